Source: an optimization exercise on an open RTL-to-GDS flow (aim: small area, a short achievable clock period and few clock cycles per item). Production flows keep margins and buffers that such runs may drop.
Where RTL was checked, it was by simulation tests only, not by an equivalence proof against the original.
The runs stand in the order in which they began. Some may have run side by side, so a run need not build on the results above it, and the first need not be the original design.
Not every run is shown, and edits may drop behaviour that the tests do not exercise.
Only the layout flow was run in run 4; the RTL was not checked for function there.

==> flow/design.v <==
module huf_table (
    input  wire        clk,
    input  wire        rst,             
    input  wire        in_valid,
    output wire        in_ready,
    input  wire [4:0]  in_sym,
    input  wire        in_last,         
    output wire        out_valid,
    input  wire        out_ready,
    output wire [4:0]  out_sym,         
    output wire [4:0]  out_len,         
    output wire [30:0] out_code,        
    output wire        out_error,       
    output wire        out_last         
);
    localparam NS = 32;                 
    localparam NN = 2 * NS - 1;         
    localparam S_COUNT = 3'd0;
    localparam S_SCAN  = 3'd1;
    localparam S_MERGE = 3'd2;
    localparam S_WALK  = 3'd3;
    localparam S_EMIT  = 3'd4;
    reg  [2:0]  state;
    reg  [NS-1:0] seen;
    reg  [4:0]    seq_of [0:NS-1];      
    reg  [4:0]    order  [0:NS-1];      
    reg  [5:0]    k;                    
    reg  [11:0]   w      [0:NN-1];      
    reg  [5:0]    parent [0:NN-1];
    reg  [NN-1:0] side;                 
    reg  [NN-1:0] alive;                
    reg  [5:0]    nn;                   
    reg  [5:0]    idx;
    reg           v1, v2;
    reg  [5:0]    m1, m2;
    reg  [4:0]    leaf;
    reg  [5:0]    node;
    reg  [4:0]    len;
    reg  [30:0]   code;
    reg           err;
    wire [5:0]    root = 2 * k - 6'd2;
    wire [5:0]    k_after = seen[in_sym] ? k : k + 6'd1;
    assign in_ready = (state == S_COUNT);
    wire   in_fire  = in_valid && in_ready;
    assign out_valid = (state == S_EMIT);
    assign out_sym   = order[leaf];
    assign out_len   = len;
    assign out_code  = code;
    assign out_error = err;
    assign out_last  = err || ({1'b0, leaf} == k - 6'd1);
    wire   out_fire  = out_valid && out_ready;
    wire [11:0] w_idx  = w[idx];
    wire        lt1    = !v1 || (w_idx < w[m1]);
    wire        lt2    = !v2 || (w_idx < w[m2]);
    integer i;
    always @(posedge clk) begin
        if (rst) begin
            state <= S_COUNT;
            seen  <= 0;
            k     <= 0;
            err   <= 1'b0;
            alive <= 0;
            side  <= 0;
            nn    <= 0;
            idx   <= 0;
            v1    <= 1'b0;
            v2    <= 1'b0;
            m1    <= 0;
            m2    <= 0;
            leaf  <= 0;
            node  <= 0;
            len   <= 0;
            code  <= 0;
        end else begin
            case (state)
            S_COUNT: begin
                if (in_fire) begin
                    if (!seen[in_sym]) begin
                        seen[in_sym]   <= 1'b1;
                        seq_of[in_sym] <= k[4:0];
                        order[k[4:0]]  <= in_sym;
                        w[k]           <= 12'd1;
                        alive[k]       <= 1'b1;
                    end else begin
                        w[seq_of[in_sym]] <= w[seq_of[in_sym]] + 12'd1;
                    end
                    if (in_last) begin
                        if (k_after == 6'd1) begin
                            err   <= 1'b1;
                            leaf  <= 0;
                            len   <= 0;
                            code  <= 0;
                            state <= S_EMIT;
                        end else begin
                            nn    <= k_after;
                            idx   <= 0;
                            v1    <= 1'b0;
                            v2    <= 1'b0;
                            state <= S_SCAN;
                        end
                    end
                    if (!seen[in_sym])
                        k <= k + 6'd1;
                end
            end
            S_SCAN: begin
                if (alive[idx]) begin
                    if (lt1) begin
                        m2 <= m1;
                        v2 <= v1;
                        m1 <= idx;
                        v1 <= 1'b1;
                    end else if (lt2) begin
                        m2 <= idx;
                        v2 <= 1'b1;
                    end
                end
                if (idx == nn - 6'd1)
                    state <= S_MERGE;
                else
                    idx <= idx + 6'd1;
            end
            S_MERGE: begin
                w[nn]      <= w[m1] + w[m2];
                parent[m1] <= nn;
                parent[m2] <= nn;
                side[m1]   <= 1'b0;
                side[m2]   <= 1'b1;
                alive[m1]  <= 1'b0;
                alive[m2]  <= 1'b0;
                alive[nn]  <= 1'b1;
                nn         <= nn + 6'd1;
                idx        <= 0;
                v1         <= 1'b0;
                v2         <= 1'b0;
                if (nn == root) begin
                    leaf  <= 0;
                    node  <= 0;
                    len   <= 0;
                    code  <= 0;
                    state <= S_WALK;
                end else begin
                    state <= S_SCAN;
                end
            end
            S_WALK: begin
                if (node == root) begin
                    state <= S_EMIT;
                end else begin
                    code[len] <= side[node];
                    len       <= len + 5'd1;
                    node      <= parent[node];
                end
            end
            S_EMIT: begin
                if (out_fire) begin
                    if (out_last) begin
                        seen  <= 0;
                        k     <= 0;
                        err   <= 1'b0;
                        alive <= 0;
                        state <= S_COUNT;
                    end else begin
                        leaf  <= leaf + 5'd1;
                        node  <= {1'b0, leaf + 5'd1};
                        len   <= 0;
                        code  <= 0;
                        state <= S_WALK;
                    end
                end
            end
            default: state <= S_COUNT;
            endcase
        end
    end
endmodule
==> flow/run.sh <==
#!/bin/bash
# synth_recipe.tcl (not shown) runs the flow's synth.tcl, then flattens the netlist and writes it again
# the make line also repeats each setting of config.mk as NAME=value (left out here)
make -C /OpenROAD-flow-scripts/flow DESIGN_CONFIG=/design/flow/config.mk WORK_HOME=/design/flow/orfs CLKGATE_MAP_FILE= SYNTH_SCRIPT=/design/flow/synth_recipe.tcl finish
==> flow/config.mk <==
export PLATFORM = sky130hd
export DESIGN_NAME = huf_table
export DESIGN_NICKNAME = huf_table
export VERILOG_FILES = /design/flow/design.v
export SDC_FILE = /design/flow/constraint.sdc
export NUM_CORES = 4
export LEC_CHECK = 0
export CAP_MARGIN = 20
export CORE_MARGIN = 2
export CORE_UTILIZATION = 40
export SLEW_MARGIN = 20
==> flow/constraint.sdc <==
create_clock -name core_clock -period 10.0 [get_ports {clk}]
set_input_delay 2.0000 -clock core_clock [delete_from_list [all_inputs] [get_ports {clk}]]
set_output_delay 2.0000 -clock core_clock [all_outputs]
set_load 0.01 [all_outputs]
==> flow_metrics.env, run 1 <==
export IMPL_grt_pass1_vias=58063
export IMPL_hold_depth=2
export IMPL_worstHoldStart="seen[26]"
export IMPL_synth_edf_count=1454
export IMPL_layout_nets=6071
export IMPL_slew_headroom_pct=16.44
export IMPL_vias=59495
export IMPL_critPathLaunchType="primary input"
export IMPL_cts_tree="done"
export IMPL_final_setup_viol_count=0
export IMPL_synthFlopType="edfxtp_1"
export IMPL_fillers=19189
export IMPL_yosys_warnings=2
export IMPL_cts_htree_levels=4
export IMPL_synthAdderAreaFrac_pct=0.9322
export IMPL_endpoint_kind="register"
export IMPL_hold_path_endpoint="seen[26]"
export IMPL_synth_compound_area_share_pct=7.712
export IMPL_grt_pass1_wl_um=415900
export IMPL_setup_tns_final_ns=0
export IMPL_status="no timing/DRC/antenna violations"
export IMPL_skew_ns=0.06507
export IMPL_die_y_um=476.7
export IMPL_min_path_type="reg2reg"
export IMPL_finalHoldViolCount=0
export IMPL_placedCellCount=8783
export IMPL_synthArstFlopShare_pct=0
export IMPL_syn_inst=6039
export IMPL_io_buffers=54
export IMPL_clk_latency_ns=0.87
export IMPL_instances_no_fill=9124
export IMPL_syn_cell_area_um2=89390
export IMPL_period_minus_slack_ns=7.816
export IMPL_rows=173
export IMPL_grt_max_degree=121
export IMPL_die_w_um=476.7
export IMPL_r2r_setup_slack_ns=3.10
export IMPL_ys_types=103
export IMPL_fp_coreArea_um2=222300
export IMPL_reg2reg_depth=18
export IMPL_rsz0062_at_grt="no"
export IMPL_drc=0
export IMPL_synthSimpleGateAreaFrac_pct=7.403
export IMPL_synth_area_mux_share_pct=25.64
export IMPL_worstPathMaxFanout=56
export IMPL_cts_sinks=1724
export IMPL_fin_area_um2=99740
export IMPL_max_clock_freq_mhz=127.9
export IMPL_cts_root_buf="clkbuf_16"
export IMPL_cts_buffer_depth=3
export IMPL_routedWlPerCell_um=31.28
export IMPL_synth_comb_area_leader="multiplexers"
export IMPL_drtIter0Drc=8793
export IMPL_synth_xor_area_share_pct=0.7838
export IMPL_place_hpwl_um=185500
export IMPL_clkTransAtPathRegs_ns=0.06
export IMPL_cap_violations=0
export IMPL_ios=55
export IMPL_required_ns=10.65
export IMPL_grt_remaining_overflow=0
export IMPL_gp_congestion=0.9749
export IMPL_cts_resized_gates=0
export IMPL_areaGrowthSynthToFinish_pct=11.58
export IMPL_worst_slew_pin_slew_ns=1.247
export IMPL_hold_ws_ns=0.4658
export IMPL_grt_util_all_layers_pct=24.68
export IMPL_arrival_ns=8.47
export IMPL_cts_setup_buffers=0
export IMPL_criticalPathCategory="in2reg"
export IMPL_viasPerCell=6.521
export IMPL_grt_antenna_before_repair=8
export IMPL_drive_above_1_share_pct=25.69
export IMPL_place_area_um2=93600
export IMPL_die_area_um2=227300
export IMPL_cts_buffers=183
export IMPL_drtAntennaViolNets=0
export IMPL_firstDrtPassIters=8
export IMPL_synth_seq_cells=1724
export IMPL_finalCritPeriodShare_pct=78.16
export IMPL_drv_slew=0
export IMPL_cts_hold_buf=0
export IMPL_seq_area_frac_synth_pct=54.89
export IMPL_syn_avg_cell_area_um2=14.80
export IMPL_routed_wl_um=285400
export IMPL_initial_core_util_pct=40.21
how the worst max path moves through the flow:
stage / from / end / slack, ns / depth (start not counted)
floorplan: in_sym[1] / w[0][11] / 0.44 / 23
detailed placement: in_sym[2] / w[58][5] / 1.45 / 16
finish: in_sym[2] / w[37][10] / 2.18 / 19
CTS: in_sym[2] / w[59][5] / 2.30 / 16
global placement: in_sym[2] / w[40][6] / 1.59 / 19
global route: in_sym[2] / w[53][5] / 1.86 / 16
critical path, stage by stage:
cell and delay (ns):
buf_4 0.42, buf_4 0.59, nor2b_1 0.35, a22oi_1 0.28
o221ai_1 0.17, or4_1 0.78, o21ai_1 0.46, nand2_1 0.10
buf_4 0.21, a2111o_1 0.38, o31ai_1 0.69, inv_1 0.21
ha_1 0.26, inv_1 0.16, nor3b_1 0.10, nand4_1 0.17
xnor2_1 0.12, o22ai_4 0.52, buf_4 0.37
cell usage after synthesis, types with 27 or more instances:
cell type / n / area share (%)
edfxtp_1: 1454 / 49
mux4_2: 946 / 24
nand2_1: 529 / 2.2
nor2_1: 407 / 1.7
o21ai_0: 289 / 1.6
a21oi_1: 284 / 1.6
clkbuf_1: 278 / 1.2
dfxtp_1: 270 / 6.0
a22oi_1: 130 / 1.1
mux2i_1: 117 / 1.3
buf_1: 105 / 0.44
nand3_1: 95 / 0.53
inv_1: 77 / 0.32
nor3_1: 71 / 0.40
nor2b_1: 67 / 0.47
and3_1: 65 / 0.45
ha_1: 65 / 0.91
buf_2: 57 / 0.32
a211oi_1: 54 / 0.45
xnor2_1: 53 / 0.52
o22ai_1: 39 / 0.27
and2_1: 35 / 0.24
mux2_2: 35 / 0.44
nand2b_1: 32 / 0.22
a22o_1: 30 / 0.29
nand3b_1: 30 / 0.25
xor2_1: 27 / 0.26
sequential cells by signal (all words and copies together) (netlist names), named ones only:
register  flops
alive        63
code         31
err           1
idx           6
k             6
leaf          5
len           5
m1            6
m2            6
nn            6
node          6
order       160
parent      378
seen         32
seq_of      160
side         63
state         3
v1            1
v2            1
w           756
layer usage:
metal  up-vias  share of wire, %  global-route usage [%]
li1      24371                 -                       -
met1     30603                39                   33.43
met2      3797                45                   37.77
met3       716                10                   5.579
met4         8               5.4                   11.78
met5         -             0.019                       0
logic make-up after synthesis:
kind of cell | after synthesis
AO/OA/AOI/OAI | 1074
XOR/XNOR | 80
adder cells (fa/ha/maj) | 66
buffers and inverters | 555
flip-flops | 1724
multiplexers | 1101
AND/OR/NAND/NOR | 1439
layout make-up:
class	instances	area [µm²]	area share [%]
repair buffers	248	2158	2.164
diodes	3	7.507	0.007527
clock inverters	115	1175	1.178
multi-input cells	3760	38330	38.43
well taps	2975	3722	3.732
clock buffers	221	4918	4.931
inverters	78	292.8	0.2935
flip-flops and latches	1724	49140	49.26
stage by stage:
step | utilization (%) | setup slack (ns)
floorplan | - | 0.4427
global placement | 42.08 | 1.585
detailed placement | 42.11 | 1.449
CTS | 44.85 | 2.297
global route | 44.86 | 1.863
finish | 44.87 | 2.184
placed cells by master (no fill, tap or decap), types with 18 or more instances in the layout:
cell / netlist / layout
a211oi_1: 54 / 53
a21o_1: 20 / 20
a21oi_1: 284 / 282
a22o_1: 30 / 29
a22oi_1: 130 / 130
a31oi_1: 21 / 21
a32oi_1: 23 / 23
and2_1: 35 / 34
and3_1: 65 / 65
buf_4: 19 / 181
clkbuf_1: 278 / 25
clkbuf_16: 0 / 190
clkdlybuf4s50_1: 0 / 48
clkinv_1: 0 / 34
clkinv_2: 0 / 29
dfxtp_1: 270 / 242
edfxtp_1: 1454 / 1454
ha_1: 65 / 65
inv_1: 77 / 77
mux2_2: 35 / 35
mux2i_1: 117 / 116
mux4_2: 946 / 946
nand2_1: 529 / 528
nand2b_1: 32 / 32
nand3_1: 95 / 95
nand3b_1: 30 / 30
nand4_1: 18 / 18
nor2_1: 407 / 388
nor2b_1: 67 / 67
nor3_1: 71 / 65
o21ai_0: 289 / 288
o221ai_1: 25 / 25
o22ai_1: 39 / 29
xnor2_1: 53 / 53
xor2_1: 27 / 27
Testbench counts, summed over its fixed seeds: cycles 120,342, messages 128.
Power of run 1 is not shown: the default activity estimate is doubtful for this run.
==> run 2, diff against run 1 <==
==> flow/design.v (replaced) <==
module huf_table (
    input  wire        clk,
    input  wire        rst,             
    input  wire        in_valid,
    output wire        in_ready,
    input  wire [4:0]  in_sym,
    input  wire        in_last,         
    output wire        out_valid,
    input  wire        out_ready,
    output wire [4:0]  out_sym,         
    output wire [4:0]  out_len,         
    output wire [30:0] out_code,        
    output wire        out_error,       
    output wire        out_last         
);
    localparam S_CNT  = 2'd0;
    localparam S_WAIT = 2'd1;
    localparam S_RANK = 2'd2;
    localparam S_MRG  = 2'd3;
    integer i;
    reg  [1:0]  st;
    reg         in_rdy;
    assign in_ready = in_rdy;
    wire        in_fire = in_valid && in_rdy;
    reg         s_v, s_last;
    reg  [4:0]  s_sym;
    reg  [11:0] cnt  [0:31];            
    reg  [4:0]  ord  [0:31];            
    reg  [31:0] vld;                    
    reg  [5:0]  rk   [0:31];            
    reg  [5:0]  k;
    reg  [11:0] q    [0:15];
    reg  [4:0]  fc;                     
    reg  [5:0]  ip   [0:29];
    function key_lt(input [11:0] a, input [4:0] at, input [11:0] b, input [4:0] bt);
        integer j;
        reg c;
        begin
            c = at < bt;
            for (j = 0; j < 12; j = j + 1)
                c = (~a[j] & b[j]) | (~(a[j] ^ b[j]) & c);
            key_lt = c;
        end
    endfunction
    reg  [31:0] hit;
    always @* begin
        for (i = 0; i < 32; i = i + 1)
            hit[i] = vld[i] && (ord[i] == s_sym);
    end
    wire        anyhit = |hit;
    reg  [4:0]  t;
    reg         bv;
    reg  [11:0] bw;
    reg  [4:0]  bt;
    reg  [5:0]  p;                      
    reg  [1:0]  lq_n;
    reg  [11:0] lq_w  [0:2];
    reg  [4:0]  lq_id [0:2];
    reg  [4:0]  m;                      
    reg  [4:0]  h;                      
    reg  [31:0] msel;
    always @* begin
        for (i = 0; i < 32; i = i + 1)
            msel[i] = vld[i] && (rk[i][4:0] == p[4:0]);
    end
    reg  [31:0] sel;
    always @* begin
        case (st)
        S_CNT:   sel = hit;
        S_RANK:  sel = 32'd1 << t;
        default: sel = msel;
        endcase
    end
    reg  [11:0] rd;
    reg  [4:0]  rid;
    always @* begin
        rd  = 12'd0;
        rid = 5'd0;
        for (i = 0; i < 32; i = i + 1) begin
            if (sel[i]) begin
                rd  = rd | cnt[i];
                rid = rid | i[4:0];
            end
        end
    end
    wire [11:0] L1 = lq_w[0];
    wire [11:0] L2 = lq_w[1];
    wire [11:0] F1 = q[0];
    wire [11:0] F2 = q[1];
    wire        hasL1 = lq_n != 2'd0;
    wire        hasL2 = lq_n[1];
    wire        hasF1 = fc != 5'd0;
    wire        hasF2 = fc[4:1] != 4'd0;
    wire        firstL  = hasL1 && (!hasF1 || L1 <= F1);
    wire        secLL   = hasL2 && (!hasF1 || L2 <= F1);    
    wire        secFL   = hasL1 && (!hasF2 || L1 <= F2);    
    wire        ext_done = (p == k);
    wire        mready  = hasL2 || ext_done || (lq_n == 2'd1 && !firstL);
    wire        mfire   = (st == S_MRG) && mready;
    wire        c_LL = firstL && secLL;
    wire        c_LF = (firstL && !secLL) || (!firstL && secFL);
    wire        c_FF = !firstL && !secFL;
    wire [1:0]  lpop = !mfire ? 2'd0 : c_LL ? 2'd2 : c_LF ? 2'd1 : 2'd0;
    wire [1:0]  fpop = !mfire ? 2'd0 : c_FF ? 2'd2 : c_LF ? 2'd1 : 2'd0;
    wire [11:0] sum  = c_LL ? (L1 + L2) : c_LF ? (L1 + F1) : (F1 + F2);
    wire [1:0]  lq_left = lq_n - lpop;
    wire        issue = (st == S_MRG) && !ext_done && (lq_left != 2'd3);
    wire        last_merge = (m == k[4:0] - 5'd2);
    reg         eb;                     
    reg         ew;                     
    reg  [4:0]  e;                      
    reg  [5:0]  ek;
    reg  [4:0]  cm;                     
    reg         ci;                     
    reg  [4:0]  ln;
    reg  [15:0] cd;
    reg         ov, oerr, olast;
    reg  [4:0]  osym;
    reg  [4:0]  ord_o [0:31];
    assign out_valid = ov;
    assign out_sym   = osym;
    assign out_len   = ln;
    assign out_code  = {15'd0, cd};
    assign out_error = oerr;
    assign out_last  = olast;
    wire   out_fire  = ov && out_ready;
    wire [5:0]  wv   = ci ? ip[cm] : rk[e];
    wire [4:0]  eroot = ek[4:0] - 5'd2;
    wire [4:0]  e1   = e + 5'd1;
    wire        start_emit = (st == S_MRG) && mfire && last_merge;
    always @(posedge clk) begin
        if (rst) begin
            st     <= S_CNT;
            in_rdy <= 1'b1;
            s_v    <= 1'b0;
            s_last <= 1'b0;
            vld    <= 32'd0;
            k      <= 6'd0;
            bv     <= 1'b0;
            lq_n   <= 2'd0;
            eb     <= 1'b0;
            ew     <= 1'b0;
            ov     <= 1'b0;
        end else begin
            s_v <= in_fire;
            if (in_fire) begin
                s_sym  <= in_sym;
                s_last <= in_last;
                if (in_last)
                    in_rdy <= 1'b0;
            end
            case (st)
            S_CNT: begin
                if (s_v) begin
                    if (anyhit) begin
                        for (i = 0; i < 32; i = i + 1)
                            if (hit[i]) cnt[i] <= rd + 12'd1;
                    end else begin
                        cnt[k[4:0]] <= 12'd1;
                        ord[k[4:0]] <= s_sym;
                        vld[k[4:0]] <= 1'b1;
                        k <= k + 6'd1;
                    end
                    if (s_last)
                        st <= S_WAIT;
                end
            end
            S_WAIT: begin
                if (!eb) begin
                    if (k == 6'd1) begin
                        eb    <= 1'b1;
                        ov    <= 1'b1;
                        oerr  <= 1'b1;
                        olast <= 1'b1;
                        osym  <= ord[0];
                        ln    <= 5'd0;
                        cd    <= 16'd0;
                        vld   <= 32'd0;
                        k     <= 6'd0;
                        st    <= S_CNT;
                        in_rdy <= 1'b1;
                    end else begin
                        for (i = 0; i < 32; i = i + 1)
                            rk[i] <= 6'd0;
                        t  <= 5'd0;
                        st <= S_RANK;
                    end
                end
            end
            S_RANK: begin
                bv <= 1'b1;
                bw <= rd;
                bt <= t;
                t  <= t + 5'd1;
                if (bv && bt == k[4:0] - 5'd1) begin
                    bv   <= 1'b0;
                    p    <= 6'd0;
                    m    <= 5'd0;
                    h    <= 5'd0;
                    fc   <= 5'd0;
                    lq_n <= 2'd0;
                    st   <= S_MRG;
                end
            end
            S_MRG: begin
                if (mfire) begin
                    if (firstL) rk[lq_id[0]] <= {1'b0, m};
                    else        ip[h]        <= {1'b0, m};
                    if (c_LL)        rk[lq_id[1]]  <= {1'b1, m};
                    else if (c_LF) begin
                        if (firstL)  ip[h]         <= {1'b1, m};
                        else         rk[lq_id[0]]  <= {1'b1, m};
                    end else         ip[h + 5'd1]  <= {1'b1, m};
                    m <= m + 5'd1;
                    h <= h + fpop;
                    begin : q_upd
                        integer j;
                        for (j = 0; j < 16; j = j + 1) begin
                            if (j == fc - fpop)
                                q[j] <= sum;
                            else if (fpop == 2'd1)
                                q[j] <= (j < 15) ? q[j + 1] : 12'd0;
                            else if (fpop == 2'd2)
                                q[j] <= (j < 14) ? q[j + 2] : 12'd0;
                        end
                    end
                    fc <= fc - fpop + 5'd1;
                    if (last_merge) begin
                        for (i = 0; i < 32; i = i + 1)
                            ord_o[i] <= ord[i];
                        ek    <= k;
                        eb    <= 1'b1;
                        ew    <= 1'b1;
                        e     <= 5'd0;
                        ci    <= 1'b0;
                        ln    <= 5'd0;
                        cd    <= 16'd0;
                        oerr  <= 1'b0;
                        olast <= 1'b0;
                        osym  <= ord[0];
                        k     <= 6'd0;
                        st    <= S_CNT;
                        in_rdy <= 1'b1;
                    end
                end
                begin : lq_upd
                    reg [11:0] nw [0:2];
                    reg [4:0]  ni [0:2];
                    integer j;
                    for (j = 0; j < 3; j = j + 1) begin
                        nw[j] = lq_w[j];
                        ni[j] = lq_id[j];
                    end
                    if (lpop == 2'd1) begin
                        nw[0] = lq_w[1]; ni[0] = lq_id[1];
                        nw[1] = lq_w[2]; ni[1] = lq_id[2];
                    end else if (lpop == 2'd2) begin
                        nw[0] = lq_w[2]; ni[0] = lq_id[2];
                    end
                    if (issue) begin
                        nw[lq_left] = rd;
                        ni[lq_left] = rid;
                    end
                    for (j = 0; j < 3; j = j + 1) begin
                        lq_w[j]  <= nw[j];
                        lq_id[j] <= ni[j];
                    end
                    lq_n <= lq_left + {1'b0, issue};
                end
                if (issue) begin
                    p <= p + 6'd1;
                    for (i = 0; i < 32; i = i + 1)
                        if (msel[i]) vld[i] <= 1'b0;
                end
            end
            endcase
            if (bv) begin
                for (i = 0; i < 32; i = i + 1)
                    if (vld[i] && key_lt(bw, bt, cnt[i], i[4:0]))
                        rk[i] <= rk[i] + 6'd1;
            end
            if (ew) begin
                cd[ln] <= wv[5];
                ln     <= ln + 5'd1;
                if (wv[4:0] == eroot) begin
                    ew <= 1'b0;
                    ov <= 1'b1;
                end else begin
                    cm <= wv[4:0];
                    ci <= 1'b1;
                end
            end
            if (out_fire) begin
                ov <= 1'b0;
                if (olast) begin
                    eb <= 1'b0;
                end else begin
                    e     <= e1;
                    osym  <= ord_o[e1];
                    olast <= ({1'b0, e1} == ek - 6'd1);
                    ln    <= 5'd0;
                    cd    <= 16'd0;
                    ci    <= 1'b0;
                    ew    <= 1'b1;
                end
            end
        end
    end
endmodule
==> run 2 against run 1 <==
  * Critical path type is now reg2reg
  * Routed wire length increased by 40%
  * Sequential share of layout area fell by 8.2 points
  * Largest cell class is now multi-input gates
  * Setup slack improved by 0.72 ns
  * Critical path depth down 4
  * Critical endpoint is now cnt[16][7]
  * Cell area shrank 4.5%
  * Clock-buffer cell count is 9 higher
  * Still clean on timing, DRC and antenna
  * Die area decreased by 4.7%
  * Utilization up 0.11 points
==> flow_metrics.env, run 2 <==
export IMPL_status="no timing/DRC/antenna violations"
export IMPL_worstReg2RegEnd="cnt[16][7]"
export IMPL_final_setup_viol_count=0
export IMPL_synthSimpleGateAreaFrac_pct=15.43
export IMPL_max_clock_freq_mhz=140.9
export IMPL_slew_headroom_pct=11.32
export IMPL_final_common_cell="edfxtp_1"
export IMPL_rsz0062_at_grt="no"
export IMPL_fp_coreArea_um2=211900
export IMPL_firstDrtPassIters=7
export IMPL_drv_slew=0
export IMPL_grt_util_all_layers_pct=35.83
export IMPL_grt_pass1_wl_um=549100
export IMPL_rows=169
export IMPL_grt_remaining_overflow=0
export IMPL_yosysTopAreaCell="edfxtp_1"
export IMPL_r2r_setup_slack_ns=2.90
export IMPL_criticalPathCategory="reg2reg"
export IMPL_ys_types=105
export IMPL_grt_antenna_before_repair=48
export IMPL_viasPerCell=6.549
export IMPL_io_buffers=39
export IMPL_skew_ns=0.07395
export IMPL_regMostFlops="cnt"
export IMPL_routed_wl_um=398800
export IMPL_cts_sinks=1471
export IMPL_grt_max_degree=143
export IMPL_worst_slew_pin_slew_ns=1.330
export IMPL_finalHoldViolCount=0
export IMPL_reg_top3="cnt x384, q x192, rk x192"
export IMPL_reg2reg_depth=15
export IMPL_layout_nets=8809
export IMPL_cts_buffer_depth=3
export IMPL_synthFlopType="edfxtp_1"
export IMPL_cts_hold_buf=0
export IMPL_drtAntennaViolNets=0
export IMPL_synth_compound_area_share_pct=14.84
export IMPL_cts_root_buf="clkbuf_16"
export IMPL_cts_resized_gates=0
export IMPL_crit_end="cnt[16][7]"
export IMPL_synth_edf_count=966
export IMPL_drtIter0Drc=11701
export IMPL_synthAdderAreaFrac_pct=7.710
export IMPL_cts_buffers=173
export IMPL_drc=0
export IMPL_arrival_ns=7.89
export IMPL_place_hpwl_um=290100
export IMPL_seq_area_frac_synth_pct=45.92
export IMPL_yosys_warnings=7
export IMPL_gp_congestion=1.143
export IMPL_die_w_um=465.5
export IMPL_period_minus_slack_ns=7.096
export IMPL_cap_violations=0
export IMPL_r2r_start="s_sym[3]"
export IMPL_cts_setup_buffers=0
export IMPL_grt_pass1_vias=68136
export IMPL_largest_reg_flops=384
export IMPL_endpoint_kind="register"
export IMPL_finalCritPeriodShare_pct=70.96
export IMPL_initial_core_util_pct=40.21
export IMPL_synth_top_cells_by_area="edfxtp_1 34%, dfxtp_1 12%, ha_1 7.6%"
export IMPL_synth_comb_area_leader="simple AND/OR/NAND/NOR gates"
export IMPL_syn_inst=8345
export IMPL_synth_seq_cells=1471
export IMPL_clkTransAtPathRegs_ns=0.06
export IMPL_die_y_um=465.5
export IMPL_cts_tree="done"
export IMPL_synth_most_common_cell="edfxtp_1"
export IMPL_worstPathMaxFanout=33
export IMPL_synth_xor_area_share_pct=5.428
export IMPL_areaGrowthSynthToFinish_pct=11.86
export IMPL_synthTopCellsByCount="966 x edfxtp_1, 955 x nand2_1, 571 x a21oi_1, 569 x nand3_1, 517 x ha_1"
export IMPL_clk_latency_ns=0.90
export IMPL_cts_htree_levels=4
export IMPL_syn_cell_area_um2=85200
export IMPL_synthArstFlopShare_pct=0
export IMPL_ios=55
export IMPL_netlist_area_leader_share_pct=34.05
export IMPL_crit_path_start="s_sym[3]"
export IMPL_final_cell_mix="966 x edfxtp_1, 953 x nand2_1, 566 x nand3_1"
export IMPL_vias=73809
export IMPL_critPathLaunchType="register"
export IMPL_setup_tns_final_ns=0
export IMPL_synth_area_mux_share_pct=7.198
export IMPL_drive_above_1_share_pct=11.49
export IMPL_routedWlPerCell_um=35.38
export IMPL_syn_avg_cell_area_um2=10.21
export IMPL_die_area_um2=216700
export IMPL_min_path_type="reg2reg"
export IMPL_required_ns=10.79
==> run 2: worst min-delay path by stage <==
stage,from,to,cells after the start
6_report,ord[29][2],ord_o[29][2],0
5_1_grt,ord[31][3],ord_o[31][3],0
4_1_cts,ord[29][2],ord_o[29][2],0
3_5_place_dp,cm[1],register,2
3_3_place_gp,cm[1],register,2
2_1_floorplan,k[3],ek[3],0
==> run 2: per-stage QoR <==
| stage | setup slack, ns | hold slack (ns) | area, µm² | utilization, % | instances |
|---|---|---|---|---|---|
| floorplan | 2.078 | 0.4064 | 85250 | - | 8359 |
| global placement | 2.617 | 0.4340 | 89170 | 42.08 | 10918 |
| detailed placement | 2.855 | 0.4443 | 89290 | 42.14 | 10921 |
| CTS | 2.958 | 0.4601 | 95180 | 44.92 | 11242 |
| global route | 2.435 | 0.4710 | 95230 | 44.95 | 11245 |
| finish | 2.904 | 0.4539 | 95300 | 44.98 | 11271 |
==> run 2: kinds of logic (layout without fill, tap and decap cells) <==
| kind of cell | Yosys count | count (layout) |
|---|---|---|
| DFF | 1471 | 1471 |
| muxes | 446 | 446 |
| adders and majority gates | 522 | 522 |
| and+or+nand+nor | 2755 | 2755 |
| xor gates and xnor gates | 528 | 528 |
| AOI/OAI and AO/OA | 1928 | 1928 |
| buffers and inverters | 694 | 758 |
| other | 1 | 42 |
==> run 2: final cells by class <==
type | count | area, µm²
antenna | 27 | 67.56
clock buffer | 230 | 4767
clock inverter | 91 | 1126
fill | 19816 | 116600
inverter | 161 | 604.3
multi-input combinational | 6194 | 43740
sequential | 1471 | 39130
tap | 2821 | 3530
timing repair buffer | 276 | 2337
==> run 2: critical path, cell delays in order, from the launching register on <==
cell and delay [ns]:
edfxtp_1 0.60, buf_12 0.28, buf_4 0.30, xnor2_1 0.15, nand4_1 0.33, o31ai_2 0.89
and2_1 0.60, a22oi_1 0.30, and3_1 0.30, nand4_1 0.22, buf_4 0.40, buf_4 0.57
nand4_2 0.41, o21bai_4 0.83, nand3_1 0.50, a21oi_1 0.24
==> run 2: per-layer routing <==
metal | share of wire [%] | up-vias | global-route usage (%)
met2 | 41 | 5037 | 51.66
met3 | 12 | 1092 | 10.83
met4 | 7.3 | 22 | 21.72
met5 | 0.037 | - | 0
li1 | - | 31244 | -
met1 | 39 | 36414 | 47.05
Testbench counts for the RTL of run 2, summed over its fixed seeds: cycles 41,569, messages 128.
Power of run 2 is not shown: the default activity estimate is doubtful for this run.
==> run 3, diff against run 2 <==
--- a/flow/config.mk
+++ b/flow/config.mk
@@ -6,6 +6,8 @@
 export NUM_CORES = 4
 export LEC_CHECK = 0
-export CAP_MARGIN = 20
+export ABC_CLOCK_PERIOD_IN_PS = 4000
+export CAP_MARGIN = 30
 export CORE_MARGIN = 2
 export CORE_UTILIZATION = 40
+export SETUP_SLACK_MARGIN = 5
 export SLEW_MARGIN = 20
==> run 3 against run 2 <==
  * Still clean
  * Clock skew is 0.019 ns lower
  * Clock-buffer cell count is 5 lower
  * Area after synthesis stayed put
  * Die area stayed put
  * Sequential share of layout area is 1.8 points lower
  * Critical path type unchanged
  * Largest cell class unchanged
==> flow_metrics.env, run 3 <==
export IMPL_viasPerCell=6.607
export IMPL_die_area_um2=216700
export IMPL_synth_most_common_cell="edfxtp_1"
export IMPL_endpoint_kind="register"
export IMPL_syn_avg_cell_area_um2=10.21
export IMPL_vias=76210
export IMPL_place_hpwl_um=281700
export IMPL_finalCritPeriodShare_pct=51.93
export IMPL_cap_violations=0
export IMPL_finalHoldViolCount=0
export IMPL_max_clock_freq_mhz=192.6
export IMPL_criticalPathCategory="reg2reg"
export IMPL_worstPathMaxFanout=35
export IMPL_cts_tree="done"
export IMPL_clkTransAtPathRegs_ns=0.06
export IMPL_synthTopCellsByCount="966 x edfxtp_1, 955 x nand2_1, 571 x a21oi_1, 569 x nand3_1, 517 x ha_1"
export IMPL_rsz0062_at_grt="yes"
export IMPL_rows=169
export IMPL_required_ns=10.77
export IMPL_syn_inst=8345
export IMPL_grt_antenna_before_repair=43
export IMPL_yosysTopAreaCell="edfxtp_1"
export IMPL_die_w_um=465.5
export IMPL_status="no timing/DRC/antenna violations"
export IMPL_dp_slack_ns=3.027
export IMPL_setup_ws_ns=4.807
export IMPL_cts_root_buf="clkbuf_16"
export IMPL_synth_top_cells_by_area="edfxtp_1 34%, dfxtp_1 12%, ha_1 7.6%"
export IMPL_cts_htree_levels=4
export IMPL_final_setup_viol_count=0
export IMPL_firstDrtPassIters=8
export IMPL_gp_congestion=1.174
export IMPL_grt_pass1_vias=69835
export IMPL_syn_cell_area_um2=85200
export IMPL_drtIter0Drc=11903
export IMPL_drc=0
export IMPL_final_common_cell="edfxtp_1"
export IMPL_synth_edf_count=966
export IMPL_skew_ns=0.05448
export IMPL_cts_buffer_depth=3
export IMPL_routedWlPerCell_um=34.52
export IMPL_setup_tns_final_ns=0
export IMPL_netlist_area_leader_share_pct=34.05
export IMPL_grt_max_degree=163
export IMPL_drv_slew=0
export IMPL_ys_types=105
export IMPL_io_buffers=39
export IMPL_routed_wl_um=398200
export IMPL_cts_buffers=169
export IMPL_drtAntennaViolNets=0
export IMPL_ios=55
export IMPL_grt_pass1_wl_um=544500
export IMPL_largest_reg_flops=384
export IMPL_cts_sinks=1471
export IMPL_final_cell_mix="966 x edfxtp_1, 937 x nand2_1, 558 x nand3_1"
export IMPL_cts_hold_buf=0
export IMPL_layout_nets=9069
export IMPL_drive_above_1_share_pct=16.80
export IMPL_r2r_setup_slack_ns=4.81
export IMPL_period_minus_slack_ns=5.193
export IMPL_min_path_type="reg2reg"
export IMPL_grt_remaining_overflow=0
export IMPL_clk_latency_ns=0.89
export IMPL_reg_top3="cnt x384, q x192, rk x192"
export IMPL_seq_area_frac_synth_pct=45.92
export IMPL_worst_slew_pin_slew_ns=1.106
export IMPL_arrival_ns=5.96
export IMPL_grt_util_all_layers_pct=35.26
export IMPL_yosys_warnings=7
export IMPL_critPathLaunchType="register"
export IMPL_die_y_um=465.5
export IMPL_initial_core_util_pct=40.21
export IMPL_synthFlopType="edfxtp_1"
export IMPL_synthArstFlopShare_pct=0
export IMPL_regMostFlops="cnt"
export IMPL_fp_coreArea_um2=211900
export IMPL_areaGrowthSynthToFinish_pct=17.11
export IMPL_synth_seq_cells=1471
export IMPL_slew_headroom_pct=25.68
## run 3: cell counts after synthesis
Identical to the previous run, type by type.
## run 3: kinds of logic (layout without fill, tap and decap cells)
group	after synthesis	count (layout)	synth area share (%)
simple gates	2755	2756	15.43
fa+ha+maj	522	522	7.710
xor+xnor	528	528	5.428
buf+inv	694	1011	3.475
mux	446	446	7.198
flops	1471	1471	45.92
other cells	1	50	0.004402
compound gates	1928	1930	14.84
## run 3: through the flow
| step | instance area [µm²] | util, % | hold slack (ns) | instances |
|---|---|---|---|---|
| after floorplan | 85390 | - | 0.4064 | 8359 |
| after global placement | 89190 | 42.10 | 0.4353 | 10918 |
| after detailed placement | 89540 | 42.26 | 0.4510 | 10949 |
| after CTS | 97720 | 46.12 | 0.4650 | 11382 |
| after global routing | 99690 | 47.05 | 0.4716 | 11503 |
| final | 99770 | 47.09 | 0.4562 | 11535 |
## run 3: repair_timing
item	CTS	global route
setup buffers	117	89
gates resized for setup	316	200
pin swaps	61	65
setup endpoints to repair	1259	1089
hold endpoints to repair	0	0
gates cloned	3	14
## run 3: final timing paths
path         cells after the start   endpoint   from
max                             12  cnt[4][5]   p[0]
min                              2   register  cm[1]
max reg2reg                     12  cnt[4][5]   p[0]
min reg2reg                      2   register  cm[1]
## run 3: critical path, cell delays in order, from the launching register on
cell and delay, ns:
edfxtp_1 0.38, buf_6 0.43, xnor2_1 0.16, nand4_1 0.34, nor3_1 0.20, o21ai_0 0.63
nand4_1 0.37, nor4_4 0.75, nand3_4 0.36, and4_1 0.37, nand3_4 0.69, nand3_1 0.18
a21oi_1 0.19
## run 3: per-layer routing
layer | share of wire [%] | routed length, µm | GRT usage, % | vias to the layer above
met2 | 41 | 163800 | 50.52 | 5492
li1 | - | - | - | 31794
met1 | 38 | 150600 | 45.45 | 37476
met3 | 13 | 51260 | 11.44 | 1418
met5 | 0.045 | 181 | 0.02196 | -
met4 | 8.1 | 32370 | 22.93 | 30
## run 3: layout make-up
cell class	count	area, µm²
repair buffers	537	5147
diodes	35	87.58
flip-flops and latches	1471	39140
multi-input cells	6197	45550
inverters	161	638.1
fillers	19461	112100
clock inverters	88	1008
well taps	2821	3530
clock buffers	225	4672
Power of run 3 is not shown: the default activity estimate is doubtful for this run.
==> run 4, diff against run 3 <==
--- a/flow/design.v
+++ b/flow/design.v
@@ -19,4 +19,15 @@
     localparam S_MRG  = 2'd3;
     integer i;
+    function key_lt(input [11:0] a, input [4:0] at, input [11:0] b, input [4:0] bt);
+        integer j;
+        reg c;
+        begin
+            c = at < bt;
+            for (j = 0; j < 12; j = j + 1)
+                c = (~a[j] & b[j]) | (~(a[j] ^ b[j]) & c);
+            key_lt = c;
+        end
+    endfunction
+    reg         rst_r;
     reg  [1:0]  st;
     reg         in_rdy;
@@ -25,4 +36,5 @@
     reg         s_v, s_last;
     reg  [4:0]  s_sym;
+    reg         c_v, c_new, c_last;
     reg  [11:0] cnt  [0:31];            
     reg  [4:0]  ord  [0:31];            
@@ -30,17 +42,17 @@
     reg  [5:0]  rk   [0:31];            
     reg  [5:0]  k;
-    reg  [11:0] q    [0:15];
-    reg  [4:0]  fc;                     
-    reg  [5:0]  ip   [0:29];
-    function key_lt(input [11:0] a, input [4:0] at, input [11:0] b, input [4:0] bt);
-        integer j;
-        reg c;
-        begin
-            c = at < bt;
-            for (j = 0; j < 12; j = j + 1)
-                c = (~a[j] & b[j]) | (~(a[j] ^ b[j]) & c);
-            key_lt = c;
+    reg  [31:0] rsel;
+    reg  [11:0] rd;
+    reg  [4:0]  rid;
+    always @* begin
+        rd  = 12'd0;
+        rid = 5'd0;
+        for (i = 0; i < 32; i = i + 1) begin
+            if (rsel[i]) begin
+                rd  = rd | cnt[i];
+                rid = rid | i[4:0];
+            end
         end
-    endfunction
+    end
     reg  [31:0] hit;
     always @* begin
@@ -49,9 +61,12 @@
     end
     wire        anyhit = |hit;
-    reg  [4:0]  t;
-    reg         bv;
+    wire [31:0] knew   = 32'd1 << k[4:0];
+    reg  [5:0]  t;                      
+    reg         r1, r2;                 
+    reg  [4:0]  r1t;
     reg  [11:0] bw;
     reg  [4:0]  bt;
     reg  [5:0]  p;                      
+    reg         x;                      
     reg  [1:0]  lq_n;
     reg  [11:0] lq_w  [0:2];
@@ -59,4 +74,7 @@
     reg  [4:0]  m;                      
     reg  [4:0]  h;                      
+    reg  [11:0] q    [0:15];            
+    reg  [4:0]  fc;
+    reg  [5:0]  ip   [0:29];            
     reg  [31:0] msel;
     always @* begin
@@ -64,24 +82,4 @@
             msel[i] = vld[i] && (rk[i][4:0] == p[4:0]);
     end
-    reg  [31:0] sel;
-    always @* begin
-        case (st)
-        S_CNT:   sel = hit;
-        S_RANK:  sel = 32'd1 << t;
-        default: sel = msel;
-        endcase
-    end
-    reg  [11:0] rd;
-    reg  [4:0]  rid;
-    always @* begin
-        rd  = 12'd0;
-        rid = 5'd0;
-        for (i = 0; i < 32; i = i + 1) begin
-            if (sel[i]) begin
-                rd  = rd | cnt[i];
-                rid = rid | i[4:0];
-            end
-        end
-    end
     wire [11:0] L1 = lq_w[0];
     wire [11:0] L2 = lq_w[1];
@@ -95,6 +93,6 @@
     wire        secLL   = hasL2 && (!hasF1 || L2 <= F1);    
     wire        secFL   = hasL1 && (!hasF2 || L1 <= F2);    
-    wire        ext_done = (p == k);
-    wire        mready  = hasL2 || ext_done || (lq_n == 2'd1 && !firstL);
+    wire        lv_out  = (p == k) && !x;                   
+    wire        mready  = hasL2 || lv_out || (lq_n == 2'd1 && !firstL);
     wire        mfire   = (st == S_MRG) && mready;
     wire        c_LL = firstL && secLL;
@@ -105,5 +103,6 @@
     wire [11:0] sum  = c_LL ? (L1 + L2) : c_LF ? (L1 + F1) : (F1 + F2);
     wire [1:0]  lq_left = lq_n - lpop;
-    wire        issue = (st == S_MRG) && !ext_done && (lq_left != 2'd3);
+    wire [1:0]  lq_fill = lq_left + {1'b0, x};              
+    wire        issue = (st == S_MRG) && (p != k) && (lq_fill != 2'd3);
     wire        last_merge = (m == k[4:0] - 5'd2);
     reg         eb;                     
@@ -125,17 +124,30 @@
     assign out_last  = olast;
     wire   out_fire  = ov && out_ready;
-    wire [5:0]  wv   = ci ? ip[cm] : rk[e];
+    wire [5:0]  wv    = ci ? ip[cm] : rk[e];
     wire [4:0]  eroot = ek[4:0] - 5'd2;
-    wire [4:0]  e1   = e + 5'd1;
-    wire        start_emit = (st == S_MRG) && mfire && last_merge;
+    wire [4:0]  e1    = e + 5'd1;
     always @(posedge clk) begin
+        rst_r <= rst;
         if (rst) begin
-            st     <= S_CNT;
+            in_rdy <= 1'b0;
+        end else if (rst_r) begin
             in_rdy <= 1'b1;
+        end else begin
+            if (in_fire && in_last)
+                in_rdy <= 1'b0;
+            if ((st == S_WAIT && !eb && k == 6'd1) || (mfire && last_merge))
+                in_rdy <= 1'b1;
+        end
+    end
+    always @(posedge clk) begin
+        if (rst_r) begin
+            st     <= S_CNT;
             s_v    <= 1'b0;
-            s_last <= 1'b0;
+            c_v    <= 1'b0;
             vld    <= 32'd0;
             k      <= 6'd0;
-            bv     <= 1'b0;
+            r1     <= 1'b0;
+            r2     <= 1'b0;
+            x      <= 1'b0;
             lq_n   <= 2'd0;
             eb     <= 1'b0;
@@ -147,23 +159,23 @@
                 s_sym  <= in_sym;
                 s_last <= in_last;
-                if (in_last)
-                    in_rdy <= 1'b0;
             end
-            case (st)
-            S_CNT: begin
-                if (s_v) begin
-                    if (anyhit) begin
-                        for (i = 0; i < 32; i = i + 1)
-                            if (hit[i]) cnt[i] <= rd + 12'd1;
-                    end else begin
-                        cnt[k[4:0]] <= 12'd1;
-                        ord[k[4:0]] <= s_sym;
-                        vld[k[4:0]] <= 1'b1;
-                        k <= k + 6'd1;
-                    end
-                    if (s_last)
-                        st <= S_WAIT;
+            c_v <= s_v;
+            if (s_v) begin
+                c_new  <= !anyhit;
+                c_last <= s_last;
+                rsel   <= anyhit ? hit : knew;
+                if (!anyhit) begin
+                    ord[k[4:0]] <= s_sym;
+                    vld[k[4:0]] <= 1'b1;
+                    k <= k + 6'd1;
                 end
             end
+            if (c_v) begin
+                for (i = 0; i < 32; i = i + 1)
+                    if (rsel[i]) cnt[i] <= c_new ? 12'd1 : rd + 12'd1;
+                if (c_last)
+                    st <= S_WAIT;
+            end
+            case (st)
             S_WAIT: begin
                 if (!eb) begin
@@ -179,9 +191,8 @@
                         k     <= 6'd0;
                         st    <= S_CNT;
-                        in_rdy <= 1'b1;
                     end else begin
                         for (i = 0; i < 32; i = i + 1)
                             rk[i] <= 6'd0;
-                        t  <= 5'd0;
+                        t  <= 6'd0;
                         st <= S_RANK;
                     end
@@ -189,11 +200,17 @@
             end
             S_RANK: begin
-                bv <= 1'b1;
+                r1  <= 1'b0;
+                if (t != k) begin
+                    rsel <= 32'd1 << t[4:0];
+                    r1   <= 1'b1;
+                    r1t  <= t[4:0];
+                    t    <= t + 6'd1;
+                end
+                r2 <= r1;
                 bw <= rd;
-                bt <= t;
-                t  <= t + 5'd1;
-                if (bv && bt == k[4:0] - 5'd1) begin
-                    bv   <= 1'b0;
+                bt <= r1t;
+                if (r2 && !r1) begin
                     p    <= 6'd0;
+                    x    <= 1'b0;
                     m    <= 5'd0;
                     h    <= 5'd0;
@@ -241,5 +258,4 @@
                         k     <= 6'd0;
                         st    <= S_CNT;
-                        in_rdy <= 1'b1;
                     end
                 end
@@ -258,5 +274,5 @@
                         nw[0] = lq_w[2]; ni[0] = lq_id[2];
                     end
-                    if (issue) begin
+                    if (x) begin
                         nw[lq_left] = rd;
                         ni[lq_left] = rid;
@@ -266,14 +282,17 @@
                         lq_id[j] <= ni[j];
                     end
-                    lq_n <= lq_left + {1'b0, issue};
+                    lq_n <= lq_fill;
                 end
+                x <= issue;
                 if (issue) begin
-                    p <= p + 6'd1;
+                    rsel <= msel;
+                    p    <= p + 6'd1;
                     for (i = 0; i < 32; i = i + 1)
                         if (msel[i]) vld[i] <= 1'b0;
                 end
             end
+            default: ;
             endcase
-            if (bv) begin
+            if (r2) begin
                 for (i = 0; i < 32; i = i + 1)
                     if (vld[i] && key_lt(bw, bt, cnt[i], i[4:0]))
@@ -306,4 +325,6 @@
             end
         end
+        if (rst)
+            ov <= 1'b0;
     end
 endmodule
==> run 4 against run 3 <==
  * Synthesized cell count fell by 14%
  * Area after synthesis decreased by 1.2%
  * Sequential share of layout area is 5.7 points higher
  * Cell area decreased by 1.3%
  * Flip-flop and latch count grew 44
  * Highest routed layer unchanged
  * Cell count decreased by 10%
  * Still clean
==> flow_metrics.env, run 4 <==
export IMPL_arrival_ns=5.90
export IMPL_criticalPathCategory="reg2reg"
export IMPL_cts_sinks=1515
export IMPL_routedWlPerCell_um=30.01
export IMPL_clkTransAtPathRegs_ns=0.06
export IMPL_rsz0062_at_grt="yes"
export IMPL_synth_top_cells_by_area="edfxtp_1 50%, ha_1 7.7%, xor2_1 3.6%"
export IMPL_status="no timing/DRC/antenna violations"
export IMPL_final_setup_viol_count=0
export IMPL_firstDrtPassIters=7
export IMPL_final_common_cell="edfxtp_1"
export IMPL_synthTopCellsByCount="1391 x edfxtp_1, 521 x ha_1, 439 x nand2_1, 409 x nor2_1, 362 x o21ai_0"
export IMPL_reg_top3="cnt x384, q x192, rk x192"
export IMPL_min_path_type="reg2reg"
export IMPL_cts_tree="done"
export IMPL_skew_ns=0.05837
export IMPL_ys_types=99
export IMPL_period_minus_slack_ns=5.318
export IMPL_drive_above_1_share_pct=16.44
export IMPL_drtIter0Drc=9528
export IMPL_endpoint_kind="register"
export IMPL_cap_violations=0
export IMPL_synth_most_common_cell="edfxtp_1"
export IMPL_reg2reg_depth=21
export IMPL_syn_cell_area_um2=84170
export IMPL_cts_htree_levels=4
export IMPL_layout_nets=7906
export IMPL_yosysTopAreaCell="edfxtp_1"
export IMPL_regMostFlops="cnt"
export IMPL_synthFlopType="edfxtp_1"
export IMPL_largest_reg_flops=384
export IMPL_setup_tns_final_ns=0
export IMPL_yosys_warnings=8
export IMPL_final_cell_mix="1391 x edfxtp_1, 506 x ha_1, 419 x nand2_1"
export IMPL_required_ns=10.58
export IMPL_grt_pass1_vias=60816
export IMPL_grt_antenna_before_repair=21
export IMPL_drc=0
export IMPL_grt_pass1_wl_um=438900
export IMPL_critPathLaunchType="register"
export IMPL_synth_seq_cells=1515
export IMPL_cts_buffers=172
export IMPL_drv_slew=0
export IMPL_io_buffers=39
export IMPL_grt_util_all_layers_pct=27.73
export IMPL_die_y_um=462.7
export IMPL_finalCritPeriodShare_pct=53.18
export IMPL_drtAntennaViolNets=0
export IMPL_die_w_um=462.7
export IMPL_seq_area_frac_synth_pct=52.58
export IMPL_areaGrowthSynthToFinish_pct=17.02
export IMPL_syn_inst=7147
export IMPL_grt_max_degree=167
export IMPL_place_hpwl_um=214900
export IMPL_slew_headroom_pct=22.91
export IMPL_cts_root_buf="clkbuf_16"
export IMPL_worst_slew_pin_slew_ns=1.148
export IMPL_rows=168
export IMPL_cts_buffer_depth=3
export IMPL_hold_depth=0
export IMPL_worstPathMaxFanout=8
export IMPL_fp_coreArea_um2=209400
export IMPL_netlist_area_leader_share_pct=49.63
export IMPL_ios=55
export IMPL_synth_edf_count=1391
export IMPL_vias=65181
export IMPL_clk_latency_ns=0.88
export IMPL_synthArstFlopShare_pct=0
export IMPL_gp_congestion=0.9975
export IMPL_initial_core_util_pct=40.20
export IMPL_max_clock_freq_mhz=188.1
export IMPL_syn_avg_cell_area_um2=11.78
export IMPL_viasPerCell=6.307
export IMPL_routed_wl_um=310200
export IMPL_finalHoldViolCount=0
export IMPL_grt_remaining_overflow=0
export IMPL_die_area_um2=214100
run 4: logic make-up (layout without fill, tap and decap cells):
family	count (synthesis)	in the layout	synth area share, %
compound gates	1632	1633	13.13
xor+xnor	507	507	5.310
fa+ha+maj	526	526	7.864
buf+inv	589	925	2.769
flops	1515	1515	52.58
mux	385	385	6.306
other cells	1	30	0.004455
simple gates	1992	2008	12.04
run 4: area by class of cell:
type / instances / area [µm²]
antenna: 15 / 37.54
clock buffer: 219 / 4613
clock inverter: 99 / 1151
fill: 18596 / 110900
inverter: 148 / 606.8
multi-input combinational: 5074 / 39830
sequential: 1515 / 44270
tap: 2805 / 3510
timing repair buffer: 458 / 4464
timing repair inverter: 1 / 11.26
run 4: what timing repair did:
item / CTS / global route
pin swaps: 98 / 71
setup endpoints to repair: 843 / 712
setup buffers: 108 / 88
resized for setup: 247 / 187
gates cloned: 21 / 12
hold buffers: 0 / 0
run 4: stage by stage:
step	area (µm²)	utilization [%]	std cells	hold WS, ns	setup slack [ns]
detailed placement	88490	42.27	9758	0.4543	3.113
global placement	88170	42.11	9728	0.4494	2.690
CTS	96500	46.09	10205	0.4678	4.791
finish	98490	47.04	10334	0.4642	4.682
global route	98460	47.03	10320	0.4738	4.526
floorplan	84590	-	7161	0.4003	3.865
run 4: routing by layer:
| metal | track usage [%] | vias to the layer above | share of wire, % |
|---|---|---|---|
| met5 | 0 | - | 0.016 |
| met4 | 12.58 | 8 | 5.2 |
| met3 | 6.753 | 802 | 12 |
| met2 | 40.23 | 4066 | 42 |
| met1 | 39.04 | 32343 | 41 |
| li1 | - | 27962 | - |
run 4: critical path, cell delays in order, from the launching register on:
cell,delay (ns)
edfxtp_1,0.47
ha_4,0.28
and3_4,0.18
a221o_1,0.40
a221oi_4,0.29
a21oi_2,0.13
nor4b_4,0.37
nor2_4,0.08
buf_6,0.14
mux2_4,0.31
ha_4,0.17
fa_2,0.37
a21o_1,0.20
a21oi_4,0.20
o21bai_1,0.10
a21oi_2,0.21
o21ai_2,0.10
a21o_1,0.22
a21oi_2,0.18
xor2_2,0.28
a21o_4,0.29
a21oi_2,0.08
run 4: final timing paths:
kind,startpoint,to,slack [ns]
worst max-delay path,lq_w[0][3],q[11][10],4.68
worst min-delay path,ord[27][0],ord_o[27][0],0.46
worst max register to register,lq_w[0][3],q[11][10],4.68
worst min register to register,ord[27][0],ord_o[27][0],0.46
Power of run 4 is not shown: the default activity estimate is doubtful for this run.
==> run 5, diff against run 4 <==
--- a/flow/design.v
+++ b/flow/design.v
@@ -101,5 +101,8 @@
     wire [1:0]  lpop = !mfire ? 2'd0 : c_LL ? 2'd2 : c_LF ? 2'd1 : 2'd0;
     wire [1:0]  fpop = !mfire ? 2'd0 : c_FF ? 2'd2 : c_LF ? 2'd1 : 2'd0;
-    wire [11:0] sum  = c_LL ? (L1 + L2) : c_LF ? (L1 + F1) : (F1 + F2);
+    wire [11:0] s_LL = L1 + L2;
+    wire [11:0] s_LF = L1 + F1;
+    wire [11:0] s_FF = F1 + F2;
+    wire [11:0] sum  = ({12{c_LL}} & s_LL) | ({12{c_LF}} & s_LF) | ({12{c_FF}} & s_FF);
     wire [1:0]  lq_left = lq_n - lpop;
     wire [1:0]  lq_fill = lq_left + {1'b0, x};              
==> run 5 against run 4 <==
  * Utilization decreased by 1.1 points
  * First-iteration DRC count is 15% lower
  * Sequential share of layout area rose by 1.0 points
  * Area after synthesis is 0.48% higher
  * Critical endpoint is now rk[0][1]
  * Cell count shrank 1.5%
  * Cell area decreased by 2.2%
  * Register-to-register slack improved by 0.34 ns
  * Routed wire length fell by 2.5%
  * Via count down 3.0%
  * Die area is 0.48% higher
  * Critical path depth down 7
  * Setup slack better by 0.34 ns
==> flow_metrics.env, run 5 <==
export IMPL_grt_util_all_layers_pct=27.16
export IMPL_drive_above_1_share_pct=13.76
export IMPL_fin_area_um2=96350
export IMPL_cts_sinks=1515
export IMPL_place_hpwl_um=215200
export IMPL_synthFlopType="edfxtp_1"
export IMPL_grt_antenna_before_repair=21
export IMPL_synth_most_common_cell="edfxtp_1"
export IMPL_finalCritPeriodShare_pct=49.75
export IMPL_synth_edf_count=1391
export IMPL_worst_slew_pin_slew_ns=1.130
export IMPL_yosys_warnings=8
export IMPL_slew_headroom_pct=24.69
export IMPL_final_setup_viol_count=0
export IMPL_criticalPathCategory="reg2reg"
export IMPL_die_w_um=463.8
export IMPL_finalHoldViolCount=0
export IMPL_grt_max_degree=167
export IMPL_largest_reg_flops=384
export IMPL_cts_buffer_depth=3
export IMPL_routed_wl_um=302500
export IMPL_die_y_um=463.8
export IMPL_min_path_type="reg2reg"
export IMPL_drv_slew=0
export IMPL_rows=168
export IMPL_clkTransAtPathRegs_ns=0.06
export IMPL_ios=55
export IMPL_cap_violations=0
export IMPL_setup_ws_ns=5.025
export IMPL_rsz0062_at_grt="yes"
export IMPL_die_area_um2=215100
export IMPL_syn_inst=7139
export IMPL_layout_nets=7764
export IMPL_synth_seq_cells=1515
export IMPL_hold_depth=0
export IMPL_reg_top3="cnt x384, q x192, rk x192"
export IMPL_multiInputGateArea_um2=39130
export IMPL_io_buffers=39
export IMPL_final_cell_mix="1391 x edfxtp_1, 529 x ha_1, 402 x nand2_1"
export IMPL_final_common_cell="edfxtp_1"
export IMPL_firstDrtPassIters=13
export IMPL_cts_buffers=169
export IMPL_arrival_ns=5.52
export IMPL_gp_congestion=1.001
export IMPL_worstHoldStart="ord[11][2]"
export IMPL_r2r_setup_slack_ns=5.03
export IMPL_clk_latency_ns=0.87
export IMPL_drtIter0Drc=8064
export IMPL_seq_area_um2=44270
export IMPL_dp_slack_ns=2.918
export IMPL_setup_tns_final_ns=0
export IMPL_required_ns=10.55
export IMPL_place_area_um2=88600
export IMPL_netlist_area_leader_share_pct=49.39
export IMPL_endpoint_kind="register"
export IMPL_grt_pass1_wl_um=431300
export IMPL_worstPathMaxFanout=32
export IMPL_grt_pass1_vias=60377
export IMPL_seq_area_frac_synth_pct=52.32
export IMPL_areaGrowthSynthToFinish_pct=13.92
export IMPL_synthArstFlopShare_pct=0
export IMPL_syn_cell_area_um2=84570
export IMPL_yosysTopAreaCell="edfxtp_1"
export IMPL_period_minus_slack_ns=4.975
export IMPL_regMostFlops="cnt"
export IMPL_hold_path_endpoint="ord_o[11][2]"
export IMPL_fp_coreArea_um2=209800
export IMPL_worstReg2RegEnd="rk[0][1]"
export IMPL_cts_tree="done"
export IMPL_status="no timing/DRC/antenna violations"
export IMPL_synth_top_cells_by_area="edfxtp_1 49%, ha_1 7.9%, xor2_1 3.6%"
export IMPL_ys_types=111
export IMPL_viasPerCell=6.213
export IMPL_vias=63255
export IMPL_cts_hold_buf=0
export IMPL_cts_htree_levels=4
export IMPL_critPathLaunchType="register"
export IMPL_synthTopCellsByCount="1391 x edfxtp_1, 531 x ha_1, 414 x nand2_1, 405 x nor2_1, 349 x xor2_1"
export IMPL_routedWlPerCell_um=29.71
export IMPL_syn_avg_cell_area_um2=11.85
export IMPL_cts_root_buf="clkbuf_16"
export IMPL_drc=0
export IMPL_skew_ns=0.05037
export IMPL_initial_core_util_pct=40.31
export IMPL_r2r_start="bw[2]"
export IMPL_fillers=18991
export IMPL_reg2reg_depth=14
export IMPL_grt_remaining_overflow=0
export IMPL_drtAntennaViolNets=0
export IMPL_max_clock_freq_mhz=201.0
[run 5: cell count changes after synthesis, sizes merged, moves of 25 or more]
cell and change:
nand4 -37, nand2 -25, o211ai +32, inv +39, mux2i -29, mux2 +52
nand3 -60
[run 5: cells by family after synthesis]
logic type / count (synthesis) / synth area share (%)
xor+xnor: 525 / 5.453
compound gates: 1646 / 13.12
fa+ha+maj: 537 / 7.998
buf+inv: 604 / 2.888
other cells: 1 / 0.004434
simple gates: 1901 / 11.48
flops: 1515 / 52.32
mux: 410 / 6.731
[run 5: what timing repair did]
action                                   CTS  global route
setup buffers                             50            37
pin swaps                                 24            17
gates resized for setup                   91           107
cloned                                     2             6
endpoints found under the setup margin  1238           765
[run 5: worst max path at each step]
stage                           from   endpoint
after detailed placement  lq_w[0][7]   q[12][3]
after global routing           st[0]  ip[29][1]
after floorplan           lq_w[0][1]      ek[0]
final                          bw[2]   rk[0][1]
after CTS                 lq_w[0][7]    q[4][5]
after global placement    lq_w[0][7]   rsel[14]
[run 5: per-stage QoR]
stage	hold WS, ns	std cells	utilization, %
2_1_floorplan	0.4003	7153	-
3_3_place_gp	0.4499	9726	42.17
3_5_place_dp	0.4549	9741	42.24
4_1_cts	0.4565	10109	45.45
5_1_grt	0.4566	10172	45.92
6_report	0.4520	10181	45.93
[run 5: worst max-delay path, cell delays in order, from the launching register on]
cell and delay (ns):
edfxtp_1 0.36, inv_1 0.07, clkbuf_8 0.34, ha_1 0.33, a2111oi_0 0.43, o211ai_1 0.26, a211oi_1 0.32, buf_4 0.23
or3_1 0.14, o2111a_1 0.26, o2111ai_1 0.16, or4_4 0.57, buf_4 0.18, o21ai_0 0.65, or3_1 0.37
[run 5: final cells by class]
| class | count | area share (%) |
|---|---|---|
| tap | 2805 | 3.643 |
| clock inverter | 102 | 1.367 |
| timing repair buffer | 310 | 3.019 |
| multi-input combinational | 5037 | 40.62 |
| clock buffer | 214 | 4.637 |
| sequential | 1515 | 45.95 |
| antenna | 14 | 0.03636 |
| inverter | 184 | 0.7363 |
[run 5: metal layers]
metal	wire (µm)	GRT usage, %	vias to the layer above
li1	-	-	27573
met1	123500	37.01	31403
met2	129600	40.02	3490
met3	31210	6.648	773
met4	17820	13.90	16
met5	368	0.2228	-
Testbench counts for the RTL of run 5, summed over its fixed seeds: cycles 41,955, messages 128.
Power of run 5 is not shown: the default activity estimate is doubtful for this run.
==> run 6, diff against run 5 <==
--- a/flow/design.v
+++ b/flow/design.v
@@ -119,5 +119,4 @@
     reg         ov, oerr, olast;
     reg  [4:0]  osym;
-    reg  [4:0]  ord_o [0:31];
     assign out_valid = ov;
     assign out_sym   = osym;
@@ -130,4 +129,7 @@
     wire [4:0]  eroot = ek[4:0] - 5'd2;
     wire [4:0]  e1    = e + 5'd1;
+    wire        q_load = mfire && last_merge;
+    wire        q_sh1  = (mfire && fpop == 2'd1) || (out_fire && !olast && !e1[0]);
+    wire        q_sh2  = mfire && fpop == 2'd2;
     always @(posedge clk) begin
         rst_r <= rst;
@@ -234,19 +236,6 @@
                     m <= m + 5'd1;
                     h <= h + fpop;
-                    begin : q_upd
-                        integer j;
-                        for (j = 0; j < 16; j = j + 1) begin
-                            if (j == fc - fpop)
-                                q[j] <= sum;
-                            else if (fpop == 2'd1)
-                                q[j] <= (j < 15) ? q[j + 1] : 12'd0;
-                            else if (fpop == 2'd2)
-                                q[j] <= (j < 14) ? q[j + 2] : 12'd0;
-                        end
-                    end
                     fc <= fc - fpop + 5'd1;
                     if (last_merge) begin
-                        for (i = 0; i < 32; i = i + 1)
-                            ord_o[i] <= ord[i];
                         ek    <= k;
                         eb    <= 1'b1;
@@ -297,4 +286,17 @@
             default: ;
             endcase
+            begin : q_upd
+                integer j;
+                for (j = 0; j < 16; j = j + 1) begin
+                    if (q_load)
+                        q[j] <= {2'b00, ord[2 * j + 1], ord[2 * j]};
+                    else if (mfire && j == fc - fpop)
+                        q[j] <= sum;
+                    else if (q_sh1)
+                        q[j] <= (j < 15) ? q[j + 1] : 12'd0;
+                    else if (q_sh2)
+                        q[j] <= (j < 14) ? q[j + 2] : 12'd0;
+                end
+            end
             if (r2) begin
                 for (i = 0; i < 32; i = i + 1)
@@ -319,5 +321,5 @@
                 end else begin
                     e     <= e1;
-                    osym  <= ord_o[e1];
+                    osym  <= e1[0] ? q[0][9:5] : q[1][4:0];
                     olast <= ({1'b0, e1} == ek - 6'd1);
                     ln    <= 5'd0;
==> run 6 against run 5 <==
  * Setup slack got worse by 0.093 ns
  * Utilization up 0.42 points
  * Global-route usage up 3.5 points
  * Clock skew down 0.014 ns
  * Via count grew 1.9%
  * Critical path depth rose by 2
  * Critical path type unchanged
  * Highest routed layer unchanged
==> flow_metrics.env, run 6 <==
export IMPL_gp_congestion=1.021
export IMPL_yosysTopAreaCell="edfxtp_1"
export IMPL_cts_sinks=1355
export IMPL_layout_nets=7617
export IMPL_netlist_area_leader_share_pct=46.55
export IMPL_initial_core_util_pct=40.26
export IMPL_die_area_um2=202100
export IMPL_seq_area_um2=39460
export IMPL_fin_area_um2=91410
export IMPL_firstDrtPassIters=7
export IMPL_hold_ws_ns=0.4179
export IMPL_crit_slowest_cell="o32ai_4"
export IMPL_cap_violations=0
export IMPL_cts_hold_buf=0
export IMPL_multiInputGateArea_um2=39500
export IMPL_die_y_um=449.5
export IMPL_finalCritPeriodShare_pct=50.68
export IMPL_criticalPathCategory="reg2reg"
export IMPL_io_buffers=39
export IMPL_die_w_um=449.5
export IMPL_synth_seq_cells=1355
export IMPL_max_clock_freq_mhz=197.3
export IMPL_required_ns=10.57
export IMPL_critPathLaunchType="register"
export IMPL_final_setup_viol_count=0
export IMPL_period_minus_slack_ns=5.068
export IMPL_yosys_warnings=7
export IMPL_skew_ns=0.03616
export IMPL_final_cell_mix="1231 x edfxtp_1, 518 x ha_1, 447 x nor2_1"
export IMPL_ys_types=89
export IMPL_setup_ws_ns=4.932
export IMPL_vias=64457
export IMPL_min_path_type="reg2reg"
export IMPL_cts_buffer_depth=3
export IMPL_rsz0062_at_grt="yes"
export IMPL_areaGrowthSynthToFinish_pct=15.13
export IMPL_regMostFlops="cnt"
export IMPL_place_hpwl_um=230000
export IMPL_viasPerCell=6.539
export IMPL_cts_htree_levels=4
export IMPL_drc=0
export IMPL_crit_top_cell="buf_4"
export IMPL_grt_util_all_layers_pct=30.63
export IMPL_worst_slew_pin_slew_ns=1.164
export IMPL_endpoint_kind="register"
export IMPL_finalHoldViolCount=0
export IMPL_cts_tree="done"
export IMPL_grt_pass1_vias=61040
export IMPL_grt_antenna_before_repair=18
export IMPL_place_area_um2=83450
export IMPL_final_common_cell="edfxtp_1"
export IMPL_crit_chain="clkinvlp_4 -> buf_4 -> ha_1 -> a21o_1 -> a2111oi_2 -> a221o_1 -> a31oi_1 -> buf_4 -> a32oi_1 -> o311ai_0 -> nor4_4 -> nand4_1 -> buf_4 -> buf_4 -> o32ai_4 -> mux2_2"
export IMPL_dp_slack_ns=3.426
export IMPL_routed_wl_um=321000
export IMPL_grt_remaining_overflow=0
export IMPL_seq_area_frac_synth_pct=49.68
export IMPL_synthArstFlopShare_pct=0
export IMPL_grt_pass1_wl_um=451200
export IMPL_cts_buffers=158
export IMPL_max_stage_delay_ns=0.48
export IMPL_synthTopCellsByCount="1231 x edfxtp_1, 526 x ha_1, 486 x nor2_1, 414 x nand2_1, 341 x xor2_1"
export IMPL_largest_reg_flops=384
export IMPL_fillers=17978
export IMPL_syn_cell_area_um2=79400
export IMPL_drv_slew=0
export IMPL_synth_top_cells_by_area="edfxtp_1 47%, ha_1 8.3%, xor2_1 3.8%"
export IMPL_cts_root_buf="clkbuf_16"
export IMPL_drtIter0Drc=10089
export IMPL_syn_inst=6961
export IMPL_reg_top3="cnt x384, q x192, rk x192"
export IMPL_status="no timing/DRC/antenna violations"
export IMPL_clk_latency_ns=0.84
export IMPL_drtAntennaViolNets=0
export IMPL_routedWlPerCell_um=32.57
export IMPL_rows=163
export IMPL_grt_max_degree=162
export IMPL_drive_above_1_share_pct=13.95
export IMPL_ios=55
export IMPL_synth_most_common_cell="edfxtp_1"
export IMPL_slew_headroom_pct=22.41
export IMPL_arrival_ns=5.64
export IMPL_fp_coreArea_um2=197200
export IMPL_worstPathMaxFanout=16
export IMPL_synthFlopType="edfxtp_1"
export IMPL_synth_edf_count=1231
export IMPL_setup_tns_final_ns=0
export IMPL_clkTransAtPathRegs_ns=0.06
export IMPL_syn_avg_cell_area_um2=11.41
-- run 6: cell types whose count changed in the layout (fill, tap and decap cells not counted), moves of 40 or more --
cell      delta
mux2i_1     +55
mux2_2      -40
nand4_1     +56
a211oi_1    -53
buf_4       +45
nor2b_1     -61
inv_1       -57
nor2_1      +89
edfxtp_1   -160
o21ai_0    -110
a221oi_1    +40
-- run 6: repair_timing --
action / 4_1_cts / 5_1_grt
gates resized for setup: 168 / 124
setup buffers: 64 / 37
pin swaps: 30 / 30
setup endpoints to repair: 872 / 724
cloned: 2 / 2
-- run 6: cell families (layout without fill, tap and decap cells) --
family                     after synthesis  in the layout  share of synthesized area, %
AOI/OAI and AO/OA                     1584           1584                         13.86
xor gates and xnor gates               512            512                         5.648
adders and majority gates              532            532                         8.440
buffers and inverters                  548            777                         2.693
DFF                                   1355           1355                         49.68
muxes                                  406            406                         6.913
other                                    1             28                      0.004723
and+or+nand+nor                       2023           2023                         12.76
-- run 6: critical path, delay by kind of cell (launching register included) --
| kind | cells | cell delay (ns) |
|---|---|---|
| mux | 1 | 0.40 |
| simple gates | 2 | 0.49 |
| compound gates | 7 | 2.04 |
| flops | 1 | 0.37 |
| fa+ha+maj | 1 | 0.34 |
| buf+inv | 5 | 1.14 |
-- run 6: through the flow --
step           std cells  util [%]
2_1_floorplan       6975         -
3_3_place_gp        9421     42.20
3_5_place_dp        9441     42.32
4_1_cts             9796     45.83
5_1_grt             9845     46.34
6_report            9857     46.35
-- run 6: per-layer routing --
metal | wire length (µm) | vias up | GRT usage, %
li1 | - | 27221 | -
met1 | 123000 | 31916 | 40.03
met2 | 138600 | 4238 | 45.84
met3 | 36820 | 1064 | 8.123
met4 | 22480 | 18 | 17.51
met5 | 111 | - | 0
-- run 6: final timing paths --
check	end	slack, ns	startpoint	depth (start not counted)
worst max-delay path	rk[26][0]	4.93	bw[2]	16
worst min-delay path	bt[3]	0.42	r1t[3]	0
worst max register to register	rk[26][0]	4.93	bw[2]	16
worst min register to register	bt[3]	0.42	r1t[3]	0
-- run 6: layout make-up --
class | count | area share, %
antenna | 13 | 0.03559
clock buffer | 209 | 4.696
clock inverter | 80 | 1.132
inverter | 137 | 0.5845
multi-input combinational | 5072 | 43.21
sequential | 1355 | 43.17
tap | 2640 | 3.613
timing repair buffer | 351 | 3.557
Testbench counts for the RTL of run 6, summed over its fixed seeds: cycles 41,955, messages 128.
Power of run 6 is not shown: the default activity estimate is doubtful for this run.
==> run 7, diff against run 6 <==
--- a/flow/design.v
+++ b/flow/design.v
@@ -25,5 +25,5 @@
             c = at < bt;
             for (j = 0; j < 12; j = j + 1)
-                c = (~a[j] & b[j]) | (~(a[j] ^ b[j]) & c);
+                c = (a[j] ^ b[j]) ? b[j] : c;
             key_lt = c;
         end
--- a/flow/config.mk
+++ b/flow/config.mk
@@ -6,8 +6,9 @@
 export NUM_CORES = 4
 export LEC_CHECK = 0
+export ABC_AREA = 1
 export ABC_CLOCK_PERIOD_IN_PS = 4000
 export CAP_MARGIN = 30
 export CORE_MARGIN = 2
-export CORE_UTILIZATION = 40
+export CORE_UTILIZATION = 55
 export SETUP_SLACK_MARGIN = 5
 export SLEW_MARGIN = 20
==> run 7 against run 6 <==
  * Still clean
  * Synthesized cell count increased by 40%
  * Clock skew increased by 0.0019 ns
  * Routed wire length increased by 0.48%
  * Global-route usage increased by 11 points
  * Cell area decreased by 2.5%
  * Highest routed layer unchanged
==> flow_metrics.env, run 7 <==
export IMPL_firstDrtPassIters=7
export IMPL_max_stage_delay_ns=0.64
export IMPL_worstPathMaxFanout=70
export IMPL_synth_seq_cells=1355
export IMPL_worstReg2RegEnd="cm[0]"
export IMPL_max_clock_freq_mhz=201.2
export IMPL_cap_violations=0
export IMPL_io_buffers=39
export IMPL_cts_htree_levels=4
export IMPL_reg2reg_depth=14
export IMPL_grt_pass1_wl_um=461000
export IMPL_drc=0
export IMPL_synthFlopType="edfxtp_1"
export IMPL_required_ns=10.48
export IMPL_syn_inst=9765
export IMPL_setup_tns_final_ns=0
export IMPL_clk_latency_ns=0.83
export IMPL_seq_area_frac_synth_pct=48.89
export IMPL_final_setup_viol_count=0
export IMPL_critPathLaunchType="register"
export IMPL_synthTopCellsByCount="1894 x nand2_1, 1366 x inv_1, 1231 x edfxtp_1, 1033 x nor2_1, 820 x o21ai_0"
export IMPL_reg_top3="cnt x384, q x192, rk x192"
export IMPL_grt_pass1_vias=69662
export IMPL_finalHoldViolCount=0
export IMPL_synth_edf_count=1231
export IMPL_grt_antenna_before_repair=21
export IMPL_synthArstFlopShare_pct=0
export IMPL_yosys_warnings=7
export IMPL_r2r_setup_slack_ns=5.03
export IMPL_skew_ns=0.03807
export IMPL_crit_chain="buf_4 -> inv_2 -> buf_6 -> nor2_1 -> o21ai_1 -> nor2_1 -> o21ai_0 -> o311ai_0 -> nand2_1 -> xor2_1 -> nor2_1 -> nand4_1 -> nand3_1 -> inv_1"
export IMPL_cts_sinks=1355
export IMPL_drtIter0Drc=11323
export IMPL_viasPerCell=6.464
export IMPL_synth_top_cells_by_area="edfxtp_1 46%, nand2_1 8.8%, inv_1 6.4%"
export IMPL_cts_buffers=155
export IMPL_areaGrowthSynthToFinish_pct=10.44
export IMPL_crit_top_cell="nor2_1"
export IMPL_routedWlPerCell_um=27.33
export IMPL_final_cell_mix="1891 x nand2_1, 1343 x inv_1, 1231 x edfxtp_1"
export IMPL_fp_coreArea_um2=145700
export IMPL_crit_slowest_cell="o21ai_0"
export IMPL_clkTransAtPathRegs_ns=0.06
export IMPL_regMostFlops="cnt"
export IMPL_netlist_area_leader_share_pct=45.81
export IMPL_fillers=12918
export IMPL_layout_nets=9907
export IMPL_rows=140
export IMPL_final_common_cell="nand2_1"
export IMPL_largest_reg_flops=384
export IMPL_cts_buffer_depth=3
export IMPL_cp_top_family="compound AO/OA/AOI/OAI gates"
export IMPL_critPathBufInv=4
export IMPL_ys_types=74
export IMPL_hold_depth=0
export IMPL_arrival_ns=5.45
export IMPL_routed_wl_um=322600
export IMPL_vias=76298
export IMPL_syn_avg_cell_area_um2=8.263
export IMPL_drv_slew=0
export IMPL_slew_headroom_pct=19.24
export IMPL_cts_tree="done"
export IMPL_endpoint_kind="register"
export IMPL_die_y_um=387.0
export IMPL_hold_path_endpoint="c_last"
export IMPL_drtAntennaViolNets=0
export IMPL_initial_core_util_pct=55.36
export IMPL_ios=55
export IMPL_finalCritPeriodShare_pct=49.71
export IMPL_period_minus_slack_ns=4.971
export IMPL_grt_util_all_layers_pct=41.52
export IMPL_cts_hold_buf=0
export IMPL_criticalPathCategory="reg2reg"
export IMPL_place_hpwl_um=231900
export IMPL_drive_above_1_share_pct=7.757
export IMPL_grt_max_degree=90
export IMPL_min_path_type="reg2reg"
export IMPL_grt_remaining_overflow=0
export IMPL_gp_congestion=1.033
export IMPL_worst_slew_pin_slew_ns=1.199
export IMPL_die_w_um=387.0
export IMPL_syn_cell_area_um2=80690
export IMPL_synth_most_common_cell="nand2_1"
export IMPL_status="no timing/DRC/antenna violations"
export IMPL_cts_root_buf="clkbuf_16"
export IMPL_die_area_um2=149800
export IMPL_worstHoldStart="s_last"
export IMPL_rsz0062_at_grt="yes"
export IMPL_yosysTopAreaCell="edfxtp_1"
==> run 7: worst max-delay path by stage <==
stage          endpoint        from  cells after the start  slack [ns]
6_report          cm[0]    register                     14        5.03
4_1_cts         q[3][5]     q[0][6]                     26        4.99
3_3_place_gp    q[6][8]   out_ready                     10        3.46
3_5_place_dp    q[8][8]   out_ready                     13        3.54
5_1_grt         q[2][1]  lq_w[0][7]                     25        4.88
2_1_floorplan   q[1][0]  lq_w[0][1]                     27        5.09
==> run 7: final cells by class <==
type                    instances  area, µm²  area share (%)
repair buffers                318       2684           3.012
inverters                    1409       5370           6.026
well taps                    1917       2399           2.692
multi-input cells            6508      34260           38.45
clock inverters                70      625.6          0.7020
clock buffers                 213       4274           4.796
repair inverters                2      12.51         0.01404
diodes                         12      30.03         0.03370
flip-flops and latches       1355      39460           44.28
==> run 7: worst reg2reg max path: cells and delay by family (launching register included) <==
family / cells / cell delay (ns)
xor+xnor: 1 / 0.18
flops: 1 / 0.33
simple gates: 6 / 1.02
buf+inv: 4 / 1.48
compound gates: 3 / 1.63
==> run 7: stage by stage <==
| stage | utilization (%) | hold WS (ns) | instances | setup slack [ns] | instance area (µm²) |
|---|---|---|---|---|---|
| final | 61.15 | 0.4274 | 11804 | 5.029 | 89110 |
| after detailed placement | 56.77 | 0.4127 | 11402 | 3.542 | 82740 |
| after global routing | 61.13 | 0.4423 | 11796 | 4.885 | 89090 |
| after global placement | 56.61 | 0.4045 | 11382 | 3.458 | 82510 |
| after CTS | 60.57 | 0.4309 | 11733 | 4.988 | 88280 |
| after floorplan | - | 0.4003 | 9779 | 5.086 | 80740 |
==> run 7: timing repair <==
item	4_1_cts	5_1_grt
pin swaps	18	19
gates resized for setup	67	77
setup buffers	46	49
endpoints found under the setup margin	510	686
gates cloned	2	4
==> run 7: cells by family after synthesis <==
family / Yosys count / share of synthesized area, %
other: 1 / 0.004648
AO/OA/AOI/OAI: 2285 / 16.97
AND/OR/NAND/NOR: 3922 / 20.83
buffers and inverters: 1918 / 9.444
multiplexers: 13 / 0.1752
adder cells (fa/ha/maj): 148 / 2.351
XOR/XNOR: 123 / 1.335
flip-flops: 1355 / 48.89
==> run 7: metal layers <==
| metal | track usage, % | share of wire, % | vias up |
|---|---|---|---|
| li1 | - | - | 33650 |
| met3 | 11.44 | 13 | 1025 |
| met4 | 24.14 | 6.7 | 28 |
| met2 | 60.25 | 42 | 5472 |
| met5 | 0 | 0.067 | - |
| met1 | 55.78 | 38 | 36123 |
Testbench counts for the RTL of run 7, summed over its fixed seeds: cycles 41,955, messages 128.
Power of run 7 is not shown: the default activity estimate is doubtful for this run.
==> run 8, diff against run 7 <==
--- a/flow/config.mk
+++ b/flow/config.mk
@@ -6,9 +6,8 @@
 export NUM_CORES = 4
 export LEC_CHECK = 0
-export ABC_AREA = 1
 export ABC_CLOCK_PERIOD_IN_PS = 4000
 export CAP_MARGIN = 30
 export CORE_MARGIN = 2
-export CORE_UTILIZATION = 55
+export CORE_UTILIZATION = 40
 export SETUP_SLACK_MARGIN = 5
 export SLEW_MARGIN = 20
==> run 8 against run 7 <==
  * Critical path depth did not move
  * Cell count fell by 16%
  * Utilization fell by 15 points
  * Setup slack got worse by 0.12 ns
  * Die area rose by 32%
  * Worst hold slack improved by 0.018 ns
  * Clock skew fell by 0.00059 ns
  * Synthesized cell count fell by 26%
  * Non-clock buffer count rose by 47
  * Highest routed layer unchanged
==> flow_metrics.env, run 8 <==
export IMPL_drive_above_1_share_pct=14.01
export IMPL_clk_latency_ns=0.83
export IMPL_max_clock_freq_mhz=196.5
export IMPL_grt_antenna_before_repair=20
export IMPL_firstDrtPassIters=8
export IMPL_syn_cell_area_um2=77820
export IMPL_die_y_um=445.1
export IMPL_critPathLaunchType="register"
export IMPL_finalCritPeriodShare_pct=50.90
export IMPL_syn_avg_cell_area_um2=10.73
export IMPL_viasPerCell=6.497
export IMPL_routedWlPerCell_um=31.51
export IMPL_crit_chain="buf_4 -> clkinvlp_4 -> buf_4 -> a222oi_1 -> nand2_1 -> a21oi_2 -> nor4b_1 -> a311oi_1 -> o2111ai_1 -> a311oi_4 -> buf_12 -> and4_1 -> a41o_2 -> nand3b_1"
export IMPL_reg_top3="cnt x384, q x192, rk x192"
export IMPL_critPathBufInv=4
export IMPL_crit_slowest_cell="a222oi_1"
export IMPL_setup_tns_final_ns=0
export IMPL_initial_core_util_pct=40.32
export IMPL_drtIter0Drc=9492
export IMPL_grt_max_degree=182
export IMPL_synthTopCellsByCount="1231 x edfxtp_1, 755 x nand2_1, 405 x nor2_1, 368 x clkbuf_1, 363 x o21ai_0"
export IMPL_criticalPathCategory="reg2reg"
export IMPL_period_minus_slack_ns=5.090
export IMPL_final_setup_viol_count=0
export IMPL_cts_root_buf="clkbuf_16"
export IMPL_worstPathMaxFanout=31
export IMPL_min_path_type="reg2reg"
export IMPL_grt_pass1_wl_um=442400
export IMPL_cts_tree="done"
export IMPL_vias=64458
export IMPL_layout_nets=7419
export IMPL_final_common_cell="edfxtp_1"
export IMPL_synth_top_cells_by_area="edfxtp_1 48%, xor2_1 3.9%, nand2_1 3.6%"
export IMPL_skew_ns=0.03748
export IMPL_die_area_um2=198100
export IMPL_synth_edf_count=1231
export IMPL_netlist_area_leader_share_pct=47.50
export IMPL_fp_coreArea_um2=193000
export IMPL_synth_compound_area_share_pct=15.14
export IMPL_final_cell_mix="1231 x edfxtp_1, 725 x nand2_1, 395 x nor2_1"
export IMPL_routed_wl_um=312700
export IMPL_worst_slew_pin_slew_ns=1.174
export IMPL_die_w_um=445.1
export IMPL_ys_types=113
export IMPL_synthArstFlopShare_pct=0
export IMPL_critical_path_depth=14
export IMPL_grt_pass1_vias=60715
export IMPL_cp_top_family="compound AO/OA/AOI/OAI gates"
export IMPL_synth_most_common_cell="edfxtp_1"
export IMPL_finalHoldViolCount=0
export IMPL_drv_slew=0
export IMPL_grt_remaining_overflow=0
export IMPL_synthAdderAreaFrac_pct=3.137
export IMPL_rows=161
export IMPL_cts_buffer_depth=3
export IMPL_ios=55
export IMPL_yosysTopAreaCell="edfxtp_1"
export IMPL_cts_hold_buf=0
export IMPL_reg2reg_depth=14
export IMPL_areaGrowthSynthToFinish_pct=13.66
export IMPL_syn_inst=7250
export IMPL_r2r_setup_slack_ns=4.91
export IMPL_multiInputGateArea_um2=36940
export IMPL_synth_area_mux_share_pct=5.737
export IMPL_crit_top_cell="buf_4"
export IMPL_gp_congestion=1.077
export IMPL_synthFlopType="edfxtp_1"
export IMPL_cts_buffers=156
export IMPL_io_buffers=39
export IMPL_cts_htree_levels=4
export IMPL_max_stage_delay_ns=0.64
export IMPL_clkTransAtPathRegs_ns=0.06
export IMPL_largest_reg_flops=384
export IMPL_regMostFlops="cnt"
export IMPL_status="no timing/DRC/antenna violations"
export IMPL_grt_util_all_layers_pct=30.53
export IMPL_slew_headroom_pct=21.70
export IMPL_synth_seq_cells=1355
export IMPL_synth_xor_area_share_pct=5.819
export IMPL_seq_area_frac_synth_pct=50.69
export IMPL_arrival_ns=5.59
export IMPL_cap_violations=0
export IMPL_endpoint_kind="register"
export IMPL_drtAntennaViolNets=0
export IMPL_rsz0062_at_grt="yes"
export IMPL_drc=0
export IMPL_cts_sinks=1355
export IMPL_yosys_warnings=7
export IMPL_synthSimpleGateAreaFrac_pct=15.89
export IMPL_hold_depth=0
export IMPL_synth_comb_area_leader="simple AND/OR/NAND/NOR gates"
export IMPL_fillers=17736
export IMPL_seq_area_um2=39460
export IMPL_required_ns=10.50
export IMPL_place_hpwl_um=222600
[run 8: changes by cell type in the layout (fill, tap and decap cells not counted), moves of 276 or more]
cell and delta:
nand3_1 -276, nand2_1 -1166, o21ai_0 -470, o22ai_1 -392, nor2_1 -613, inv_1 -1211
[run 8: metal layers]
metal / global-route usage, % / wire length [µm]
met1: 40.11 / 120600
met2: 46.01 / 136300
met3: 7.269 / 34420
met4: 17.70 / 21200
met5: 0 / 122
[run 8: cell type report]
| class | instances | share of cell area (%) |
|---|---|---|
| flip-flops and latches | 1355 | 44.62 |
| multi-input cells | 5225 | 41.77 |
| clock buffers | 204 | 4.769 |
| repair buffers | 365 | 3.739 |
| well taps | 2526 | 3.573 |
| clock inverters | 80 | 0.7667 |
| inverters | 156 | 0.7243 |
| diodes | 8 | 0.02263 |
| repair inverters | 2 | 0.01980 |
[run 8: worst paths after layout]
| path | to | from |
|---|---|---|
| worst min register to register | c_last | s_last |
| worst max register to register | rk[2][2] | bw[8] |
| worst min-delay path | c_last | s_last |
| worst max-delay path | rk[2][2] | bw[8] |
[run 8: worst reg2reg max path: stages, from the launching register on]
cell	delay (ns)
edfxtp_1	0.32
buf_4	0.33
clkinvlp_4	0.25
buf_4	0.29
a222oi_1	0.65
nand2_1	0.29
a21oi_2	0.53
nor4b_1	0.15
a311oi_1	0.28
o2111ai_1	0.29
a311oi_4	0.31
buf_12	0.24
and4_1	0.33
a41o_2	0.23
nand3b_1	0.28
[run 8: logic make-up after synthesis]
kind of cell / Yosys count
and+or+nand+nor: 2472
AOI/OAI and AO/OA: 1722
DFF: 1355
buffers and inverters: 688
xor gates and xnor gates: 517
muxes: 293
adders and majority gates: 202
other: 1
[run 8: stage by stage]
step / util [%] / hold WS, ns / instances / setup WS (ns) / cell area [µm²]
after CTS: 45.39 / 0.4483 / 9867 / 4.979 / 87600
after global placement: 42.10 / 0.4409 / 9492 / 2.762 / 81240
after global routing: 45.82 / 0.4541 / 9914 / 4.962 / 88430
after detailed placement: 42.17 / 0.4350 / 9506 / 2.576 / 81380
after floorplan: - / 0.4003 / 7264 / 5.001 / 78150
final: 45.83 / 0.4457 / 9921 / 4.910 / 88450
[run 8: what timing repair did]
| action | 4_1_cts | 5_1_grt |
|---|---|---|
| cloned | 6 | 2 |
| pin swaps | 39 | 35 |
| resized for setup | 124 | 88 |
| endpoints found under the setup margin | 876 | 784 |
| setup buffers | 71 | 36 |
Power of run 8 is not shown: the default activity estimate is doubtful for this run.
==> run 9, diff against run 8 <==
--- a/flow/design.v
+++ b/flow/design.v
@@ -302,5 +302,5 @@
                 for (i = 0; i < 32; i = i + 1)
                     if (vld[i] && key_lt(bw, bt, cnt[i], i[4:0]))
-                        rk[i] <= rk[i] + 6'd1;
+                        rk[i][4:0] <= rk[i][4:0] + 5'd1;
             end
             if (ew) begin
==> run 9 against run 8 <==
  * Utilization increased by 0.051 points
  * Sequential share of layout area down 0.51 points
  * Cell area up 1.2%
  * Fmax increased by 1.6%
  * Global-route usage up 1.6 points
  * Still clean on timing, DRC and antenna
  * Non-clock buffer count grew 9
==> flow_metrics.env, run 9 <==
export IMPL_vias=66662
export IMPL_final_common_cell="edfxtp_1"
export IMPL_synth_xor_area_share_pct=5.780
export IMPL_finalCritPeriodShare_pct=50.08
export IMPL_required_ns=10.45
export IMPL_grt_max_degree=242
export IMPL_drv_slew=0
export IMPL_critPathLaunchType="register"
export IMPL_cts_buffer_depth=3
export IMPL_cp_top_family="simple AND/OR/NAND/NOR gates"
export IMPL_max_clock_freq_mhz=199.7
export IMPL_hold_ws_ns=0.4374
export IMPL_reg_top3="cnt x384, q x192, rk x192"
export IMPL_gp_congestion=1.039
export IMPL_routedWlPerCell_um=32.71
export IMPL_regMostFlops="cnt"
export IMPL_min_path_type="reg2reg"
export IMPL_slew_headroom_pct=18.55
export IMPL_fillers=18044
export IMPL_placedCellCount=9730
export IMPL_io_buffers=39
export IMPL_grt_antenna_before_repair=20
export IMPL_grt_remaining_overflow=0
export IMPL_synthTopCellsByCount="1231 x edfxtp_1, 813 x nand2_1, 443 x nor2_1, 416 x a21oi_1, 379 x clkbuf_1"
export IMPL_drc=0
export IMPL_cts_sinks=1355
export IMPL_cts_hold_buf=0
export IMPL_netlist_area_leader_share_pct=47.09
export IMPL_grt_util_all_layers_pct=32.17
export IMPL_cts_tree="done"
export IMPL_worst_slew_pin_slew_ns=1.222
export IMPL_fp_coreArea_um2=195000
export IMPL_synth_comb_area_leader="compound AO/OA/AOI/OAI gates"
export IMPL_crit_slowest_cell="nor4_1"
export IMPL_clk_latency_ns=0.85
export IMPL_synthArstFlopShare_pct=0
export IMPL_arrival_ns=5.46
export IMPL_instances_no_fill=10153
export IMPL_cts_buffers=156
export IMPL_hold_depth=0
export IMPL_die_w_um=447.0
export IMPL_synth_edf_count=1231
export IMPL_critical_path_depth=10
export IMPL_syn_inst=7392
export IMPL_grt_pass1_vias=61477
export IMPL_synthAdderAreaFrac_pct=3.053
export IMPL_skew_ns=0.04779
export IMPL_clkTransAtPathRegs_ns=0.06
export IMPL_initial_core_util_pct=40.25
export IMPL_die_area_um2=199800
export IMPL_areaGrowthSynthToFinish_pct=13.98
export IMPL_syn_cell_area_um2=78490
export IMPL_viasPerCell=6.566
export IMPL_rows=162
export IMPL_synthFlopType="edfxtp_1"
export IMPL_final_setup_viol_count=0
export IMPL_crit_chain="buf_4 -> buf_4 -> xor2_1 -> nor4_1 -> and3_1 -> nor4_1 -> nand4_1 -> nor4_4 -> nand2_2 -> nor2_1"
export IMPL_synth_most_common_cell="edfxtp_1"
export IMPL_dp_slack_ns=3.510
export IMPL_drtAntennaViolNets=0
export IMPL_ios=55
export IMPL_firstDrtPassIters=7
export IMPL_synthSimpleGateAreaFrac_pct=16.04
export IMPL_setup_tns_final_ns=0
export IMPL_drive_above_1_share_pct=13.25
export IMPL_seq_area_frac_synth_pct=50.26
export IMPL_period_minus_slack_ns=5.008
export IMPL_routed_wl_um=332100
export IMPL_final_cell_mix="1231 x edfxtp_1, 789 x nand2_1, 407 x nor2_1"
export IMPL_criticalPathCategory="reg2reg"
export IMPL_drtIter0Drc=10341
export IMPL_rsz0062_at_grt="yes"
export IMPL_max_stage_delay_ns=0.60
export IMPL_synth_area_mux_share_pct=4.355
export IMPL_reg2reg_depth=10
export IMPL_cts_root_buf="clkbuf_16"
export IMPL_die_y_um=447.0
export IMPL_cap_violations=0
export IMPL_critPathBufInv=2
export IMPL_grt_pass1_wl_um=464300
export IMPL_status="no timing/DRC/antenna violations"
export IMPL_synth_compound_area_share_pct=16.67
export IMPL_endpoint_kind="register"
export IMPL_yosys_warnings=7
export IMPL_synth_top_cells_by_area="edfxtp_1 47%, nand2_1 3.9%, xor2_1 3.8%"
export IMPL_cts_htree_levels=4
export IMPL_finalHoldViolCount=0
export IMPL_ys_types=99
export IMPL_largest_reg_flops=384
export IMPL_worstPathMaxFanout=36
export IMPL_synth_seq_cells=1355
export IMPL_yosysTopAreaCell="edfxtp_1"
export IMPL_setup_ws_ns=4.992
export IMPL_syn_avg_cell_area_um2=10.62
export IMPL_place_hpwl_um=237700
export IMPL_layout_nets=7559
run 9: cell type report:
cell class	instances	area, µm²	area share, %
Inverter	174	680.7	0.7608
Tap cell	2624	3283	3.670
Timing Repair Buffer	374	3482	3.892
Clock inverter	91	828.3	0.9258
Sequential cell	1355	39460	44.11
Antenna cell	2	5.005	0.005594
Timing Repair inverter	1	5.005	0.005594
Clock buffer	192	4227	4.724
Multi-Input combinational cell	5340	37500	41.91
run 9: per-layer routing:
layer	part of all wire (%)	global-route usage (%)	wire [µm]
met1	39	43.54	130300
met2	43	48.01	143100
met3	11	7.032	36890
met4	6.5	17.35	21670
met5	0.037	0	122
run 9: metrics by stage:
stage / cell area [µm²] / util (%)
floorplan: 78680 / -
global route: 89460 / 45.88
global placement: 81690 / 41.89
finish: 89470 / 45.88
CTS: 88480 / 45.38
detailed placement: 81880 / 41.99
run 9: final timing paths:
check	from	to	slack, ns
hold / removal	s_last	c_last	0.44
hold reg to reg	s_last	c_last	0.44
setup reg to reg	s_sym[4]	ord[8][2]	4.99
setup / recovery	s_sym[4]	ord[8][2]	4.99
run 9: worst register-to-register path, cell delays in order, from the launching register on:
cell and delay [ns]:
edfxtp_1 0.32, buf_4 0.40, buf_4 0.56, xor2_1 0.28, nor4_1 0.12, and3_1 0.23
nor4_1 0.60, nand4_1 0.57, nor4_4 0.54, nand2_2 0.42, nor2_1 0.61
run 9: cell families (layout without fill, tap and decap cells):
family	Yosys count	count (layout)
AND/OR/NAND/NOR	2558	2562
AO/OA/AOI/OAI	1852	1852
flip-flops	1355	1355
buffers and inverters	715	832
XOR/XNOR	518	518
adder cells (fa/ha/maj)	198	198
multiplexers	195	195
other	1	17
run 9: what timing repair did:
action,4_1_cts,5_1_grt
setup buffers,71,49
resized for setup,168,115
setup endpoints to repair,930,888
gates cloned,4,6
pin swaps,40,33
Testbench counts for the RTL of run 9, summed over its fixed seeds: cycles 41,955, messages 128.
Power of run 9 is not shown: the default activity estimate is doubtful for this run.
==> run 10, diff against run 9 <==
--- a/flow/config.mk
+++ b/flow/config.mk
@@ -6,5 +6,5 @@
 export NUM_CORES = 4
 export LEC_CHECK = 0
-export ABC_CLOCK_PERIOD_IN_PS = 4000
+export ABC_CLOCK_PERIOD_IN_PS = 6000
 export CAP_MARGIN = 30
 export CORE_MARGIN = 2
==> run 10 against run 9 <==
  * Still clean on timing, DRC and antenna
  * Worst hold slack did not move
  * Die area did not move
  * Clock-buffer cell count did not move
  * Clock skew did not move
  * Register-to-register slack barely moved
  * Non-clock buffer count did not move
  * Via count did not move
==> flow_metrics.env, run 10 <==
export IMPL_status="no timing/DRC/antenna violations"
export IMPL_place_hpwl_um=237700
export IMPL_final_common_cell="edfxtp_1"
export IMPL_grt_pass1_wl_um=464300
export IMPL_reg2reg_depth=10
export IMPL_crit_chain="buf_4 -> buf_4 -> xor2_1 -> nor4_1 -> and3_1 -> nor4_1 -> nand4_1 -> nor4_4 -> nand2_2 -> nor2_1"
export IMPL_max_stage_delay_ns=0.60
export IMPL_synth_seq_cells=1355
export IMPL_synthFlopType="edfxtp_1"
export IMPL_cts_tree="done"
export IMPL_min_path_type="reg2reg"
export IMPL_grt_antenna_before_repair=20
export IMPL_endpoint_kind="register"
export IMPL_seq_area_frac_synth_pct=50.26
export IMPL_synth_most_common_cell="edfxtp_1"
export IMPL_cp_top_family="simple AND/OR/NAND/NOR gates"
export IMPL_seq_area_um2=39460
export IMPL_worstPathMaxFanout=36
export IMPL_arrival_ns=5.46
export IMPL_gp_congestion=1.039
export IMPL_cap_violations=0
export IMPL_drtAntennaViolNets=0
export IMPL_grt_pass1_vias=61477
export IMPL_grt_remaining_overflow=0
export IMPL_synth_edf_count=1231
export IMPL_critPathBufInv=2
export IMPL_synthArstFlopShare_pct=0
export IMPL_drtIter0Drc=10341
export IMPL_setup_ws_ns=4.992
export IMPL_syn_cell_area_um2=78490
export IMPL_cts_buffer_depth=3
export IMPL_initial_core_util_pct=40.25
export IMPL_drc=0
export IMPL_critical_path_depth=10
export IMPL_crit_end="ord[8][2]"
export IMPL_layout_nets=7559
export IMPL_crit_slowest_cell="nor4_1"
export IMPL_rows=162
export IMPL_reg_top3="cnt x384, q x192, rk x192"
export IMPL_period_minus_slack_ns=5.008
export IMPL_die_y_um=447.0
export IMPL_final_cell_mix="1231 x edfxtp_1, 789 x nand2_1, 407 x nor2_1"
export IMPL_clkTransAtPathRegs_ns=0.06
export IMPL_dp_slack_ns=3.510
export IMPL_multiInputGateArea_um2=37500
export IMPL_die_area_um2=199800
export IMPL_viasPerCell=6.566
export IMPL_firstDrtPassIters=7
export IMPL_worst_slew_pin_slew_ns=1.222
export IMPL_fp_coreArea_um2=195000
export IMPL_skew_ns=0.04779
export IMPL_worstReg2RegEnd="ord[8][2]"
export IMPL_yosys_warnings=7
export IMPL_r2r_start="s_sym[4]"
export IMPL_finalHoldViolCount=0
export IMPL_die_w_um=447.0
export IMPL_cts_htree_levels=4
export IMPL_netlist_area_leader_share_pct=47.09
export IMPL_rsz0062_at_grt="yes"
export IMPL_synth_top_cells_by_area="edfxtp_1 47%, nand2_1 3.9%, xor2_1 3.8%"
export IMPL_routed_wl_um=332100
export IMPL_r2r_setup_slack_ns=4.99
export IMPL_setup_tns_final_ns=0
export IMPL_cts_root_buf="clkbuf_16"
export IMPL_vias=66662
export IMPL_synthTopCellsByCount="1231 x edfxtp_1, 813 x nand2_1, 443 x nor2_1, 416 x a21oi_1, 379 x clkbuf_1"
export IMPL_regMostFlops="cnt"
export IMPL_drv_slew=0
export IMPL_grt_util_all_layers_pct=32.17
export IMPL_finalCritPeriodShare_pct=50.08
export IMPL_cts_buffers=156
export IMPL_required_ns=10.45
export IMPL_clk_latency_ns=0.85
export IMPL_max_clock_freq_mhz=199.7
export IMPL_yosysTopAreaCell="edfxtp_1"
export IMPL_cts_sinks=1355
export IMPL_syn_inst=7392
export IMPL_routedWlPerCell_um=32.71
export IMPL_io_buffers=39
export IMPL_slew_headroom_pct=18.55
export IMPL_drive_above_1_share_pct=13.25
export IMPL_syn_avg_cell_area_um2=10.62
export IMPL_crit_path_start="s_sym[4]"
export IMPL_criticalPathCategory="reg2reg"
export IMPL_grt_max_degree=242
export IMPL_areaGrowthSynthToFinish_pct=13.98
export IMPL_ys_types=99
export IMPL_largest_reg_flops=384
export IMPL_critPathLaunchType="register"
export IMPL_final_setup_viol_count=0
export IMPL_ios=55
export IMPL_fillers=18044
## run 10: routing by layer
layer	up-vias	wire [µm]	share of wire [%]	global-route usage, %
met1	32927	130300	39	43.54
met4	18	21670	6.5	17.35
li1	28158	-	-	-
met2	4627	143100	43	48.01
met5	-	122	0.037	0
met3	932	36890	11	7.032
## run 10: worst reg2reg max path: stages (launching register included)
cell and delay, ns:
edfxtp_1 0.32, buf_4 0.40, buf_4 0.56, xor2_1 0.28, nor4_1 0.12, and3_1 0.23
nor4_1 0.60, nand4_1 0.57, nor4_4 0.54, nand2_2 0.42, nor2_1 0.61
## run 10: worst min-delay path by stage
stage,start,to,cells after the start
floorplan,r1t[0],bt[0],0
global placement,s_last,c_last,0
detailed placement,s_last,c_last,0
CTS,s_last,c_last,0
global route,s_last,c_last,0
finish,s_last,c_last,0
## run 10: kinds of logic after synthesis
family / share of synthesized area, %
fa+ha+maj: 3.053
other cells: 0.004777
compound gates: 16.67
mux: 4.355
simple gates: 16.04
flops: 50.26
buf+inv: 3.850
xor+xnor: 5.780
## run 10: area by class of cell
class / count / share of cell area (%)
clock buffer: 192 / 4.724
timing repair buffer: 374 / 3.892
timing repair inverter: 1 / 0.005594
clock inverter: 91 / 0.9258
tap: 2624 / 3.670
sequential: 1355 / 44.11
antenna: 2 / 0.005594
multi-input combinational: 5340 / 41.91
inverter: 174 / 0.7608
## run 10: timing repair
item / in CTS / in global routing
pin swaps: 40 / 33
setup buffers: 71 / 49
gates cloned: 4 / 6
hold buffers: 0 / 0
setup endpoints to repair: 930 / 888
resized for setup: 168 / 115
## run 10: stage by stage
stage | hold slack, ns | cells | utilization [%] | instance area [µm²]
after global placement | 0.4208 | 9712 | 41.89 | 81690
after detailed placement | 0.4204 | 9730 | 41.99 | 81880
after CTS | 0.4347 | 10088 | 45.38 | 88480
final | 0.4374 | 10153 | 45.88 | 89470
after floorplan | 0.4003 | 7406 | - | 78680
after global routing | 0.4473 | 10151 | 45.88 | 89460
Power of run 10 is not shown: the default activity estimate is doubtful for this run.
==> run 11, diff against run 10 <==
--- a/flow/config.mk
+++ b/flow/config.mk
@@ -6,5 +6,5 @@
 export NUM_CORES = 4
 export LEC_CHECK = 0
-export ABC_CLOCK_PERIOD_IN_PS = 6000
+export ABC_CLOCK_PERIOD_IN_PS = 2500
 export CAP_MARGIN = 30
 export CORE_MARGIN = 2
==> run 11 against run 10 <==
  * Still clean
  * Flip-flop and latch count unchanged
  * Utilization unchanged
  * Fmax unchanged
  * Area after synthesis unchanged
  * Non-clock buffer count unchanged
  * Cell count unchanged
  * First-iteration DRC count unchanged
  * Setup slack unchanged
  * Critical path type unchanged
  * Critical endpoint unchanged
==> flow_metrics.env, run 11 <==
export IMPL_syn_avg_cell_area_um2=10.62
export IMPL_cts_buffers=156
export IMPL_min_path_type="reg2reg"
export IMPL_final_common_cell="edfxtp_1"
export IMPL_drtAntennaViolNets=0
export IMPL_grt_max_degree=242
export IMPL_yosysTopAreaCell="edfxtp_1"
export IMPL_max_stage_delay_ns=0.60
export IMPL_rows=162
export IMPL_largest_reg_flops=384
export IMPL_crit_chain="buf_4 -> buf_4 -> xor2_1 -> nor4_1 -> and3_1 -> nor4_1 -> nand4_1 -> nor4_4 -> nand2_2 -> nor2_1"
export IMPL_die_y_um=447.0
export IMPL_routed_wl_um=332100
export IMPL_grt_remaining_overflow=0
export IMPL_cap_violations=0
export IMPL_die_area_um2=199800
export IMPL_final_setup_viol_count=0
export IMPL_cts_hold_buf=0
export IMPL_reg2reg_depth=10
export IMPL_skew_ns=0.04779
export IMPL_hold_depth=0
export IMPL_finalCritPeriodShare_pct=50.08
export IMPL_synthArstFlopShare_pct=0
export IMPL_critPathLaunchType="register"
export IMPL_cts_htree_levels=4
export IMPL_drv_slew=0
export IMPL_firstDrtPassIters=7
export IMPL_synth_most_common_cell="edfxtp_1"
export IMPL_slew_headroom_pct=18.55
export IMPL_criticalPathCategory="reg2reg"
export IMPL_critical_path_depth=10
export IMPL_synth_seq_cells=1355
export IMPL_syn_inst=7392
export IMPL_areaGrowthSynthToFinish_pct=13.98
export IMPL_synthFlopType="edfxtp_1"
export IMPL_max_clock_freq_mhz=199.7
export IMPL_final_cell_mix="1231 x edfxtp_1, 789 x nand2_1, 407 x nor2_1"
export IMPL_synth_edf_count=1231
export IMPL_drtIter0Drc=10341
export IMPL_required_ns=10.45
export IMPL_clkTransAtPathRegs_ns=0.06
export IMPL_grt_antenna_before_repair=20
export IMPL_die_w_um=447.0
export IMPL_ys_types=99
export IMPL_clk_latency_ns=0.85
export IMPL_finalHoldViolCount=0
export IMPL_crit_slowest_cell="nor4_1"
export IMPL_critPathBufInv=2
export IMPL_worstPathMaxFanout=36
export IMPL_synthTopCellsByCount="1231 x edfxtp_1, 813 x nand2_1, 443 x nor2_1, 416 x a21oi_1, 379 x clkbuf_1"
export IMPL_cts_buffer_depth=3
export IMPL_endpoint_kind="register"
export IMPL_reg_top3="cnt x384, q x192, rk x192"
export IMPL_ios=55
export IMPL_cts_sinks=1355
export IMPL_yosys_warnings=7
export IMPL_grt_pass1_wl_um=464300
export IMPL_place_hpwl_um=237700
export IMPL_worst_slew_pin_slew_ns=1.222
export IMPL_routedWlPerCell_um=32.71
export IMPL_syn_cell_area_um2=78490
export IMPL_regMostFlops="cnt"
export IMPL_gp_congestion=1.039
export IMPL_cts_tree="done"
export IMPL_rsz0062_at_grt="yes"
export IMPL_period_minus_slack_ns=5.008
export IMPL_synth_top_cells_by_area="edfxtp_1 47%, nand2_1 3.9%, xor2_1 3.8%"
export IMPL_layout_nets=7559
export IMPL_initial_core_util_pct=40.25
export IMPL_status="no timing/DRC/antenna violations"
export IMPL_io_buffers=39
export IMPL_grt_util_all_layers_pct=32.17
export IMPL_vias=66662
export IMPL_viasPerCell=6.566
export IMPL_seq_area_frac_synth_pct=50.26
export IMPL_drive_above_1_share_pct=13.25
export IMPL_setup_tns_final_ns=0
export IMPL_drc=0
export IMPL_grt_pass1_vias=61477
export IMPL_arrival_ns=5.46
export IMPL_cp_top_family="simple AND/OR/NAND/NOR gates"
export IMPL_fp_coreArea_um2=195000
export IMPL_cts_root_buf="clkbuf_16"
export IMPL_netlist_area_leader_share_pct=47.09
## run 11: cell counts after synthesis
Identical to the previous run, type by type.
## run 11: area by class of cell
class	instances	area (µm²)
fill	18044	105500
sequential	1355	39460
multi-input combinational	5340	37500
clock buffer	192	4227
timing repair buffer	374	3482
tap	2624	3283
clock inverter	91	828.3
inverter	174	680.7
timing repair inverter	1	5.005
antenna	2	5.005
## run 11: logic make-up after synthesis
kind of cell / synth area share (%)
compound gates: 16.67
xor+xnor: 5.780
fa+ha+maj: 3.053
buf+inv: 3.850
flops: 50.26
mux: 4.355
other cells: 0.004777
simple gates: 16.04
## run 11: final timing paths
check | start | end | slack [ns]
worst max register to register | s_sym[4] | ord[8][2] | 4.99
worst min register to register | s_last | c_last | 0.44
worst max-delay path | s_sym[4] | ord[8][2] | 4.99
worst min-delay path | s_last | c_last | 0.44
## run 11: repair_timing
action | 4_1_cts | 5_1_grt
setup endpoints to repair | 930 | 888
resized for setup | 168 | 115
setup buffers | 71 | 49
pin swaps | 40 | 33
cloned | 4 | 6
## run 11: worst register-to-register path, cell delays in order (launching register included)
cell and delay, ns:
edfxtp_1 0.32, buf_4 0.40, buf_4 0.56, xor2_1 0.28, nor4_1 0.12, and3_1 0.23, nor4_1 0.60, nand4_1 0.57
nor4_4 0.54, nand2_2 0.42, nor2_1 0.61
## run 11: per-layer routing
metal	routed length [µm]	track usage, %
met4	21670	17.35
met1	130300	43.54
met5	122	0
met3	36890	7.032
met2	143100	48.01
## run 11: metrics by stage
step                      area [µm²]  utilization, %  hold slack, ns  std cells  setup WS, ns
final                          89470           45.88          0.4374      10153         4.992
after global routing           89460           45.88          0.4473      10151         4.976
after CTS                      88480           45.38          0.4347      10088         5.000
after detailed placement       81880           41.99          0.4204       9730         3.510
after global placement         81690           41.89          0.4208       9712         3.343
after floorplan                78680               -          0.4003       7406         4.974
Power of run 11 is not shown: the default activity estimate is doubtful for this run.

-- separate check: timing with driven ports --
Ports are ideal in the flow. The routed layouts listed here were re-timed in OpenROAD.
Step 1, drivers: a clkbuf_16 drives clk and a buf_2 each remaining input, both assumed.
Step 2 also shifts input and output timing later by t, the mid clock arrival at the registers, as if the neighbouring blocks saw the same clock.
Slacks: ideal ports / drivers / drivers and shift; pairs: ideal ports / drivers.
| run | shift t [ns] | setup WS [ns] | latest minus earliest clock arrival (ns) |
|---|---|---|---|
| run 1 | 0.929 | 2.184 / 2.250 / 1.320 | 0.065 / 0.065 |
| run 2 | 0.953 | 2.904 / 2.904 / 2.608 | 0.074 / 0.074 |
| run 3 | 0.961 | 4.807 / 4.807 / 4.076 | 0.055 / 0.055 |
| run 4 | 0.941 | 4.682 / 4.682 / 4.682 | 0.059 / 0.058 |
| run 5 | 0.944 | 5.025 / 5.025 / 5.025 | 0.050 / 0.050 |
| run 6 | 0.914 | 4.932 / 4.932 / 4.796 | 0.036 / 0.036 |
| run 7 | 0.898 | 5.029 / 5.029 / 4.358 | 0.038 / 0.038 |
| run 8 | 0.902 | 4.910 / 4.910 / 4.455 | 0.037 / 0.038 |
| run 9 | 0.915 | 4.992 / 4.992 / 4.331 | 0.048 / 0.047 |
| run 10 | 0.915 | 4.992 / 4.992 / 4.331 | 0.048 / 0.047 |
| run 11 | 0.915 | 4.992 / 4.992 / 4.331 | 0.048 / 0.047 |
After both steps every run listed still meets setup and hold. For run 1, which loses most, drivers alone change the setup slack by +0.066 ns; drivers and shift together by -0.864 ns.
